What follows belongs to an exercise in optimizing a design on an open flow for small area, a short achievable clock period and few clock cycles per item; a production flow would make more cautious choices. At most, simulation tests tie the RTL to the original design; equivalence was not proved. Order is by start time. A run may have started before the one above it ended, and the first run may already hold edits. The series may have gaps, and a smaller design here may also do less where the tests do not look. For run 1, only the layout was checked, not whether the RTL still works. Power and IR drop assume default switching activity.

==> run.sh <==
#!/bin/bash
# synth_recipe.tcl (not shown) runs the flow's synth.tcl, then flattens the netlist and writes it again
# the make line also repeats each setting of config.mk as NAME=value (left out here)
make -C /OpenROAD-flow-scripts/flow DESIGN_CONFIG=/design/flow/config.mk WORK_HOME=/design/flow/orfs CLKGATE_MAP_FILE= SYNTH_SCRIPT=/design/flow/synth_recipe.tcl finish
==> config.mk <==
export PLATFORM = sky130hd
export DESIGN_NAME = ddp
export DESIGN_NICKNAME = ddp
export VERILOG_FILES = /design/flow/design.v
export SDC_FILE = /design/flow/constraint.sdc
export NUM_CORES = 4
export LEC_CHECK = 0
export CAP_MARGIN = 20
export CORE_MARGIN = 2
export CORE_UTILIZATION = 30
export PLACE_DENSITY = 0.5
export SLEW_MARGIN = 20
==> constraint.sdc <==
create_clock -name core_clock -period 12.5 [get_ports {clk}]
set_input_delay 2.5000 -clock core_clock [delete_from_list [all_inputs] [get_ports {clk}]]
set_output_delay 2.5000 -clock core_clock [all_outputs]
set_load 0.01 [all_outputs]
==> design.v <==
module ddp #(
    parameter MAX_PAYLOAD_BYTES = 16
) (
    input  wire        clk,
    input  wire        rst,
    input  wire        bus_valid,
    input  wire        bus_we,
    input  wire [1:0]  bus_size,
    input  wire [18:0] bus_addr,
    input  wire [31:0] bus_wdata,
    output reg         rsp_valid,
    output reg         rsp_err,
    output wire [31:0] rsp_rdata
);
    localparam PB = 16;
    localparam MT = 17;
    localparam MF = 16;
    localparam ERR_OK    = 3'd0;
    localparam ERR_SHORT = 3'd1;
    localparam ERR_OOR   = 3'd2;
    localparam ERR_UNSUP = 3'd3;
    localparam ERR_BAD   = 3'd4;
    localparam S_IDLE = 3'd0;
    localparam S_FIN  = 3'd1;
    localparam S_EXT  = 3'd2;
    localparam S_NS   = 3'd3;
    localparam S_SCAN = 3'd4;
    reg [127:0] pbuf;           
    reg [87:0]  snap;           
    reg [11:0]  len_r;
    reg [31:0]  arg0, arg1, res0, cursor_r, err_bit;
    reg [5:0]   res1_lo;        
    reg [4:0]   res1_hi;        
    reg         st_busy, st_done, st_dd_valid, st_hit, st_wign;
    reg [2:0]   st_err;
    reg [23:0]  dd_mand;
    reg [5:0]   dd_flags;
    reg [5:0]   tido;
    reg [5:0]   dcnt;           
    reg [5:0]   tcnt;           
    reg [4:0]   sp_r, tp_r, mtp_r;
    reg [4:0]   fcnt;           
    reg [4:0]   lay_sp [0:MT-1];
    reg [4:0]   lay_tp [0:MT-1];
    reg [4:0]   fend   [0:MT-1];    
    reg [3:0]   fdv    [0:MF-1];    
    reg [2:0]   state;
    reg [2:0]   pend_err;
    reg         pend_ddv;
    reg [7:0]   cur;
    reg [5:0]   kidx;
    reg         fresh;
    reg [7:0]   amt;            
    reg         src_p;          
    reg [31:0]  pre_q;
    reg         dti_q, dti_h_q, fdi_q;
    reg [4:0]   fb_q;
    wire [127:0] sb;
    genvar gi;
    generate
        for (gi = 0; gi < PB; gi = gi + 1) begin : g_sb
            assign sb[127-8*gi -: 8] = pbuf[8*gi +: 8];
        end
    endgenerate
    wire [127:0] src = {sb[127:88], src_p ? sb[87:0] : snap};
    wire [191:0] big = {32'd0, src, 32'd0};
    wire [191:0] shl = big << amt;
    wire [31:0]  win = shl[191:160];
    wire [18:0] a = bus_addr;
    wire bus_error =
        (bus_size == 2'd1) || (bus_size == 2'd3) ||
        (bus_size == 2'd2 && a[1:0] != 2'b00) ||
        (bus_size == 2'd0 && a[18:12] != 7'h01) ||
        (a >= 19'h50000);
    wire host_wr = bus_valid && bus_we && !bus_error;
    wire wr_ok   = host_wr && !st_busy;
    wire wr_reg  = wr_ok && bus_size == 2'd2 && a[18:12] == 7'h00;
    wire issue   = wr_reg && a[11:0] == 12'h004;
    wire [31:0] c = bus_wdata;
    wire c_ext = (c == 32'd1);
    wire c_ns  = (c == 32'd2);
    wire c_dec = (c == 32'd3);
    wire c_lk  = (c == 32'd4);
    wire lenok = (len_r <= 12'd16);
    wire i_ext = c_ext && lenok;
    wire i_ns  = c_ns  && lenok;
    wire i_dec = c_dec && lenok;
    wire [4:0] L  = len_r[4:0];
    wire [7:0] L8 = {L, 3'b000};
    wire h_tds = (len_r >= 12'd4) && sb[127-24];
    reg  [5:0] h_t;
    reg        h_found;
    integer    hi;
    always @(*) begin
        h_t = 6'd0;
        h_found = 1'b0;
        for (hi = 43; hi >= 0; hi = hi - 1)
            if (sb[127-40-2*hi] && sb[127-41-2*hi]) begin
                h_t = hi;
                h_found = 1'b1;
            end
    end
    wire [5:0]  h_d1   = {1'b0, sb[127-35], sb[127-36], sb[127-37], sb[127-38], sb[127-39]} + 6'd1;
    wire [5:0]  h_T    = h_t + 6'd1;
    wire [11:0] h_prod = h_T * h_d1;
    wire [12:0] h_de   = 13'd40 + {6'd0, h_T, 1'b0} + {h_prod, 1'b0};
    wire        h_fail = !h_found || (h_de > {5'd0, L8});
    function [5:0] ns_width;           
        input [31:0] n;
        reg   [31:0] nm1;
        integer i;
        begin
            nm1 = n - 32'd1;
            ns_width = 6'd0;
            for (i = 0; i < 32; i = i + 1)
                if (nm1[i]) ns_width = i + 1;
        end
    endfunction
    function [31:0] lowmask;           
        input [5:0] n;
        integer i;
        begin
            for (i = 0; i < 32; i = i + 1)
                lowmask[i] = (i < n);
        end
    endfunction
    wire [5:0]  ns_w  = ns_width(arg1);
    wire [32:0] ns_m  = (33'd1 << ns_w) - {1'b0, arg1};
    wire [31:0] ns_x  = win & lowmask(ns_w);
    wire [31:0] ns_v  = ns_x >> 1;
    wire [32:0] p_w   = {1'b0, arg0} + {27'd0, ns_w};
    wire [32:0] p_wm1 = p_w - 33'd1;
    wire        ns_f1 = (ns_w >= 6'd2) && (p_wm1 > {25'd0, L8});
    wire        ns_lt = {1'b0, ns_v} < ns_m;
    wire        ns_f2 = p_w > {25'd0, L8};
    wire        ex_nok = (arg1 == 32'd0) || (arg1 > 32'd32);
    wire [32:0] ex_end = {1'b0, arg0} + {1'b0, arg1};
    wire        ex_oor = ex_nok || (ex_end > {25'd0, L8});
    wire [5:0] lk_k   = dd_mand[21:16] - tido;
    wire       lk_cus = dd_flags[3] || dd_flags[4] || dd_flags[5];
    wire       lk_hit = dd_flags[1] && ({1'b0, lk_k} < {1'b0, tcnt});
    wire [7:0] rem  = L8 - cur;
    wire       b0   = win[31];
    wire       b5   = win[26];
    wire       f_a  = (rem < 8'd1);
    wire       f_b  = b0 && (rem < 8'd5);
    wire       f_c  = b0 && (rem < 8'd6);
    wire       f_d  = b0 && b5 && (rem < 8'd10);
    wire       s_fail = f_a || f_b || f_c || f_d;
    wire [7:0] s_fpos = f_a ? cur : f_b ? cur + 8'd1 : f_c ? cur + 8'd5 : cur + 8'd6;
    wire       s_tdone = !b0 || !b5;
    wire [3:0] s_cons  = !b0 ? 4'd1 : !b5 ? 4'd6 : 4'd10;
    wire [1:0] s_nf    = !b0 ? 2'd0 : !b5 ? 2'd1 : 2'd2;
    wire [7:0] s_next  = cur + {4'd0, s_cons};
    wire [4:0] s_fcnt  = fcnt + {3'd0, s_nf};
    wire       s_last  = (kidx == tcnt - 6'd1);
    wire       s_end   = state == S_SCAN && (s_fail || (s_tdone && s_last));
    reg [1:0] idc;
    integer ii;
    always @(*) begin
        idc = 2'd0;
        for (ii = 0; ii < MT; ii = ii + 1)
            if (kidx == ii) idc = {sb[127-40-2*ii], sb[127-41-2*ii]};
    end
    wire [31:0] status_word = {24'd0, st_wign, st_hit, st_dd_valid, st_err, st_done, st_busy};
    wire [5:0]  tcnt_e  = st_dd_valid ? tcnt : 6'd0;
    wire [4:0]  ftot_e  = st_dd_valid ? fcnt : 5'd0;
    wire [31:0] adt     = lowmask(dcnt);
    wire [13:0] widx    = a[15:2];
    wire        k_ok    = (widx < {8'd0, tcnt_e});
    wire        kd_ok   = (a[15:3] < {7'd0, tcnt_e});
    wire [4:0]  kk      = a[6:2];
    wire        i_ok    = (widx < {9'd0, ftot_e});
    reg [31:0] pre_d;
    integer    ri;
    always @(*) begin
        pre_d = 32'd0;
        if (bus_size == 2'd0) begin
            if (a[11:4] == 8'd0) pre_d = {24'd0, pbuf[8*a[3:0] +: 8]};
        end else begin
            case (a[18:16])
                3'd0: begin
                    if (a[15:12] == 4'h0) begin
                        case (a[11:2])
                            10'h000: pre_d = 32'h0007_0010;
                            10'h002: pre_d = status_word;
                            10'h003: pre_d = {20'd0, len_r};
                            10'h004: pre_d = arg0;
                            10'h005: pre_d = arg1;
                            10'h006: pre_d = res0;
                            10'h007: pre_d = {11'd0, res1_hi, 10'd0, res1_lo};
                            10'h008: pre_d = cursor_r;
                            10'h009: pre_d = err_bit;
                            10'h00C: pre_d = st_dd_valid ? {8'd0, dd_mand} : 32'd0;
                            10'h00D: pre_d = st_dd_valid ? {26'd0, dd_flags} : 32'd0;
                            10'h00E: pre_d = st_dd_valid ? {10'd0, tcnt, 2'd0, dcnt, 2'd0, tido} : 32'd0;
                            10'h00F: pre_d = st_dd_valid ? {11'd0, mtp_r, 11'd0, sp_r} : 32'd0;
                            10'h010: pre_d = st_dd_valid ? adt : 32'd0;
                            10'h011: pre_d = {27'd0, ftot_e};
                            default: pre_d = 32'd0;
                        endcase
                    end else if (a[15:12] == 4'h1) begin
                        if (a[11:4] == 8'd0) pre_d = pbuf[32*a[3:2] +: 32];
                    end
                end
                3'd1: if (k_ok) pre_d = {11'd0, lay_tp[kk], 11'd0, lay_sp[kk]};
                3'd3: if (k_ok) pre_d = {27'd0, (kk == 5'd0) ? 5'd0 : fend[kk - 5'd1]};
                3'd4: if (i_ok) pre_d = {27'd0, {1'b0, fdv[a[5:2]]} + 5'd1};
                default: pre_d = 32'd0;
            endcase
        end
    end
    wire [10:0] dti_dk  = dcnt * a[7:3];
    wire [7:0]  dti_amt = 8'd72 + {1'b0, tcnt, 1'b0} + {dti_dk[6:0], 1'b0} + {2'd0, a[2], 5'd0};
    wire [31:0] dti_word;
    generate
        for (gi = 0; gi < 16; gi = gi + 1) begin : g_dti
            wire en = dti_h_q ? (gi + 16 < dcnt) : (gi < dcnt);
            assign dti_word[2*gi+1] = en && win[31-2*gi];
            assign dti_word[2*gi]   = en && win[30-2*gi];
        end
    endgenerate
    wire [4:0] fd_count = fb_q - pre_q[4:0];
    assign rsp_rdata = pre_q
                     | (dti_q ? dti_word : 32'd0)
                     | (fdi_q ? {11'd0, fd_count, 16'd0} : 32'd0);
    wire busy_next = issue || (st_busy && !(state == S_FIN || state == S_EXT || state == S_NS || s_end));
    integer i;
    always @(posedge clk) begin
        pre_q   <= pre_d;
        dti_q   <= (a[18:16] == 3'd2) && kd_ok && bus_size == 2'd2;
        dti_h_q <= a[2];
        fdi_q   <= (a[18:16] == 3'd3) && k_ok && bus_size == 2'd2;
        fb_q    <= fend[kk];
        src_p   <= busy_next;
        if (rst) begin
            rsp_valid   <= 1'b0;
            rsp_err     <= 1'b0;
            len_r       <= 12'd0;
            arg0        <= 32'd0;
            arg1        <= 32'd0;
            res0        <= 32'd0;
            res1_lo     <= 6'd0;
            res1_hi     <= 5'd0;
            cursor_r    <= 32'd0;
            err_bit     <= 32'd0;
            st_busy     <= 1'b0;
            st_done     <= 1'b0;
            st_err      <= 3'd0;
            st_dd_valid <= 1'b0;
            st_hit      <= 1'b0;
            st_wign     <= 1'b0;
            state       <= S_IDLE;
        end else begin
            rsp_valid <= bus_valid;
            rsp_err   <= bus_valid && bus_error;
            if (host_wr && st_busy) st_wign <= 1'b1;
            if (wr_ok && bus_size == 2'd0 && a[11:4] == 8'd0)
                pbuf[8*a[3:0] +: 8] <= bus_wdata[7:0];
            if (wr_ok && bus_size == 2'd2 && a[18:12] == 7'h01 && a[11:4] == 8'd0)
                pbuf[32*a[3:2] +: 32] <= bus_wdata;
            if (wr_reg) begin
                case (a[11:0])
                    12'h008: if (bus_wdata[1]) st_done <= 1'b0;
                    12'h00C: len_r <= bus_wdata[11:0];
                    12'h010: arg0  <= bus_wdata;
                    12'h014: arg1  <= bus_wdata;
                    default: ;
                endcase
            end
            if (issue) begin
                st_busy <= 1'b1;
                st_done <= 1'b0;
                st_err  <= 3'd0;
                st_wign <= 1'b0;
                pend_ddv <= 1'b0;
                if (i_ext) begin
                    state <= S_EXT;
                end else if (i_ns) begin
                    state <= S_NS;
                end else if (i_dec) begin
                    snap        <= sb[87:0];
                    st_dd_valid <= 1'b0;
                    st_hit      <= 1'b0;
                    dd_mand     <= sb[127:104];
                    dd_flags    <= (len_r >= 12'd4) ? {sb[127-28], sb[127-27], sb[127-26], sb[127-25], sb[127-24], 1'b1} : 6'd0;
                    tido        <= h_tds ? {sb[127-29], sb[127-30], sb[127-31], sb[127-32], sb[127-33], sb[127-34]} : 6'd0;
                    dcnt        <= h_tds ? h_d1 : 6'd0;
                    tcnt        <= h_tds ? h_T : 6'd0;
                    sp_r        <= 5'd0;
                    tp_r        <= 5'd0;
                    mtp_r       <= 5'd0;
                    fcnt        <= 5'd0;
                    kidx        <= 6'd0;
                    fresh       <= 1'b1;
                    cur         <= h_de[7:0];
                    err_bit     <= 32'd0;
                    cursor_r    <= 32'd0;
                    state       <= S_FIN;
                    if (len_r < 12'd3) begin
                        pend_err <= ERR_SHORT;
                    end else if (len_r == 12'd3) begin
                        pend_err <= ERR_OK; pend_ddv <= 1'b1; cursor_r <= 32'd24;
                    end else if (!h_tds) begin
                        pend_err <= ERR_OK; pend_ddv <= 1'b1; cursor_r <= 32'd29;
                    end else if (len_r == 12'd4) begin
                        pend_err <= ERR_OOR; err_bit <= 32'd29;
                    end else if (h_fail) begin
                        pend_err <= ERR_OOR; err_bit <= {24'd0, L8};
                    end else begin
                        state <= S_SCAN;
                    end
                end else if (c_lk) begin
                    state   <= S_FIN;
                    err_bit <= 32'd0;
                    if (st_dd_valid && lk_cus) begin
                        pend_err <= ERR_UNSUP;
                        st_hit <= 1'b0; res0 <= 32'd0; res1_lo <= 6'd0; res1_hi <= 5'd0;
                    end else if (st_dd_valid && lk_hit) begin
                        pend_err <= ERR_OK;
                        st_hit  <= 1'b1;
                        res0    <= {26'd0, lk_k};
                        res1_lo <= {1'b0, lay_sp[lk_k[4:0]]};
                        res1_hi <= lay_tp[lk_k[4:0]];
                    end else begin
                        pend_err <= ERR_OK;
                        st_hit <= 1'b0; res0 <= 32'd0; res1_lo <= 6'd0; res1_hi <= 5'd0;
                    end
                end else begin
                    state    <= S_FIN;
                    pend_err <= ERR_BAD;
                    err_bit  <= 32'd0;
                end
            end
            case (state)
                S_FIN: begin
                    st_busy <= 1'b0;
                    st_done <= 1'b1;
                    st_err  <= pend_err;
                    if (pend_ddv) st_dd_valid <= 1'b1;
                    state   <= S_IDLE;
                end
                S_EXT: begin
                    st_busy <= 1'b0;
                    st_done <= 1'b1;
                    state   <= S_IDLE;
                    if (ex_oor) begin
                        st_err <= ERR_OOR; err_bit <= arg0;
                        res0 <= 32'd0; res1_lo <= 6'd0; res1_hi <= 5'd0; cursor_r <= 32'd0;
                    end else begin
                        st_err <= ERR_OK; err_bit <= 32'd0;
                        res0 <= win & lowmask(arg1[5:0]);
                        res1_lo <= arg1[5:0]; res1_hi <= 5'd0;
                        cursor_r <= ex_end[31:0];
                    end
                end
                S_NS: begin
                    st_busy <= 1'b0;
                    st_done <= 1'b1;
                    state   <= S_IDLE;
                    res1_hi <= 5'd0;
                    if (arg1 == 32'd0 || (arg1 != 32'd1 && ns_f1)) begin
                        st_err <= ERR_OOR; err_bit <= arg0;
                        res0 <= 32'd0; res1_lo <= 6'd0; cursor_r <= 32'd0;
                    end else if (arg1 == 32'd1) begin
                        st_err <= ERR_OK; err_bit <= 32'd0;
                        res0 <= 32'd0; res1_lo <= 6'd0; cursor_r <= arg0;
                    end else if (ns_lt) begin
                        st_err <= ERR_OK; err_bit <= 32'd0;
                        res0 <= ns_v; res1_lo <= ns_w - 6'd1; cursor_r <= p_wm1[31:0];
                    end else if (ns_f2) begin
                        st_err <= ERR_OOR; err_bit <= p_wm1[31:0];
                        res0 <= 32'd0; res1_lo <= 6'd0; cursor_r <= 32'd0;
                    end else begin
                        st_err <= ERR_OK; err_bit <= 32'd0;
                        res0 <= ns_x - ns_m[31:0]; res1_lo <= ns_w; cursor_r <= p_w[31:0];
                    end
                end
                S_SCAN: begin
                    if (fresh) begin
                        case (idc)
                            2'd1: begin
                                tp_r <= tp_r + 5'd1;
                                if (tp_r + 5'd1 > mtp_r) mtp_r <= tp_r + 5'd1;
                            end
                            2'd2: begin
                                tp_r <= 5'd0;
                                sp_r <= sp_r + 5'd1;
                            end
                            default: ;
                        endcase
                    end
                    if (s_fail) begin
                        st_busy <= 1'b0; st_done <= 1'b1; state <= S_IDLE;
                        st_err <= ERR_OOR; err_bit <= {24'd0, s_fpos}; cursor_r <= 32'd0;
                    end else begin
                        cur   <= s_next;
                        fcnt  <= s_fcnt;
                        fresh <= s_tdone;
                        if (s_tdone) kidx <= kidx + 6'd1;
                        if (s_tdone && s_last) begin
                            st_busy <= 1'b0; st_done <= 1'b1; state <= S_IDLE;
                            st_err <= ERR_OK; st_dd_valid <= 1'b1;
                            cursor_r <= {24'd0, s_next};
                        end
                    end
                end
                default: ;
            endcase
        end
        if (issue && i_ext)
            amt <= arg0[7:0] + arg1[7:0];
        else if (issue && i_ns)
            amt <= arg0[7:0] + {2'd0, ns_w};
        else if (issue && i_dec)
            amt <= h_de[7:0] + 8'd32;
        else if (state == S_SCAN)
            amt <= s_next + 8'd32;
        else
            amt <= dti_amt;
        if (state == S_SCAN && fresh) begin
            for (i = 0; i < MT; i = i + 1)
                if (kidx == i) begin
                    lay_sp[i] <= sp_r;
                    lay_tp[i] <= tp_r;
                end
        end
        if (state == S_SCAN && s_tdone) begin
            for (i = 0; i < MT; i = i + 1)
                if (kidx == i) fend[i] <= s_fcnt;
        end
        if (state == S_SCAN && b0) begin
            for (i = 0; i < MF; i = i + 1) begin
                if (fcnt == i) fdv[i] <= win[30:27];
                if (b5 && fcnt + 5'd1 == i) fdv[i] <= win[25:22];
            end
        end
    end
endmodule
==> impl_metrics.toml, run 1 <==
[run_status]
status = "complete, no violations"

[min_path]
min_from = "arg0[8]$_SDFFE_PP0P_"
min_path_type = "register to register"

[layout]
final_nets = 7835
areaGrowthSynthToFinish_pct = 12.7
drive_gt1_share_pct = 13.3
fillers = 23423

[power_and_ir_drop]
netSwitchingFraction_pct = 43.6
power.switching_mw = 5.25
clockPowerShare_pct = 26.8
peakVddDrop_uv = 161
comb_power_share_pct = 45.3
cell_internal_pwr_mw = 6.80
leakage_nw = 27.3
p_per_area_nw_per_um2 = 156
power_frac_seq_pct = 27.9
total_power_mw = 12.1

[grt]
grt_overflow = 0
grt_pass1_wl_um = 520000
grt_pass1_vias = 63668
antenna_found_initial = 34
track_usage_pct = 31.7
grt_max_degree = 155

[detailed_routing]
wire_per_inst_um = 35.9
drt_iter0_drc = 10903
via_per_inst = 6.47
num_vias = 68423
firstDrtPassIters = 10
ant_nets = 0
drcViolationCount = 0
routed_wirelength_um = 379000

[sta]
hold_viol_final = 0
setup_tns_ps = 0
setup_viol = 0
finalCritPeriodShare_pct = 93.1
clock_skew_ps = 108
max_slew_margin_pct = 14.7
fin_crit_ps = 11640
fmax_mhz = 85.9
layout_setup_ws_ps = 858
slew_viol_final = 0
rsz0062_at_grt = "false"
worst_slew_pin_slew_ps = 1280

[clock_tree]
clk_pin_slew_ps = 70
cts-resized-gates = 0
cts_max_path_buffers = 3
cts_tree = "done"
root_buffer = "clkbuf_16"
post_cts_buffers = 0
ctsHoldBuffers = 0
cts_buffers = 104
ctsHtreeMaxLevel = 3
clock_latency_ps = 850
clock-sinks = 867

[synth]
ys.flop_type = "edfxtp_1"
synth_edf_count = 622
synth_area_leaders = "edfxtp_1, mux4_2, dfxtp_1"
synth-warning-count = 5
synth_area_sq_um = 68600
synth-async-reset-ratio_pct = 0
synth.largest_area_cell = "edfxtp_1"
synth_top_area_share_pct = 27.2
synth_fp_nets = 7873
synthTopCellsByCount = "nand2_1, nor2_1, edfxtp_1, a21oi_1, o21ai_0"
synth.distinct_cells = 98
synthCells = 7495
yosysMostFrequentCell = "nand2_1"
yosysSeqAreaShare_pct = 34.4
synth-seq-cells = 867
synth_area_per_cell_sq_um = 9.15

[setup_path]
cp.required_ps = 13210
endpoint_kind = "register"
cp_slowest_stage_delay_ps = 970
path_class = "register to register"
critical_path_arrival_ps = 12350
cp-startpoint = "pbuf[120]$_DFFE_PN_"
r2r_start = "pbuf[120]$_DFFE_PN_"
cp-start-kind = "register"
cp_max_fo = 9
critical-path-slowest-cell = "xnor2_1"

[place]
portBuffers = 90
finalWeightedCongestion = 1.03
pre_cts_ws_ps = 1120
dp_hpwl_um = 280000

[job]
drv_cap = 0

[die]
fp.dieArea_sq_um = 233000
rows = 175
core-area_sq_um = 227000
start_util_pct = 30.2
die_y_um = 482
die_w_um = 482
pin_count = 91
-- state kept, by name (all words and copies together), names as in the netlist, 24 cells and up --
name and cells:
cursor_r 32, fend 85, pbuf 128, fdv 64, arg1 32, pre_q 32, lay_tp 85, snap 88
lay_sp 85, arg0 32, err_bit 32, dd_mand 24, res0 32
-- per-layer routing --
| layer | up-vias | global-route usage (%) | wire length [um] |
|---|---|---|---|
| met1 | 34035 | 39.8 | 144000 |
| li1 | 28442 | - | - |
| met3 | 1095 | 8.33 | 41900 |
| met5 | - | 0.490 | 196 |
| met4 | 10 | 22.8 | 32400 |
| met2 | 4841 | 46.7 | 161000 |
-- cell type report --
class	instances	area, sq um	share of cell area, %
Multi-Input combinational cell	5873	42400	54.9
Timing Repair Buffer	379	3060	3.95
Antenna cell	24	60.1	0.0777
Inverter	232	886	1.15
Clock inverter	63	758	0.980
Sequential cell	867	23600	30.5
Tap cell	3009	3760	4.87
Clock buffer	133	2780	3.60
-- worst paths after layout --
path	endpoint	slack, ps	cells past startpoint
hold reg to reg	arg0[8]$_SDFFE_PP0P_	460	2
setup / recovery	err_bit[7]$_SDFF_PP0_	860	34
setup reg to reg	err_bit[7]$_SDFF_PP0_	860	34
hold / removal	arg0[8]$_SDFFE_PP0P_	460	2
-- power groups by stage --
| stage | logic [mW] | registers, mW | clock network (mW) |
|---|---|---|---|
| after floorplan | 3.06 | 3.33 | 0 |
| after global placement | 5.20 | 3.41 | 0 |
| after detailed placement | 5.19 | 3.41 | 0 |
| after CTS | 5.22 | 3.35 | 3.23 |
| after global routing | 5.68 | 3.36 | 3.34 |
| final | 5.46 | 3.36 | 3.23 |
-- cell usage in the layout, fill, tap and decap left out, types with 53 or more instances in the layout --
cell type / netlist / layout
a211oi_1: 53 / 53
a21o_1: 78 / 78
a21oi_1: 489 / 487
a221oi_1: 76 / 74
a222oi_1: 76 / 76
a22o_1: 77 / 77
a22oi_1: 256 / 256
a31oi_1: 81 / 81
and2_1: 64 / 65
and3_1: 87 / 87
buf_4: 6 / 284
clkbuf_16: 0 / 104
clkdlybuf4s50_1: 0 / 75
dfxtp_1: 245 / 238
edfxtp_1: 622 / 622
ha_1: 285 / 285
inv_1: 223 / 223
mux2_2: 134 / 134
mux2i_1: 306 / 306
mux4_2: 252 / 252
nand2_1: 923 / 923
nand2b_1: 56 / 56
nand3_1: 221 / 221
nand4_1: 87 / 87
nor2_1: 682 / 657
nor2b_1: 57 / 57
nor3_1: 173 / 157
nor4_1: 58 / 55
o211ai_1: 53 / 53
o21ai_0: 422 / 420
xnor2_1: 139 / 138
xor2_1: 68 / 68
-- per-stage QoR --
stage / area (sq um) / cells / hold WS, ps / utilization (%)
after floorplan: 68600 / 7495 / 424 / -
after detailed placement: 73700 / 10359 / 448 / 32.4
after CTS: 77300 / 10555 / 456 / 34.0
after global placement: 73700 / 10359 / 442 / 32.4
after global routing: 77300 / 10558 / 485 / 34.0
final: 77300 / 10580 / 455 / 34.0
-- cells by family (layout without fill, tap and decap cells) --
kind of cell | count (synthesis) | in the layout | share of synthesized area [%]
flip-flops | 867 | 867 | 34.4
other | 0 | 24 | 0
buffers and inverters | 755 | 807 | 4.26
adder cells (fa/ha/maj) | 321 | 321 | 6.25
multiplexers | 692 | 692 | 14.9
AO/OA/AOI/OAI | 2060 | 2060 | 20.1
XOR/XNOR | 208 | 208 | 2.67
AND/OR/NAND/NOR | 2592 | 2592 | 17.4
-- critical path: cells and delay by family (launching register included) --
kind,cells,cell delay (ps)
DFF,1,840
buffers and inverters,2,80
AOI/OAI and AO/OA,14,4250
xor gates and xnor gates,2,1680
and+or+nand+nor,8,1510
adders and majority gates,8,3180
==> run 2: changes to the inputs <==
==> design.v (replaced) <==
module ddp #(
    parameter MAX_PAYLOAD_BYTES = 16
) (
    input  wire        clk,
    input  wire        rst,
    input  wire        bus_valid,
    input  wire        bus_we,
    input  wire [1:0]  bus_size,
    input  wire [18:0] bus_addr,
    input  wire [31:0] bus_wdata,
    output reg         rsp_valid,
    output reg         rsp_err,
    output wire [31:0] rsp_rdata
);
    localparam PB = 16;
    localparam MT = 17;
    localparam MF = 16;
    localparam ERR_OK    = 3'd0;
    localparam ERR_SHORT = 3'd1;
    localparam ERR_OOR   = 3'd2;
    localparam ERR_UNSUP = 3'd3;
    localparam ERR_BAD   = 3'd4;
    localparam S_IDLE = 3'd0;
    localparam S_FIN  = 3'd1;
    localparam S_EXT  = 3'd2;
    localparam S_NS   = 3'd3;
    localparam S_SCAN = 3'd4;
    localparam S_HDR  = 3'd5;
    localparam S_LK   = 3'd6;
    reg [127:0] pbuf;           
    reg [87:0]  snap;           
    reg [11:0]  len_r;
    reg [31:0]  arg0, arg1, res0;
    reg [31:0]  bigv;
    reg [7:0]   cur_s, err_s;
    reg         cur_big, err_big;
    reg [5:0]   res1_lo;        
    reg [4:0]   res1_hi;        
    reg         st_busy, st_done, st_dd_valid, st_hit, st_wign;
    reg [2:0]   st_err;
    reg [23:0]  dd_mand;
    reg [5:0]   dd_flags;
    reg [5:0]   tido;
    reg [5:0]   dcnt;           
    reg [5:0]   tcnt;           
    reg [4:0]   sp_r, tp_r, mtp_r;
    reg [4:0]   fcnt;           
    reg [4:0]   fend   [0:MT-1];    
    reg [3:0]   fdv    [0:MF-1];    
    reg [2:0]   state;
    reg [2:0]   pend_err;
    reg         pend_ddv;
    reg [7:0]   cur;
    reg [5:0]   kidx;
    reg         fresh;
    reg [5:0]   pt_q;           
    reg         pf_q;           
    reg         pbw_q;          
    reg [7:0]   amt;            
    reg         src_p;          
    reg [31:0]  pre_q;
    reg         dti_q, dti_h_q, fdi_q;
    reg [4:0]   fb_q;
    wire [127:0] sb;
    genvar gi;
    generate
        for (gi = 0; gi < PB; gi = gi + 1) begin : g_sb
            assign sb[127-8*gi -: 8] = pbuf[8*gi +: 8];
        end
    endgenerate
    wire [127:0] src = {sb[127:88], src_p ? sb[87:0] : snap};
    wire [191:0] Z = {32'd0, src, 32'd0};    
    reg  [158:0] A7;
    reg  [94:0]  A6;
    reg  [62:0]  A5;
    reg  [46:0]  A4;
    reg  [38:0]  A3;
    reg  [34:0]  A2;
    reg  [32:0]  A1;
    reg  [31:0]  win;
    integer sx;
    always @(*) begin
        for (sx = 0; sx < 159; sx = sx + 1)
            A7[sx] = amt[7] ? ((sx + 128 < 192) ? Z[191-sx-128] : 1'b0) : Z[191-sx];
        for (sx = 0; sx < 95; sx = sx + 1) A6[sx] = amt[6] ? A7[sx+64] : A7[sx];
        for (sx = 0; sx < 63; sx = sx + 1) A5[sx] = amt[5] ? A6[sx+32] : A6[sx];
        for (sx = 0; sx < 47; sx = sx + 1) A4[sx] = amt[4] ? A5[sx+16] : A5[sx];
        for (sx = 0; sx < 39; sx = sx + 1) A3[sx] = amt[3] ? A4[sx+8] : A4[sx];
        for (sx = 0; sx < 35; sx = sx + 1) A2[sx] = amt[2] ? A3[sx+4] : A3[sx];
        for (sx = 0; sx < 33; sx = sx + 1) A1[sx] = amt[1] ? A2[sx+2] : A2[sx];
        for (sx = 0; sx < 32; sx = sx + 1) win[31-sx] = amt[0] ? A1[sx+1] : A1[sx];
    end
    wire [18:0] a = bus_addr;
    wire bus_error =
        (bus_size == 2'd1) || (bus_size == 2'd3) ||
        (bus_size == 2'd2 && a[1:0] != 2'b00) ||
        (bus_size == 2'd0 && a[18:12] != 7'h01) ||
        (a >= 19'h50000);
    wire host_wr = bus_valid && bus_we && !bus_error;
    wire wr_ok   = host_wr && !st_busy;
    wire wr_reg  = wr_ok && bus_size == 2'd2 && a[18:12] == 7'h00;
    wire issue   = wr_reg && a[11:0] == 12'h004;
    wire [31:0] c = bus_wdata;
    wire c_ext = (c == 32'd1);
    wire c_ns  = (c == 32'd2);
    wire c_dec = (c == 32'd3);
    wire c_lk  = (c == 32'd4);
    wire lenok = (len_r <= 12'd16);
    wire i_ext = c_ext && lenok;
    wire i_ns  = c_ns  && lenok;
    wire i_dec = c_dec && lenok;
    wire [4:0] L  = len_r[4:0];
    wire [7:0] L8 = {L, 3'b000};
    wire h_tds = (len_r >= 12'd4) && sb[127-24];
    wire [43:0] stp;
    genvar si;
    generate
        for (si = 0; si < 44; si = si + 1) begin : g_stp
            assign stp[si] = sb[127-40-2*si] & sb[127-41-2*si];
        end
    endgenerate
    reg  [5:0] p_t;
    integer    hi;
    always @(*) begin
        p_t = 6'd0;
        for (hi = 43; hi >= 0; hi = hi - 1)
            if (stp[hi]) p_t = hi;
    end
    wire [4:0]  h_dv   = {sb[127-35], sb[127-36], sb[127-37], sb[127-38], sb[127-39]};
    wire [5:0]  h_d1   = {1'b0, h_dv} + 6'd1;
    wire [5:0]  h_T    = pt_q + 6'd1;
    wire [10:0] h_prod = h_T * h_dv;                       
    wire [12:0] h_de   = 13'd40 + {5'd0, h_T, 2'b00} + {1'b0, h_prod, 1'b0};   
    wire        h_fail = !pf_q || (h_de > {5'd0, L8});
    function [5:0] ns_width;           
        input [31:0] n;
        reg   [31:0] nm1;
        integer i;
        begin
            nm1 = n - 32'd1;
            ns_width = 6'd0;
            for (i = 0; i < 32; i = i + 1)
                if (nm1[i]) ns_width = i + 1;
        end
    endfunction
    function [32:0] lowmask;           
        input [5:0] n;
        integer i;
        begin
            for (i = 0; i < 33; i = i + 1)
                lowmask[i] = (i < n);
        end
    endfunction
    wire        p_hi  = |arg0[31:8];
    wire [8:0]  p9    = {1'b0, arg0[7:0]};
    wire [8:0]  L9    = {1'b0, L8};
    wire [5:0]  ns_w  = ns_width(arg1);
    wire [32:0] ns_lm = lowmask(ns_w);
    wire [31:0] ns_x  = win & ns_lm[31:0];
    wire [31:0] ns_v  = {1'b0, ns_x[31:1]};
    wire [32:0] ns_u  = {1'b0, ns_v} + {1'b0, arg1};     
    wire [32:0] ns_s  = {1'b0, ns_x} + {1'b0, arg1};     
    wire        ns_lt = ~|(ns_u & ~ns_lm);
    wire [32:0] ns_r  = ns_s & ns_lm;
    wire [8:0]  p_w   = p9 + {3'd0, ns_w};
    wire [8:0]  p_wm1 = p_w - 9'd1;
    wire        ns_f1 = (ns_w >= 6'd2) && (p_hi || p_wm1 > L9);
    wire        ns_f2 = p_hi || p_w > L9;
    wire        ex_nok = (arg1 == 32'd0) || (arg1 > 32'd32);
    wire [8:0]  ex_end = p9 + {3'd0, arg1[5:0]};
    wire        ex_oor = ex_nok || p_hi || (ex_end > L9);
    wire [5:0] lk_k   = dd_mand[21:16] - tido;
    wire       lk_cus = dd_flags[3] || dd_flags[4] || dd_flags[5];
    wire       lk_hit = dd_flags[1] && ({1'b0, lk_k} < {1'b0, tcnt});
    wire [7:0] rem  = L8 - cur;
    wire       b0   = win[31];
    wire       b5   = win[26];
    wire       f_a  = (rem < 8'd1);
    wire       f_b  = b0 && (rem < 8'd5);
    wire       f_c  = b0 && (rem < 8'd6);
    wire       f_d  = b0 && b5 && (rem < 8'd10);
    wire       s_fail = f_a || f_b || f_c || f_d;
    wire [7:0] s_fpos = f_a ? cur : f_b ? cur + 8'd1 : f_c ? cur + 8'd5 : cur + 8'd6;
    wire       s_tdone = !b0 || !b5;
    wire [3:0] s_cons  = !b0 ? 4'd1 : !b5 ? 4'd6 : 4'd10;
    wire [1:0] s_nf    = !b0 ? 2'd0 : !b5 ? 2'd1 : 2'd2;
    wire [7:0] s_next  = cur + {4'd0, s_cons};
    wire [4:0] s_fcnt  = fcnt + {3'd0, s_nf};
    wire       s_last  = (kidx == tcnt - 6'd1);
    wire       s_end   = state == S_SCAN && (s_fail || (s_tdone && s_last));
    reg [4:0] lsp [0:MT-1];
    reg [4:0] ltp [0:MT-1];
    integer pk;
    always @(*) begin
        lsp[0] = 5'd0;
        ltp[0] = 5'd0;
        for (pk = 0; pk < MT - 1; pk = pk + 1) begin
            lsp[pk+1] = lsp[pk] + {4'd0, snap[87-2*pk] & ~snap[86-2*pk]};
            ltp[pk+1] = (snap[87-2*pk] & ~snap[86-2*pk]) ? 5'd0
                      : ltp[pk] + {4'd0, ~snap[87-2*pk] & snap[86-2*pk]};
        end
    end
    reg [1:0] idc;
    integer ii;
    always @(*) begin
        idc = 2'd0;
        for (ii = 0; ii < MT; ii = ii + 1)
            if (kidx == ii) idc = {sb[127-40-2*ii], sb[127-41-2*ii]};
    end
    wire [31:0] status_word = {24'd0, st_wign, st_hit, st_dd_valid, st_err, st_done, st_busy};
    wire [31:0] cursor_w    = cur_big ? bigv : {24'd0, cur_s};
    wire [31:0] errbit_w    = err_big ? bigv : {24'd0, err_s};
    wire [5:0]  tcnt_e  = st_dd_valid ? tcnt : 6'd0;
    wire [4:0]  ftot_e  = st_dd_valid ? fcnt : 5'd0;
    wire [31:0] adt     = st_dd_valid ? lowmask(dcnt) : 33'd0;
    wire [4:0]  kk      = a[6:2];
    wire        k_ok    = (a[15:7] == 9'd0) && ({1'b0, kk} < tcnt_e);
    wire        kd_ok   = (a[15:8] == 8'd0) && ({1'b0, a[7:3]} < tcnt_e);
    wire        i_ok    = (a[15:7] == 9'd0) && (kk < ftot_e);
    wire        rg      = (a[18:7] == 12'd0);
    wire        pbw     = (a[18:12] == 7'h01) && (a[11:4] == 8'd0);
    wire        word    = bus_size[1];
    reg [31:0] pword;
    reg [7:0]  pbyte;
    reg [31:0] regw;
    reg [4:0]  l_sp, l_tp, f_first, f_end;
    reg [3:0]  fdsel;
    always @(*) begin
        case (a[3:2])
            2'd0: pword = pbuf[31:0];
            2'd1: pword = pbuf[63:32];
            2'd2: pword = pbuf[95:64];
            default: pword = pbuf[127:96];
        endcase
        case (a[1:0])
            2'd0: pbyte = pword[7:0];
            2'd1: pbyte = pword[15:8];
            2'd2: pbyte = pword[23:16];
            default: pbyte = pword[31:24];
        endcase
        case (kk)
            5'd0:  regw = 32'h0007_0010;
            5'd2:  regw = status_word;
            5'd3:  regw = {20'd0, len_r};
            5'd4:  regw = arg0;
            5'd5:  regw = arg1;
            5'd6:  regw = res0;
            5'd7:  regw = {11'd0, res1_hi, 10'd0, res1_lo};
            5'd8:  regw = cursor_w;
            5'd9:  regw = errbit_w;
            5'd12: regw = st_dd_valid ? {8'd0, dd_mand} : 32'd0;
            5'd13: regw = st_dd_valid ? {26'd0, dd_flags} : 32'd0;
            5'd14: regw = st_dd_valid ? {10'd0, tcnt, 2'd0, dcnt, 2'd0, tido} : 32'd0;
            5'd15: regw = st_dd_valid ? {11'd0, mtp_r, 11'd0, sp_r} : 32'd0;
            5'd16: regw = adt;
            5'd17: regw = {27'd0, ftot_e};
            default: regw = 32'd0;
        endcase
        l_sp = lsp[kk];
        l_tp = ltp[kk];
        f_end = fend[kk];
        f_first = (kk == 5'd0) ? 5'd0 : fend[kk - 5'd1];
        fdsel = fdv[a[5:2]];
    end
    wire [31:0] pre_d =
          ((!word && pbw) ? {24'd0, pbyte} : 32'd0)
        | ((word && pbw) ? pword : 32'd0)
        | ((word && rg) ? regw : 32'd0)
        | ((word && a[18:16] == 3'd1 && k_ok) ? {11'd0, l_tp, 11'd0, l_sp} : 32'd0)
        | ((word && a[18:16] == 3'd3 && k_ok) ? {27'd0, f_first} : 32'd0)
        | ((word && a[18:16] == 3'd4 && i_ok) ? {27'd0, {1'b0, fdsel} + 5'd1} : 32'd0);
    wire [10:0] dti_dk  = dcnt * a[7:3];
    wire [7:0]  dti_amt = 8'd72 + {1'b0, tcnt, 1'b0} + {dti_dk[6:0], 1'b0} + {2'd0, a[2], 5'd0};
    wire [31:0] dti_word;
    generate
        for (gi = 0; gi < 16; gi = gi + 1) begin : g_dti
            wire en = dti_h_q ? (gi + 16 < dcnt) : (gi < dcnt);
            assign dti_word[2*gi+1] = en && win[31-2*gi];
            assign dti_word[2*gi]   = en && win[30-2*gi];
        end
    endgenerate
    wire [4:0] fd_count = fb_q - pre_q[4:0];
    assign rsp_rdata = pre_q
                     | (dti_q ? dti_word : 32'd0)
                     | (fdi_q ? {11'd0, fd_count, 16'd0} : 32'd0);
    wire hdr_go    = (issue && i_dec && !pbw_q) || state == S_HDR;
    wire        pb_in = wr_ok && a[18:12] == 7'h01 && a[11:4] == 8'd0;
    wire [15:0] pb_we;
    generate
        for (gi = 0; gi < PB; gi = gi + 1) begin : g_pbwe
            assign pb_we[gi] = pb_in && (word ? (a[3:2] == gi / 4) : (a[3:0] == gi));
        end
    endgenerate
    wire busy_next = issue || (st_busy && !(state == S_FIN || state == S_EXT || state == S_NS || state == S_LK || s_end));
    integer i;
    always @(posedge clk) begin
        pre_q   <= pre_d;
        dti_q   <= word && (a[18:16] == 3'd2) && kd_ok;
        dti_h_q <= a[2];
        fdi_q   <= word && (a[18:16] == 3'd3) && k_ok;
        fb_q    <= f_end;
        src_p   <= busy_next;
        pt_q    <= p_t;
        pf_q    <= |stp;
        pbw_q   <= |pb_we;
        if (rst) begin
            rsp_valid   <= 1'b0;
            rsp_err     <= 1'b0;
            len_r       <= 12'd0;
            arg0        <= 32'd0;
            arg1        <= 32'd0;
            res0        <= 32'd0;
            res1_lo     <= 6'd0;
            res1_hi     <= 5'd0;
            cur_s       <= 8'd0;
            err_s       <= 8'd0;
            cur_big     <= 1'b0;
            err_big     <= 1'b0;
            st_busy     <= 1'b0;
            st_done     <= 1'b0;
            st_err      <= 3'd0;
            st_dd_valid <= 1'b0;
            st_hit      <= 1'b0;
            st_wign     <= 1'b0;
            state       <= S_IDLE;
        end else begin
            rsp_valid <= bus_valid;
            rsp_err   <= bus_valid && bus_error;
            if (host_wr && st_busy) st_wign <= 1'b1;
            for (i = 0; i < PB; i = i + 1)
                if (pb_we[i]) pbuf[8*i +: 8] <= word ? bus_wdata[8*(i%4) +: 8] : bus_wdata[7:0];
            if (wr_reg) begin
                case (a[11:0])
                    12'h008: if (bus_wdata[1]) st_done <= 1'b0;
                    12'h00C: len_r <= bus_wdata[11:0];
                    12'h010: arg0  <= bus_wdata;
                    12'h014: arg1  <= bus_wdata;
                    default: ;
                endcase
            end
            if (issue) begin
                st_busy <= 1'b1;
                st_done <= 1'b0;
                st_err  <= 3'd0;
                st_wign <= 1'b0;
                pend_ddv <= 1'b0;
                if (i_ext) begin
                    state <= S_EXT;
                end else if (i_ns) begin
                    state <= S_NS;
                end else if (i_dec) begin
                    snap        <= sb[87:0];
                    st_dd_valid <= 1'b0;
                    st_hit      <= 1'b0;
                    state       <= S_HDR;
                end else if (c_lk) begin
                    state   <= S_LK;
                end else begin
                    state    <= S_FIN;
                    pend_err <= ERR_BAD;
                    err_big  <= 1'b0;
                    err_s    <= 8'd0;
                end
            end
            if (hdr_go) begin
                    dd_mand     <= sb[127:104];
                    dd_flags    <= (len_r >= 12'd4) ? {sb[127-28], sb[127-27], sb[127-26], sb[127-25], sb[127-24], 1'b1} : 6'd0;
                    tido        <= h_tds ? {sb[127-29], sb[127-30], sb[127-31], sb[127-32], sb[127-33], sb[127-34]} : 6'd0;
                    dcnt        <= h_tds ? h_d1 : 6'd0;
                    tcnt        <= h_tds ? h_T : 6'd0;
                    sp_r        <= 5'd0;
                    tp_r        <= 5'd0;
                    mtp_r       <= 5'd0;
                    fcnt        <= 5'd0;
                    kidx        <= 6'd0;
                    fresh       <= 1'b1;
                    cur         <= h_de[7:0];
                    err_big     <= 1'b0;
                    cur_big     <= 1'b0;
                    err_s       <= 8'd0;
                    cur_s       <= 8'd0;
                    state       <= S_FIN;
                    if (len_r < 12'd3) begin
                        pend_err <= ERR_SHORT;
                    end else if (len_r == 12'd3) begin
                        pend_err <= ERR_OK; pend_ddv <= 1'b1; cur_s <= 8'd24;
                    end else if (!h_tds) begin
                        pend_err <= ERR_OK; pend_ddv <= 1'b1; cur_s <= 8'd29;
                    end else if (len_r == 12'd4) begin
                        pend_err <= ERR_OOR; err_s <= 8'd29;
                    end else if (h_fail) begin
                        pend_err <= ERR_OOR; err_s <= L8;
                    end else begin
                        state <= S_SCAN;
                    end
            end
            case (state)
                S_FIN: begin
                    st_busy <= 1'b0;
                    st_done <= 1'b1;
                    st_err  <= pend_err;
                    if (pend_ddv) st_dd_valid <= 1'b1;
                    state   <= S_IDLE;
                end
                S_EXT: begin
                    st_busy <= 1'b0;
                    st_done <= 1'b1;
                    state   <= S_IDLE;
                    res1_hi <= 5'd0;
                    bigv    <= arg0;
                    cur_big <= 1'b0;
                    err_s   <= 8'd0;
                    if (ex_oor) begin
                        st_err <= ERR_OOR; err_big <= 1'b1;
                        res0 <= 32'd0; res1_lo <= 6'd0; cur_s <= 8'd0;
                    end else begin
                        st_err <= ERR_OK; err_big <= 1'b0;
                        res0 <= win & lowmask(arg1[5:0]);
                        res1_lo <= arg1[5:0];
                        cur_s <= ex_end[7:0];
                    end
                end
                S_NS: begin
                    st_busy <= 1'b0;
                    st_done <= 1'b1;
                    state   <= S_IDLE;
                    res1_hi <= 5'd0;
                    bigv    <= arg0;
                    if (arg1 == 32'd0 || (arg1 != 32'd1 && ns_f1)) begin
                        st_err <= ERR_OOR; err_big <= 1'b1; cur_big <= 1'b0; cur_s <= 8'd0;
                        res0 <= 32'd0; res1_lo <= 6'd0;
                    end else if (arg1 == 32'd1) begin
                        st_err <= ERR_OK; err_big <= 1'b0; err_s <= 8'd0; cur_big <= 1'b1;
                        res0 <= 32'd0; res1_lo <= 6'd0;
                    end else if (ns_lt) begin
                        st_err <= ERR_OK; err_big <= 1'b0; err_s <= 8'd0; cur_big <= 1'b0;
                        res0 <= ns_v; res1_lo <= ns_w - 6'd1; cur_s <= p_wm1[7:0];
                    end else if (ns_f2) begin
                        st_err <= ERR_OOR; cur_big <= 1'b0; cur_s <= 8'd0;
                        err_big <= (ns_w == 6'd1); err_s <= p_wm1[7:0];
                        res0 <= 32'd0; res1_lo <= 6'd0;
                    end else begin
                        st_err <= ERR_OK; err_big <= 1'b0; err_s <= 8'd0; cur_big <= 1'b0;
                        res0 <= ns_r[31:0]; res1_lo <= ns_w; cur_s <= p_w[7:0];
                    end
                end
                S_LK: begin
                    st_busy <= 1'b0;
                    st_done <= 1'b1;
                    state   <= S_IDLE;
                    err_big <= 1'b0;
                    err_s   <= 8'd0;
                    if (st_dd_valid && lk_cus) begin
                        st_err <= ERR_UNSUP;
                        st_hit <= 1'b0; res0 <= 32'd0; res1_lo <= 6'd0; res1_hi <= 5'd0;
                    end else if (st_dd_valid && lk_hit) begin
                        st_err <= ERR_OK;
                        st_hit  <= 1'b1;
                        res0    <= {26'd0, lk_k};
                        res1_lo <= {1'b0, lsp[lk_k[4:0]]};
                        res1_hi <= ltp[lk_k[4:0]];
                    end else begin
                        st_err <= ERR_OK;
                        st_hit <= 1'b0; res0 <= 32'd0; res1_lo <= 6'd0; res1_hi <= 5'd0;
                    end
                end
                S_SCAN: begin
                    if (fresh) begin
                        case (idc)
                            2'd1: begin
                                tp_r <= tp_r + 5'd1;
                                if (tp_r + 5'd1 > mtp_r) mtp_r <= tp_r + 5'd1;
                            end
                            2'd2: begin
                                tp_r <= 5'd0;
                                sp_r <= sp_r + 5'd1;
                            end
                            default: ;
                        endcase
                    end
                    if (s_fail) begin
                        st_busy <= 1'b0; st_done <= 1'b1; state <= S_IDLE;
                        st_err <= ERR_OOR; err_s <= s_fpos;
                    end else begin
                        cur   <= s_next;
                        fcnt  <= s_fcnt;
                        fresh <= s_tdone;
                        if (s_tdone) kidx <= kidx + 6'd1;
                        if (s_tdone && s_last) begin
                            st_busy <= 1'b0; st_done <= 1'b1; state <= S_IDLE;
                            st_err <= ERR_OK; st_dd_valid <= 1'b1;
                            cur_s <= s_next;
                        end
                    end
                end
                default: ;
            endcase
        end
        if (issue && i_ext)
            amt <= arg0[7:0] + arg1[7:0];
        else if (issue && i_ns)
            amt <= arg0[7:0] + {2'd0, ns_w};
        else if (hdr_go)
            amt <= h_de[7:0] + 8'd32;
        else if (state == S_SCAN)
            amt <= s_next + 8'd32;
        else
            amt <= dti_amt;
        if (state == S_SCAN && s_tdone) begin
            for (i = 0; i < MT; i = i + 1)
                if (kidx == i) fend[i] <= s_fcnt;
        end
        if (state == S_SCAN && b0) begin
            for (i = 0; i < MF; i = i + 1) begin
                if (fcnt == i) fdv[i] <= win[30:27];
                if (b5 && fcnt + 5'd1 == i) fdv[i] <= win[25:22];
            end
        end
    end
endmodule
--- a/config.mk
+++ b/config.mk
@@ -6,7 +6,9 @@
 export NUM_CORES = 4
 export LEC_CHECK = 0
+export ABC_CLOCK_PERIOD_IN_PS = 4000
 export CAP_MARGIN = 20
 export CORE_MARGIN = 2
 export CORE_UTILIZATION = 30
 export PLACE_DENSITY = 0.5
+export SETUP_SLACK_MARGIN = 5
 export SLEW_MARGIN = 20
==> impl_metrics.toml, run 2 <==
[detailed_routing]
drt_iter0_drc = 8610
wire_per_inst_um = 34.6
num_vias = 58365
ant_nets = 0
via_per_inst = 6.34
routed_wirelength_um = 318000
drcViolationCount = 0
firstDrtPassIters = 9

[layout]
areaGrowthSynthToFinish_pct = 24.5
largest_register_ffs = 128
final_cell_mix = "nand2_1, nor2_1, edfxtp_1"
drive_gt1_share_pct = 20.5
stdcell_count = 9206
final_nets = 7018
layout_commonest_cell = "nand2_1"

[die]
start_util_pct = 30.2
fp.dieArea_sq_um = 187000
core-area_sq_um = 183000
die_w_um = 433
pin_count = 91
rows = 157
die_y_um = 433

[synth]
synth-async-reset-ratio_pct = 0
synth.largest_area_cell = "edfxtp_1"
synth-seq-cells = 691
yosysSeqAreaShare_pct = 33.9
synth_area_sq_um = 55100
synth-warning-count = 5
synth_edf_count = 484
synth.distinct_cells = 117
synth_area_per_cell_sq_um = 8.61
synth_area_leaders = "edfxtp_1, dfxtp_1, ha_1"
synthTopCellsByCount = "nand2_1, nor2_1, edfxtp_1, a21oi_1, o21ai_0"
synth_top_area_share_pct = 26.4
synth_fp_nets = 6756
synthCells = 6408
ys.flop_type = "edfxtp_1"
yosysMostFrequentCell = "nand2_1"

[setup_path]
worst_path_most_repeated_cell = "buf_4"
cp_max_fo = 7
cp_num_buf_inv = 9
cp_slowest_stage_delay_ps = 500
critPathTopFamily = "compound AO/OA/AOI/OAI gates"
r2r_cells = 41
critical-path-slowest-cell = "or4_4"
cp.required_ps = 13060
path_class = "register to register"
r2r_end = "res0[10]$_SDFFE_PP0P_"
rrSetupSlack_ps = 4590
endpoint_kind = "register"
r2r_start = "arg1[1]$_SDFFE_PP0P_"
critical_path_arrival_ps = 8470
cp-start-kind = "register"

[sta]
clock_skew_ps = 32.1
fmax_mhz = 126
worst_slew_pin_slew_ps = 1200
setup_viol = 0
hold_viol_final = 0
fin_crit_ps = 7910
max_slew_margin_pct = 18.0
rsz0062_at_grt = "true"
finalCritPeriodShare_pct = 63.3
slew_viol_final = 0
setup_tns_ps = 0

[grt]
grt_overflow = 0
track_usage_pct = 32.8
grt_pass1_wl_um = 436000
grt_max_degree = 76
antenna_found_initial = 19
grt_pass1_vias = 54118

[place]
dp_cells = 8743
finalWeightedCongestion = 1.05
dp_hpwl_um = 239000
portBuffers = 90

[power_and_ir_drop]
leakage_nw = 24.7
netSwitchingFraction_pct = 41.9
cell_internal_pwr_mw = 5.27
comb_power_share_pct = 42.5
clockPowerShare_pct = 29.0
power_frac_seq_pct = 28.5
peakVddDrop_uv = 91.7
power.switching_mw = 3.81
p_per_area_nw_per_um2 = 132

[min_path]
min_path_type = "register to register"
min_delay_worst_endpoint = "len_r[5]$_SDFFE_PP0P_"
min_from = "len_r[5]$_SDFFE_PP0P_"
whs_path_depth = 2

[run_status]
status = "complete, no violations"

[clock_tree]
cts_tree = "done"
ctsHtreeMaxLevel = 3
cts_buffers = 81
clock-sinks = 691
ctsHoldBuffers = 0
root_buffer = "clkbuf_16"
cts_max_path_buffers = 3
clk_pin_slew_ps = 70
clock_latency_ps = 720

[job]
drv_cap = 0
run 2: changes by cell type after synthesis, sizes merged, moves of 79 or more:
cell | previous run | this run
edfxtp | 622 | 484
mux4 | 252 | 53
clkbuf | 413 | 327
nand2 | 923 | 745
o21ai | 444 | 365
a22oi | 256 | 147
nor2 | 683 | 572
mux2 | 134 | 41
run 2: worst max-delay path by stage:
stage / cells after the start / slack, ps / startpoint / endpoint
2_1_floorplan: 36 / 5000 / snap[86]$_DFFE_PP_ / pre_q[17]$_DFF_P_
3_3_place_gp: 32 / 2390 / arg1[3]$_SDFFE_PP0P_ / err_s[0]$_SDFF_PP0_
3_5_place_dp: 30 / 2320 / arg1[1]$_SDFFE_PP0P_ / cur_s[2]$_SDFF_PP0_
4_1_cts: 44 / 4620 / arg1[1]$_SDFFE_PP0P_ / res0[3]$_SDFFE_PP0P_
5_1_grt: 43 / 4250 / arg1[1]$_SDFFE_PP0P_ / res0[21]$_SDFFE_PP0P_
6_report: 41 / 4590 / arg1[1]$_SDFFE_PP0P_ / res0[10]$_SDFFE_PP0P_
run 2: cell families (layout without fill, tap and decap cells):
logic type | Yosys count | in the layout | share of synthesized area (%)
adders and majority gates | 316 | 316 | 7.50
muxes | 338 | 338 | 7.45
other | 0 | 6 | 0
buffers and inverters | 642 | 967 | 4.55
AOI/OAI and AO/OA | 1924 | 1924 | 23.4
xor gates and xnor gates | 221 | 221 | 3.59
and+or+nand+nor | 2276 | 2279 | 19.6
DFF | 691 | 691 | 33.9
run 2: stage by stage:
step                hold WS, ps  utilization (%)  area (sq um)  total power [mW]  worst slack, ps
global route                500             37.5         68600              9.25             4250
finish                      479             37.5         68700              9.08             4590
detailed placement          464             32.6         59600              5.81             2320
global placement            458             32.6         59600              5.82             2390
floorplan                   406                -         55700              4.37             5000
CTS                         473             36.7         67200              8.78             4620
run 2: cell type report:
cell class / instances / area, sq um
Antenna cell: 6 / 15.0
Clock buffer: 95 / 2170
Clock inverter: 54 / 687
Fill cell: 18495 / 114000
Inverter: 228 / 902
Multi-Input combinational cell: 5078 / 37800
Sequential cell: 691 / 18700
Tap cell: 2464 / 3080
Timing Repair Buffer: 590 / 5220
run 2: worst reg2reg max path: cells and delay by family (launching register included):
family                   cells  cell delay (ps)
buffers and inverters        9             1150
AO/OA/AOI/OAI               22             4000
multiplexers                 2              510
AND/OR/NAND/NOR              6             1260
flip-flops                   1              430
adder cells (fa/ha/maj)      2              400
run 2: power groups by stage:
stage	clock network, mW	logic (mW)	registers (mW)
after CTS	2.64	3.56	2.58
after floorplan	0	1.78	2.59
after global routing	2.72	3.94	2.59
after detailed placement	0	3.18	2.63
final	2.63	3.86	2.59
after global placement	0	3.19	2.63
run 2: routing by layer:
| metal | up-vias | share of wire, % | global-route usage [%] |
|---|---|---|---|
| met5 | - | 0.051 | 0.390 |
| met4 | 12 | 8.8 | 23.5 |
| met3 | 918 | 11 | 7.84 |
| met2 | 3966 | 43 | 49.2 |
| met1 | 28755 | 38 | 41.0 |
| li1 | 24714 | - | - |
run 2: timing repair:
item                       CTS  global route
gates resized for setup    546           199
gates cloned                 3             2
setup buffers              257            45
pin swaps                  174           123
setup endpoints to repair  104           212
Testbench counts for the RTL of run 2, summed over its fixed seeds: cycles 31,143, items 2,883.
==> run 3: changes to the inputs <==
--- a/design.v
+++ b/design.v
@@ -57,6 +57,6 @@
     reg         pf_q;           
     reg         pbw_q;          
-    reg [7:0]   amt;            
-    reg         src_p;          
+    reg [38:0]  w1;              
+    reg [2:0]   alo;            
     reg [31:0]  pre_q;
     reg         dti_q, dti_h_q, fdi_q;
@@ -69,5 +69,7 @@
         end
     endgenerate
-    wire [127:0] src = {sb[127:88], src_p ? sb[87:0] : snap};
+    reg  [7:0]   amt_d;
+    wire         src_p_d;
+    wire [127:0] src = {sb[127:88], src_p_d ? sb[87:0] : snap};
     wire [191:0] Z = {32'd0, src, 32'd0};    
     reg  [158:0] A7;
@@ -82,12 +84,14 @@
     always @(*) begin
         for (sx = 0; sx < 159; sx = sx + 1)
-            A7[sx] = amt[7] ? ((sx + 128 < 192) ? Z[191-sx-128] : 1'b0) : Z[191-sx];
-        for (sx = 0; sx < 95; sx = sx + 1) A6[sx] = amt[6] ? A7[sx+64] : A7[sx];
-        for (sx = 0; sx < 63; sx = sx + 1) A5[sx] = amt[5] ? A6[sx+32] : A6[sx];
-        for (sx = 0; sx < 47; sx = sx + 1) A4[sx] = amt[4] ? A5[sx+16] : A5[sx];
-        for (sx = 0; sx < 39; sx = sx + 1) A3[sx] = amt[3] ? A4[sx+8] : A4[sx];
-        for (sx = 0; sx < 35; sx = sx + 1) A2[sx] = amt[2] ? A3[sx+4] : A3[sx];
-        for (sx = 0; sx < 33; sx = sx + 1) A1[sx] = amt[1] ? A2[sx+2] : A2[sx];
-        for (sx = 0; sx < 32; sx = sx + 1) win[31-sx] = amt[0] ? A1[sx+1] : A1[sx];
+            A7[sx] = amt_d[7] ? ((sx + 128 < 192) ? Z[191-sx-128] : 1'b0) : Z[191-sx];
+        for (sx = 0; sx < 95; sx = sx + 1) A6[sx] = amt_d[6] ? A7[sx+64] : A7[sx];
+        for (sx = 0; sx < 63; sx = sx + 1) A5[sx] = amt_d[5] ? A6[sx+32] : A6[sx];
+        for (sx = 0; sx < 47; sx = sx + 1) A4[sx] = amt_d[4] ? A5[sx+16] : A5[sx];
+        for (sx = 0; sx < 39; sx = sx + 1) A3[sx] = amt_d[3] ? A4[sx+8] : A4[sx];
+    end
+    always @(*) begin
+        for (sx = 0; sx < 35; sx = sx + 1) A2[sx] = alo[2] ? w1[sx+4] : w1[sx];
+        for (sx = 0; sx < 33; sx = sx + 1) A1[sx] = alo[1] ? A2[sx+2] : A2[sx];
+        for (sx = 0; sx < 32; sx = sx + 1) win[31-sx] = alo[0] ? A1[sx+1] : A1[sx];
     end
     wire [18:0] a = bus_addr;
@@ -155,5 +159,6 @@
     wire [8:0]  p9    = {1'b0, arg0[7:0]};
     wire [8:0]  L9    = {1'b0, L8};
-    wire [5:0]  ns_w  = ns_width(arg1);
+    wire [5:0]  ns_wc = ns_width(arg1);
+    reg  [5:0]  ns_w;                                    
     wire [32:0] ns_lm = lowmask(ns_w);
     wire [31:0] ns_x  = win & ns_lm[31:0];
@@ -173,39 +178,127 @@
     wire       lk_cus = dd_flags[3] || dd_flags[4] || dd_flags[5];
     wire       lk_hit = dd_flags[1] && ({1'b0, lk_k} < {1'b0, tcnt});
-    wire [7:0] rem  = L8 - cur;
-    wire       b0   = win[31];
-    wire       b5   = win[26];
-    wire       f_a  = (rem < 8'd1);
-    wire       f_b  = b0 && (rem < 8'd5);
-    wire       f_c  = b0 && (rem < 8'd6);
-    wire       f_d  = b0 && b5 && (rem < 8'd10);
-    wire       s_fail = f_a || f_b || f_c || f_d;
-    wire [7:0] s_fpos = f_a ? cur : f_b ? cur + 8'd1 : f_c ? cur + 8'd5 : cur + 8'd6;
-    wire       s_tdone = !b0 || !b5;
-    wire [3:0] s_cons  = !b0 ? 4'd1 : !b5 ? 4'd6 : 4'd10;
-    wire [1:0] s_nf    = !b0 ? 2'd0 : !b5 ? 2'd1 : 2'd2;
+    wire [7:0] rem    = L8 - cur;
+    wire       s_lastA = (kidx == tcnt - 6'd1);
+    wire       s_lastB = (kidx + 6'd1 == tcnt - 6'd1);
+    wire       a0  = win[31];
+    wire       a5  = win[26];
+    wire       a10 = win[21];
+    wire       wv1  = win[30];
+    wire       wv6  = win[25];
+    wire       wv11 = win[20];
+    reg        s_fail, s_doneA, s_doneB, s_doB, s_fresh, s_sl0, s_sl1, s_src0, s_src1;
+    reg [7:0]  s_fpos;
+    reg [3:0]  s_cons;
+    reg [1:0]  s_nA, s_nf;
+    always @(*) begin
+        s_nA    = !a0 ? 2'd0 : !a5 ? 2'd1 : 2'd2;
+        s_doneA = !a0 || !a5 || !a10;
+        s_cons  = !a0 ? 4'd1 : !a5 ? 4'd6 : !a10 ? 4'd11 : 4'd10;
+        s_doB   = s_doneA && !(a0 && a5) && !s_lastA;
+        s_doneB = 1'b0;
+        s_nf    = s_nA;
+        if (s_doB) begin
+            if (!a0) begin                       
+                if (!wv1)       begin s_doneB = 1'b1; s_cons = 4'd2;  s_nf = 2'd0; end
+                else if (!wv6)  begin s_doneB = 1'b1; s_cons = 4'd7;  s_nf = 2'd1; end
+                else if (!wv11) begin s_doneB = 1'b1; s_cons = 4'd12; s_nf = 2'd2; end
+                else           begin s_doneB = 1'b0; s_cons = 4'd11; s_nf = 2'd2; end
+            end else begin                       
+                if (!wv6)       begin s_doneB = 1'b1; s_cons = 4'd7;  s_nf = 2'd1; end
+                else if (!wv11) begin s_doneB = 1'b1; s_cons = 4'd12; s_nf = 2'd2; end
+                else           begin s_doneB = 1'b0; s_cons = 4'd11; s_nf = 2'd2; end
+            end
+        end
+        s_fresh = s_doB ? s_doneB : s_doneA;
+        s_sl0   = (s_nf != 2'd0);
+        s_sl1   = (s_nf == 2'd2);
+        s_src0  = (s_nA == 2'd0);               
+        s_src1  = (s_nA != 2'd2);               
+        s_fail  = 1'b0;
+        s_fpos  = cur;
+        if ({4'd0, s_cons} > rem) begin
+            s_doB   = 1'b0;
+            s_doneB = 1'b0;
+            s_src0  = 1'b0;
+            s_sl1   = 1'b0;
+            s_nA    = {1'b0, a0};
+            s_nf    = {1'b0, a0};
+            s_sl0   = a0;
+            s_doneA = !a0;
+            s_fresh = !a0;
+            s_cons  = a0 ? 4'd5 : 4'd1;
+            if (rem == 8'd0) begin
+                s_fail = 1'b1; s_fpos = cur;
+            end else if (a0 && rem < 8'd5) begin
+                s_fail = 1'b1; s_fpos = cur + 8'd1;
+            end
+        end
+    end
     wire [7:0] s_next  = cur + {4'd0, s_cons};
+    wire [4:0] s_fcntA = fcnt + {3'd0, s_nA};
     wire [4:0] s_fcnt  = fcnt + {3'd0, s_nf};
-    wire       s_last  = (kidx == tcnt - 6'd1);
-    wire       s_end   = state == S_SCAN && (s_fail || (s_tdone && s_last));
+    wire       s_done  = (s_doneA && s_lastA) || (s_doB && s_doneB && s_lastB);
+    wire       s_end   = state == S_SCAN && (s_fail || s_done);
+    wire [1:0] s_nd    = {1'b0, s_doneA} + {1'b0, s_doB && s_doneB};
+    wire [3:0] s_v0    = s_src0 ? win[29:26] : win[30:27];
+    wire [3:0] s_v1    = s_src1 ? win[24:21] : win[25:22];
     reg [4:0] lsp [0:MT-1];
     reg [4:0] ltp [0:MT-1];
-    integer pk;
+    reg [4:0] psp [0:15];
+    reg [4:0] ptp [0:15];
+    reg       prs [0:15];
+    integer pk, pl, pj;
     always @(*) begin
+        for (pk = 0; pk < 16; pk = pk + 1) begin
+            psp[pk] = {4'd0, snap[87-2*pk] & ~snap[86-2*pk]};
+            prs[pk] = snap[87-2*pk] & ~snap[86-2*pk];
+            ptp[pk] = {4'd0, ~snap[87-2*pk] & snap[86-2*pk]};
+        end
+        for (pl = 0; pl < 4; pl = pl + 1) begin
+            for (pk = 15; pk >= 0; pk = pk - 1) begin
+                if (((pk >> pl) & 1) == 1) begin
+                    pj = ((pk >> pl) << pl) - 1;
+                    psp[pk] = psp[pk] + psp[pj];
+                    ptp[pk] = prs[pk] ? ptp[pk] : ptp[pk] + ptp[pj];
+                    prs[pk] = prs[pk] | prs[pj];
+                end
+            end
+        end
         lsp[0] = 5'd0;
         ltp[0] = 5'd0;
-        for (pk = 0; pk < MT - 1; pk = pk + 1) begin
-            lsp[pk+1] = lsp[pk] + {4'd0, snap[87-2*pk] & ~snap[86-2*pk]};
-            ltp[pk+1] = (snap[87-2*pk] & ~snap[86-2*pk]) ? 5'd0
-                      : ltp[pk] + {4'd0, ~snap[87-2*pk] & snap[86-2*pk]};
+        for (pk = 0; pk < 16; pk = pk + 1) begin
+            lsp[pk+1] = psp[pk];
+            ltp[pk+1] = ptp[pk];
         end
     end
-    reg [1:0] idc;
+    reg [1:0] idc, idcB;
     integer ii;
     always @(*) begin
-        idc = 2'd0;
-        for (ii = 0; ii < MT; ii = ii + 1)
-            if (kidx == ii) idc = {sb[127-40-2*ii], sb[127-41-2*ii]};
+        idc  = 2'd0;
+        idcB = 2'd0;
+        for (ii = 0; ii < MT; ii = ii + 1) begin
+            if (kidx == ii)         idc  = {sb[127-40-2*ii], sb[127-41-2*ii]};
+            if (kidx + 6'd1 == ii)  idcB = {sb[127-40-2*ii], sb[127-41-2*ii]};
+        end
     end
+    function [14:0] lstep;
+        input [1:0]  c;
+        input [14:0] st;      
+        reg   [4:0]  sp, tp, mt;
+        begin
+            sp = st[14:10]; tp = st[9:5]; mt = st[4:0];
+            if (c == 2'd1) begin
+                tp = tp + 5'd1;
+                if (tp > mt) mt = tp;
+            end else if (c == 2'd2) begin
+                tp = 5'd0;
+                sp = sp + 5'd1;
+            end
+            lstep = {sp, tp, mt};
+        end
+    endfunction
+    wire [14:0] lay0 = {sp_r, tp_r, mtp_r};
+    wire [14:0] layA = fresh ? lstep(idc, lay0) : lay0;
+    wire [14:0] layB = s_doB ? lstep(idcB, layA) : layA;
     wire [31:0] status_word = {24'd0, st_wign, st_hit, st_dd_valid, st_err, st_done, st_busy};
     wire [31:0] cursor_w    = cur_big ? bigv : {24'd0, cur_s};
@@ -270,6 +363,31 @@
         | ((word && a[18:16] == 3'd3 && k_ok) ? {27'd0, f_first} : 32'd0)
         | ((word && a[18:16] == 3'd4 && i_ok) ? {27'd0, {1'b0, fdsel} + 5'd1} : 32'd0);
-    wire [10:0] dti_dk  = dcnt * a[7:3];
-    wire [7:0]  dti_amt = 8'd72 + {1'b0, tcnt, 1'b0} + {dti_dk[6:0], 1'b0} + {2'd0, a[2], 5'd0};
+    wire [7:0]  d_base = 8'd72 + {1'b0, tcnt, 1'b0};             
+    wire [7:0]  d_bh   = {d_base[7:5] + {2'd0, a[2]}, d_base[4:0]};
+    wire [6:0]  d1x    = {1'b0, dcnt};                             
+    wire [6:0]  d3x    = {1'b0, dcnt} + {dcnt, 1'b0};
+    reg  [6:0]  pp0, pp1;
+    always @(*) begin
+        case (a[4:3])
+            2'd0: pp0 = 7'd0;
+            2'd1: pp0 = d1x;
+            2'd2: pp0 = {d1x[5:0], 1'b0};
+            default: pp0 = d3x;
+        endcase
+        case (a[6:5])
+            2'd0: pp1 = 7'd0;
+            2'd1: pp1 = {d1x[4:0], 2'b00};
+            2'd2: pp1 = {d1x[3:0], 3'b000};
+            default: pp1 = {d3x[4:0], 2'b00};
+        endcase
+    end
+    wire [6:0]  pp2 = a[7] ? {d1x[2:0], 4'b0000} : 7'd0;
+    wire [6:0]  cs_s = pp0 ^ pp1 ^ pp2;
+    wire [6:0]  cs_c = (pp0 & pp1) | (pp0 & pp2) | (pp1 & pp2);
+    wire [7:0]  op_a = {cs_s, 1'b0};
+    wire [7:0]  op_b = {cs_c[5:0], 2'b00};
+    wire [7:0]  cs2_s = op_a ^ op_b ^ d_bh;
+    wire [7:0]  cs2_c = (op_a & op_b) | (op_a & d_bh) | (op_b & d_bh);
+    wire [7:0]  dti_amt = cs2_s + {cs2_c[6:0], 1'b0};
     wire [31:0] dti_word;
     generate
@@ -292,4 +410,17 @@
         end
     endgenerate
+    always @(*) begin
+        if (issue && i_ext)
+            amt_d = arg0[7:0] + arg1[7:0];
+        else if (issue && i_ns)
+            amt_d = arg0[7:0] + {2'd0, ns_wc};
+        else if (hdr_go)
+            amt_d = h_de[7:0] + 8'd32;
+        else if (state == S_SCAN)
+            amt_d = s_next + 8'd32;
+        else
+            amt_d = dti_amt;
+    end
+    assign src_p_d = busy_next;
     wire busy_next = issue || (st_busy && !(state == S_FIN || state == S_EXT || state == S_NS || state == S_LK || s_end));
     integer i;
@@ -300,5 +431,5 @@
         fdi_q   <= word && (a[18:16] == 3'd3) && k_ok;
         fb_q    <= f_end;
-        src_p   <= busy_next;
+        if (issue) ns_w <= ns_wc;
         pt_q    <= p_t;
         pf_q    <= |stp;
@@ -339,60 +470,4 @@
                 endcase
             end
-            if (issue) begin
-                st_busy <= 1'b1;
-                st_done <= 1'b0;
-                st_err  <= 3'd0;
-                st_wign <= 1'b0;
-                pend_ddv <= 1'b0;
-                if (i_ext) begin
-                    state <= S_EXT;
-                end else if (i_ns) begin
-                    state <= S_NS;
-                end else if (i_dec) begin
-                    snap        <= sb[87:0];
-                    st_dd_valid <= 1'b0;
-                    st_hit      <= 1'b0;
-                    state       <= S_HDR;
-                end else if (c_lk) begin
-                    state   <= S_LK;
-                end else begin
-                    state    <= S_FIN;
-                    pend_err <= ERR_BAD;
-                    err_big  <= 1'b0;
-                    err_s    <= 8'd0;
-                end
-            end
-            if (hdr_go) begin
-                    dd_mand     <= sb[127:104];
-                    dd_flags    <= (len_r >= 12'd4) ? {sb[127-28], sb[127-27], sb[127-26], sb[127-25], sb[127-24], 1'b1} : 6'd0;
-                    tido        <= h_tds ? {sb[127-29], sb[127-30], sb[127-31], sb[127-32], sb[127-33], sb[127-34]} : 6'd0;
-                    dcnt        <= h_tds ? h_d1 : 6'd0;
-                    tcnt        <= h_tds ? h_T : 6'd0;
-                    sp_r        <= 5'd0;
-                    tp_r        <= 5'd0;
-                    mtp_r       <= 5'd0;
-                    fcnt        <= 5'd0;
-                    kidx        <= 6'd0;
-                    fresh       <= 1'b1;
-                    cur         <= h_de[7:0];
-                    err_big     <= 1'b0;
-                    cur_big     <= 1'b0;
-                    err_s       <= 8'd0;
-                    cur_s       <= 8'd0;
-                    state       <= S_FIN;
-                    if (len_r < 12'd3) begin
-                        pend_err <= ERR_SHORT;
-                    end else if (len_r == 12'd3) begin
-                        pend_err <= ERR_OK; pend_ddv <= 1'b1; cur_s <= 8'd24;
-                    end else if (!h_tds) begin
-                        pend_err <= ERR_OK; pend_ddv <= 1'b1; cur_s <= 8'd29;
-                    end else if (len_r == 12'd4) begin
-                        pend_err <= ERR_OOR; err_s <= 8'd29;
-                    end else if (h_fail) begin
-                        pend_err <= ERR_OOR; err_s <= L8;
-                    end else begin
-                        state <= S_SCAN;
-                    end
-            end
             case (state)
                 S_FIN: begin
@@ -466,17 +541,5 @@
                 end
                 S_SCAN: begin
-                    if (fresh) begin
-                        case (idc)
-                            2'd1: begin
-                                tp_r <= tp_r + 5'd1;
-                                if (tp_r + 5'd1 > mtp_r) mtp_r <= tp_r + 5'd1;
-                            end
-                            2'd2: begin
-                                tp_r <= 5'd0;
-                                sp_r <= sp_r + 5'd1;
-                            end
-                            default: ;
-                        endcase
-                    end
+                    {sp_r, tp_r, mtp_r} <= layB;
                     if (s_fail) begin
                         st_busy <= 1'b0; st_done <= 1'b1; state <= S_IDLE;
@@ -485,7 +548,7 @@
                         cur   <= s_next;
                         fcnt  <= s_fcnt;
-                        fresh <= s_tdone;
-                        if (s_tdone) kidx <= kidx + 6'd1;
-                        if (s_tdone && s_last) begin
+                        fresh <= s_fresh;
+                        kidx  <= kidx + {4'd0, s_nd};
+                        if (s_done) begin
                             st_busy <= 1'b0; st_done <= 1'b1; state <= S_IDLE;
                             st_err <= ERR_OK; st_dd_valid <= 1'b1;
@@ -496,23 +559,71 @@
                 default: ;
             endcase
+            if (issue) begin
+                st_busy <= 1'b1;
+                st_done <= 1'b0;
+                st_err  <= 3'd0;
+                st_wign <= 1'b0;
+                pend_ddv <= 1'b0;
+                if (i_ext) begin
+                    state <= S_EXT;
+                end else if (i_ns) begin
+                    state <= S_NS;
+                end else if (i_dec) begin
+                    snap        <= sb[87:0];
+                    st_dd_valid <= 1'b0;
+                    st_hit      <= 1'b0;
+                    state       <= S_HDR;
+                end else if (c_lk) begin
+                    state   <= S_LK;
+                end else begin
+                    state    <= S_FIN;
+                    pend_err <= ERR_BAD;
+                    err_big  <= 1'b0;
+                    err_s    <= 8'd0;
+                end
+            end
+            if (hdr_go) begin
+                    dd_mand     <= sb[127:104];
+                    dd_flags    <= (len_r >= 12'd4) ? {sb[127-28], sb[127-27], sb[127-26], sb[127-25], sb[127-24], 1'b1} : 6'd0;
+                    tido        <= h_tds ? {sb[127-29], sb[127-30], sb[127-31], sb[127-32], sb[127-33], sb[127-34]} : 6'd0;
+                    dcnt        <= h_tds ? h_d1 : 6'd0;
+                    tcnt        <= h_tds ? h_T : 6'd0;
+                    sp_r        <= 5'd0;
+                    tp_r        <= 5'd0;
+                    mtp_r       <= 5'd0;
+                    fcnt        <= 5'd0;
+                    kidx        <= 6'd0;
+                    fresh       <= 1'b1;
+                    cur         <= h_de[7:0];
+                    err_big     <= 1'b0;
+                    cur_big     <= 1'b0;
+                    err_s       <= 8'd0;
+                    cur_s       <= 8'd0;
+                    state       <= S_FIN;
+                    if (len_r < 12'd3) begin
+                        pend_err <= ERR_SHORT;
+                    end else if (len_r == 12'd3) begin
+                        pend_err <= ERR_OK; pend_ddv <= 1'b1; cur_s <= 8'd24;
+                    end else if (!h_tds) begin
+                        pend_err <= ERR_OK; pend_ddv <= 1'b1; cur_s <= 8'd29;
+                    end else if (len_r == 12'd4) begin
+                        pend_err <= ERR_OOR; err_s <= 8'd29;
+                    end else if (h_fail) begin
+                        pend_err <= ERR_OOR; err_s <= L8;
+                    end else begin
+                        state <= S_SCAN;
+                    end
+            end
         end
-        if (issue && i_ext)
-            amt <= arg0[7:0] + arg1[7:0];
-        else if (issue && i_ns)
-            amt <= arg0[7:0] + {2'd0, ns_w};
-        else if (hdr_go)
-            amt <= h_de[7:0] + 8'd32;
-        else if (state == S_SCAN)
-            amt <= s_next + 8'd32;
-        else
-            amt <= dti_amt;
-        if (state == S_SCAN && s_tdone) begin
-            for (i = 0; i < MT; i = i + 1)
-                if (kidx == i) fend[i] <= s_fcnt;
-        end
-        if (state == S_SCAN && b0) begin
+        w1  <= A3;
+        alo <= amt_d[2:0];
+        if (state == S_SCAN) begin
+            for (i = 0; i < MT; i = i + 1) begin
+                if (s_doneA && kidx == i)                 fend[i] <= s_fcntA;
+                if (s_doB && s_doneB && kidx + 6'd1 == i) fend[i] <= s_fcnt;
+            end
             for (i = 0; i < MF; i = i + 1) begin
-                if (fcnt == i) fdv[i] <= win[30:27];
-                if (b5 && fcnt + 5'd1 == i) fdv[i] <= win[25:22];
+                if (s_sl0 && fcnt == i)         fdv[i] <= s_v0;
+                if (s_sl1 && fcnt + 5'd1 == i)  fdv[i] <= s_v1;
             end
         end
--- a/config.mk
+++ b/config.mk
@@ -9,6 +9,6 @@
 export CAP_MARGIN = 20
 export CORE_MARGIN = 2
-export CORE_UTILIZATION = 30
-export PLACE_DENSITY = 0.5
+export CORE_UTILIZATION = 45
+export PLACE_DENSITY = 0.6
 export SETUP_SLACK_MARGIN = 5
 export SLEW_MARGIN = 20
==> impl_metrics.toml, run 3 <==
[power_and_ir_drop]
total_power_mw = 9.09
p_per_area_nw_per_um2 = 136
leakage_nw = 25.5
peakVddDrop_uv = 135

[synth]
synth_fp_nets = 7202
synth.distinct_cells = 122
yosysSeqAreaShare_pct = 33.1
synth_top_area_share_pct = 24.9
synth_area_leaders = "edfxtp_1, dfxtp_1, ha_1"
synth-seq-cells = 730
synthTopCellsByCount = "nand2_1, a21oi_1, nor2_1, edfxtp_1, o21ai_0"
ys.flop_type = "edfxtp_1"
synth-warning-count = 8
synth_area_sq_um = 59000
yosysMostFrequentCell = "nand2_1"
synth_area_per_cell_sq_um = 8.76
synth_edf_count = 490
synth.largest_area_cell = "edfxtp_1"
synthCells = 6739
synth-async-reset-ratio_pct = 0

[sta]
whs_ps = 478
clock_skew_ps = 39.8
slew_viol_final = 0
setup_tns_ps = 0
worst_slew_pin_slew_ps = 1370
fmax_mhz = 134
fin_crit_ps = 7480
rsz0062_at_grt = "true"
hold_viol_final = 0
setup_viol = 0
max_slew_margin_pct = 7.95
finalCritPeriodShare_pct = 59.9

[layout]
largest_register_ffs = 128
final_cell_mix = "nand2_1, a21oi_1, nor2_1"
fillers = 12344
layout_commonest_cell = "nand2_1"
final_nets = 7243
drive_gt1_share_pct = 12.5
areaGrowthSynthToFinish_pct = 13.1
final_core_util_pct = 51.4

[die]
die_y_um = 366
start_util_pct = 45.5
pin_count = 91
core-area_sq_um = 130000
fp.dieArea_sq_um = 134000
rows = 132
die_w_um = 366

[detailed_routing]
drt_iter0_drc = 9869
via_per_inst = 7.12
wire_per_inst_um = 37.6
num_vias = 61239
routed_wirelength_um = 323000
firstDrtPassIters = 10
drcViolationCount = 0
ant_nets = 0

[run_status]
status = "complete, no violations"

[setup_path]
cp-startpoint = "bus_addr[0]"
cp-start-kind = "input port"
cp.required_ps = 13090
cp_max_fo = 35
critical_path_arrival_ps = 8080
path_class = "input port to register"
r2r_start = "ns_w[4]$_DFFE_PP_"
endpoint_kind = "register"

[clock_tree]
ctsHoldBuffers = 0
root_buffer = "clkbuf_16"
clock_latency_ps = 730
clk_pin_slew_ps = 70
cts_buffers = 86
ctsHtreeMaxLevel = 3
cts_tree = "done"
cts_max_path_buffers = 3
clock-sinks = 730

[min_path]
min_from = "arg1[4]$_SDFFE_PP0P_"
min_path_type = "register to register"

[grt]
grt_overflow = 0
grt_pass1_wl_um = 442000
grt_max_degree = 75
grt_pass1_vias = 56255
track_usage_pct = 46.2
antenna_found_initial = 25

[job]
drv_cap = 0

[place]
finalWeightedCongestion = 1.08
portBuffers = 90
dp_hpwl_um = 245000
[run 3: changes by cell type after synthesis, sizes merged, moves of 30 or more]
cell   before  now
a21oi     485  593
and2       94   64
dfxtp     207  240
fa         32   71
ha        259  335
mux2       41   87
mux2i     244  299
nand2     745  818
nor2      572  524
nor3      160  202
[run 3: cells by family after synthesis]
group                    after synthesis  share of synthesized area, %
flip-flops                           730                          33.1
adder cells (fa/ha/maj)              406                          9.51
AND/OR/NAND/NOR                     2324                          18.7
XOR/XNOR                             216                          3.25
AO/OA/AOI/OAI                       1954                          21.8
buffers and inverters                658                          4.49
multiplexers                         451                          9.21
[run 3: final timing paths]
kind,to,slack (ps),cells after the start
setup / recovery,w1[19]$_DFF_P_,5020,16
setup reg to reg,res0[16]$_SDFFE_PP0P_,5040,20
hold / removal,arg1[4]$_SDFFE_PP0P_,480,2
hold reg to reg,arg1[4]$_SDFFE_PP0P_,480,2
[run 3: metrics by stage]
stage          instances  setup WS, ps  cell area (sq um)
3_5_place_dp        8332          2380              61900
2_1_floorplan       6739          5000              59100
6_report            8602          5020              66700
4_1_cts             8558          4990              66000
3_3_place_gp        8332          2500              61900
5_1_grt             8595          4960              66700
[run 3: power breakdown]
group	switching, mW	total (mW)	leakage [nW]	internal [mW]
Clock	1.19	2.73	1.43	1.54
Sequential	0.131	2.86	6.31	2.73
Combinational	2.34	3.50	17.8	1.16
Total	3.66	9.09	25.5	5.43
[run 3: final cells by class]
cell class | count | area, sq um | share of cell area (%)
Clock inverter | 53 | 573 | 0.859
Sequential cell | 730 | 19500 | 29.3
Inverter | 237 | 902 | 1.35
Tap cell | 1742 | 2180 | 3.27
Antenna cell | 7 | 17.5 | 0.0263
Clock buffer | 108 | 2360 | 3.54
Timing Repair Buffer | 371 | 3240 | 4.86
Multi-Input combinational cell | 5354 | 37900 | 56.8
[run 3: per-layer routing]
layer	wire [um]	track usage, %	vias up
li1	-	-	25322
met1	120000	58.5	29732
met2	130000	65.3	4912
met3	44100	15.6	1251
met4	28900	33.3	22
met5	137	0	-
[run 3: what timing repair did]
item                       in CTS  in global routing
cloned                          5                  0
setup endpoints to repair      85                 74
setup buffers                  60                 34
gates resized for setup       123                 96
pin swaps                      13                 33
[run 3: critical path, stage by stage]
cell,delay [ps]
clkdlybuf4s50_1,900
or3_1,740
nor4_1,300
nand4_1,260
o21ai_4,290
buf_4,410
nand2_1,210
a21boi_0,250
o211a_1,330
a21oi_4,320
buf_6,400
nor2_1,200
nand3_1,190
o22ai_1,160
nor3_2,350
o221ai_1,150
Testbench counts for the RTL of run 3, summed over its fixed seeds: cycles 28,790, items 2,883.
==> run 4: changes to the inputs <==
--- a/design.v
+++ b/design.v
@@ -57,6 +57,7 @@
     reg         pf_q;           
     reg         pbw_q;          
-    reg [38:0]  w1;              
-    reg [2:0]   alo;            
+    reg [62:0]  w1;             
+    reg [4:0]   alo;            
+    reg [7:0]   amt_q;          
     reg [31:0]  pre_q;
     reg         dti_q, dti_h_q, fdi_q;
@@ -87,9 +88,9 @@
         for (sx = 0; sx < 95; sx = sx + 1) A6[sx] = amt_d[6] ? A7[sx+64] : A7[sx];
         for (sx = 0; sx < 63; sx = sx + 1) A5[sx] = amt_d[5] ? A6[sx+32] : A6[sx];
-        for (sx = 0; sx < 47; sx = sx + 1) A4[sx] = amt_d[4] ? A5[sx+16] : A5[sx];
-        for (sx = 0; sx < 39; sx = sx + 1) A3[sx] = amt_d[3] ? A4[sx+8] : A4[sx];
     end
     always @(*) begin
-        for (sx = 0; sx < 35; sx = sx + 1) A2[sx] = alo[2] ? w1[sx+4] : w1[sx];
+        for (sx = 0; sx < 47; sx = sx + 1) A4[sx] = alo[4] ? w1[sx+16] : w1[sx];
+        for (sx = 0; sx < 39; sx = sx + 1) A3[sx] = alo[3] ? A4[sx+8] : A4[sx];
+        for (sx = 0; sx < 35; sx = sx + 1) A2[sx] = alo[2] ? A3[sx+4] : A3[sx];
         for (sx = 0; sx < 33; sx = sx + 1) A1[sx] = alo[1] ? A2[sx+2] : A2[sx];
         for (sx = 0; sx < 32; sx = sx + 1) win[31-sx] = alo[0] ? A1[sx+1] : A1[sx];
@@ -418,5 +419,5 @@
             amt_d = h_de[7:0] + 8'd32;
         else if (state == S_SCAN)
-            amt_d = s_next + 8'd32;
+            amt_d = amt_q + {4'd0, s_cons};      
         else
             amt_d = dti_amt;
@@ -616,6 +617,7 @@
             end
         end
-        w1  <= A3;
-        alo <= amt_d[2:0];
+        w1    <= A5;
+        alo   <= amt_d[4:0];
+        amt_q <= amt_d;
         if (state == S_SCAN) begin
             for (i = 0; i < MT; i = i + 1) begin
==> flow/run.sh (new file) <==
#!/bin/bash
set -euo pipefail
bash standard.sh SETUP_SLACK_MARGIN=7 finish > standard_flow.log 2>&1
==> standard.sh (new file) <==
#!/bin/bash
# synth_recipe.tcl (not shown) runs the flow's synth.tcl, then flattens the netlist and writes it again
# the make line also repeats each setting of config.mk as NAME=value (left out here)
make -C /OpenROAD-flow-scripts/flow DESIGN_CONFIG=/design/flow/config.mk WORK_HOME=/design/flow/orfs CLKGATE_MAP_FILE= SYNTH_SCRIPT=/design/flow/synth_recipe.tcl "${@:-finish}"
removed: run.sh
==> impl_metrics.toml, run 4 <==
[layout]
multi_input_area_sq_um = 41100
drive_gt1_share_pct = 26.2
final_cell_mix = "nand2_1, edfxtp_1, buf_4"
regArea_sq_um = 20100
final_nets = 7489
final_core_util_pct = 58.7
largest_register_ffs = 128
fillers = 11128
areaGrowthSynthToFinish_pct = 30.0
layout_commonest_cell = "nand2_1"

[synth]
yosysMostFrequentCell = "nand2_1"
synth_fa_ha_area_share_pct = 9.75
synth_fp_nets = 7007
synthXorXnorAreaFrac_pct = 3.30
muxShareOfSynthArea_pct = 9.90
synth-seq-cells = 759
yosys.area_share.simple_pct = 17.0
synth_edf_count = 490
synth_area_sq_um = 58200
synth.largest_area_cell = "edfxtp_1"
synthCells = 6540
synth.distinct_cells = 93
ys.flop_type = "edfxtp_1"
yosysSeqAreaShare_pct = 34.5
synth_top_area_share_pct = 25.3
synth-async-reset-ratio_pct = 0
synth-warning-count = 8
synthTopCellsByCount = "nand2_1, a21oi_1, edfxtp_1, nor2_1, mux2i_1"
synth_compound_area_share_pct = 21.1
synth_comb_area_leader = "compound AO/OA/AOI/OAI gates"
synth_area_per_cell_sq_um = 8.91
synth_area_leaders = "edfxtp_1, dfxtp_1, ha_1"

[die]
core-area_sq_um = 129000
start_util_pct = 45.2
fp.dieArea_sq_um = 132000
pin_count = 91
die_w_um = 364
die_y_um = 364
rows = 132

[detailed_routing]
routed.top_layer = "met5"
drcViolationCount = 0
via_per_inst = 7.08
wl_met1_um = 121000
routed_wirelength_um = 343000
firstDrtPassIters = 13
dr_wl_met2_um = 139000
ant_nets = 0
route.met3.wl_um = 48000
drt_iter0_drc = 10307
num_vias = 62635
wire_per_inst_um = 38.7

[power_and_ir_drop]
leakage_nw = 30.0
peakVddDrop_uv = 147
p_per_area_nw_per_um2 = 143

[place]
portBuffers = 90
dp_hpwl_um = 247000
finalWeightedCongestion = 1.12

[setup_path]
worst_path_most_repeated_cell = "nor2_2"
cp_num_buf_inv = 8
cp-start-kind = "register"
cp_slowest_stage_delay_ps = 620
endpoint_kind = "register"
path_class = "register to register"
cp.required_ps = 13160
critical_path_arrival_ps = 7120
critPathTopFamily = "simple AND/OR/NAND/NOR gates"
cp_max_fo = 12
critical-path-slowest-cell = "a22oi_2"

[job]
drv_cap = 0

[grt]
grt_pass1_wl_um = 455000
antenna_found_initial = 31
grt_max_degree = 63
grt_pass1_vias = 56615
grt_overflow = 0
track_usage_pct = 49.1

[clock_tree]
clock-sinks = 759
clk_pin_slew_ps = 70
ctsHoldBuffers = 0
ctsHtreeMaxLevel = 3
clock_latency_ps = 730
cts_max_path_buffers = 3
cts_buffers = 91
root_buffer = "clkbuf_16"
cts_tree = "done"

[sta]
setup_viol = 0
fmax_mhz = 155
max_slew_margin_pct = 5.18
fin_crit_ps = 6450
rsz0062_at_grt = "true"
hold_viol_final = 0
setup_tns_ps = 0
clock_skew_ps = 29.3
worst_slew_pin_slew_ps = 1410
slew_viol_final = 0
finalCritPeriodShare_pct = 51.6

[min_path]
min_path_type = "register to register"

[run_status]
status = "complete, no violations"
[run 4: changes by cell type after synthesis, sizes merged, moves of 18 or more]
cell	previous run	this run
nor2	524	441
a2bb2oi	5	27
o21ai	369	341
inv	232	252
or3	46	28
a21oi	593	541
and2	64	83
nor3	202	133
o221a	2	28
buf	107	79
mux2i	299	341
nand3	199	175
nand2	818	873
dfxtp	240	269
[run 4: routing by layer]
layer	global-route usage [%]	up-vias
li1	-	25488
met1	60.6	30400
met2	70.3	5242
met3	17.0	1487
met4	37.3	18
met5	0	-
[run 4: worst reg2reg max path, delay by kind of cell (launching register included)]
family          cells  cell delay [ps]
compound gates      6             1580
xor+xnor            1              180
fa+ha+maj           1              280
buf+inv             8             1150
flops               1              380
mux                 3              470
simple gates       11             2340
[run 4: final cells by class]
type	count	share of cell area [%]
diodes	13	0.0430
flip-flops and latches	759	26.6
well taps	1742	2.88
repair buffers	775	10.8
repair inverters	1	0.00991
clock buffers	120	3.37
multi-input cells	5137	54.3
inverters	257	1.36
clock inverters	49	0.646
[run 4: path summary, 6_finish.rpt]
| path | start | endpoint | slack (ps) | depth (start not counted) |
|---|---|---|---|---|
| setup / recovery | amt_q[3]$_DFF_P_ | cur_s[2]$_SDFFE_PP0P_ | 6050 | 30 |
| hold / removal | res1_hi[0]$_SDFFE_PP0P_ | res1_hi[0]$_SDFFE_PP0P_ | 460 | 2 |
| setup reg to reg | amt_q[3]$_DFF_P_ | cur_s[2]$_SDFFE_PP0P_ | 6050 | 30 |
| hold reg to reg | res1_hi[0]$_SDFFE_PP0P_ | res1_hi[0]$_SDFFE_PP0P_ | 460 | 2 |
[run 4: cells by family (layout without fill, tap and decap cells)]
family	after synthesis	count (layout)
mux	490	490
other cells	0	13
xor+xnor	218	218
simple gates	2145	2149
buf+inv	650	1202
flops	759	759
compound gates	1867	1869
fa+ha+maj	411	411
[run 4: timing repair]
action	CTS	global route
setup buffers	254	196
endpoints found under the setup margin	921	668
pin swaps	128	218
cloned	32	29
gates resized for setup	924	599
[run 4: through the flow]
stage	instances	power (mW)	hold slack (ps)	worst slack [ps]	cell area [sq um]
floorplan	6540	4.94	406	5580	59200
global placement	8158	6.13	444	3430	61800
detailed placement	8159	6.15	449	3250	61800
CTS	8614	9.76	459	6240	71000
global route	8844	11.0	484	5930	75700
finish	8853	10.9	460	6050	75700
[run 4: power breakdown]
part	internal [mW]	switching, mW	total, mW
logic	2.13	2.90	5.03
registers	2.87	0.199	3.07
clock network	1.54	1.23	2.76
Testbench counts for the RTL of run 4, summed over its fixed seeds: cycles 28,790, items 2,883.
==> run 5: changes to the inputs <==
--- a/design.v
+++ b/design.v
@@ -140,11 +140,17 @@
     function [5:0] ns_width;           
         input [31:0] n;
-        reg   [31:0] nm1;
+        reg   [4:0]  msb;
+        reg          above, np2;
         integer i;
         begin
-            nm1 = n - 32'd1;
-            ns_width = 6'd0;
-            for (i = 0; i < 32; i = i + 1)
-                if (nm1[i]) ns_width = i + 1;
+            msb = 5'd0;
+            above = 1'b0;
+            np2 = 1'b0;
+            for (i = 31; i >= 0; i = i - 1) begin
+                if (n[i] && above) np2 = 1'b1;
+                if (n[i] && !above) msb = i;
+                above = above | n[i];
+            end
+            ns_width = {1'b0, msb} + {5'd0, np2};
         end
     endfunction
@@ -432,5 +438,5 @@
         fdi_q   <= word && (a[18:16] == 3'd3) && k_ok;
         fb_q    <= f_end;
-        if (issue) ns_w <= ns_wc;
+        if (issue) ns_w <= c_ext ? arg1[5:0] : ns_wc;    
         pt_q    <= p_t;
         pf_q    <= |stp;
@@ -492,5 +498,5 @@
                     end else begin
                         st_err <= ERR_OK; err_big <= 1'b0;
-                        res0 <= win & lowmask(arg1[5:0]);
+                        res0 <= win & ns_lm[31:0];
                         res1_lo <= arg1[5:0];
                         cur_s <= ex_end[7:0];
==> impl_metrics.toml, run 5 <==
[detailed_routing]
ant_nets = 0
via_per_inst = 7.01
drcViolationCount = 0
drt_iter0_drc = 9412
num_vias = 59585
firstDrtPassIters = 7
routed_wirelength_um = 317000
wire_per_inst_um = 37.3

[setup_path]
path_class = "register to register"
cp.required_ps = 13140
r2r_start = "amt_q[4]$_DFF_P_"
cp_max_fo = 8
cp_slowest_stage_delay_ps = 570
critical_path_arrival_ps = 7010
endpoint_kind = "register"
cp-start-kind = "register"
cp-startpoint = "amt_q[4]$_DFF_P_"
critical-path-slowest-cell = "mux4_2"

[job]
drv_cap = 0

[grt]
grt_pass1_wl_um = 431000
grt_pass1_vias = 54843
track_usage_pct = 46.6
antenna_found_initial = 36
grt_overflow = 0
grt_max_degree = 72

[die]
pin_count = 91
core-area_sq_um = 127000
die_w_um = 362
fp.dieArea_sq_um = 131000
start_util_pct = 45.2
die_y_um = 362
rows = 131

[clock_tree]
cts_max_path_buffers = 3
clock-sinks = 759
clk_pin_slew_ps = 70
cts_buffers = 88
cts_tree = "done"
clock_latency_ps = 790
root_buffer = "clkbuf_16"
ctsHtreeMaxLevel = 3
ctsHoldBuffers = 0

[sta]
setup_viol = 0
clock_skew_ps = 85.5
slew_viol_final = 0
fin_crit_ps = 6380
fmax_mhz = 157
setup_tns_ps = 0
rsz0062_at_grt = "true"
finalCritPeriodShare_pct = 51.0
layout_setup_ws_ps = 6120
max_slew_margin_pct = 22.0
hold_viol_final = 0
worst_slew_pin_slew_ps = 1170

[place]
dp_hpwl_um = 236000
dpl_cell_area_sq_um = 61100
pre_cts_ws_ps = 3320
finalWeightedCongestion = 1.06
portBuffers = 90

[run_status]
status = "complete, no violations"

[synth]
ys.flop_type = "edfxtp_1"
synthTopCellsByCount = "nand2_1, edfxtp_1, nor2_1, a21oi_1, o21ai_0"
synth_area_sq_um = 57500
synth.largest_area_cell = "edfxtp_1"
yosysMostFrequentCell = "nand2_1"
synth_fp_nets = 6852
synth-seq-cells = 759
synth.distinct_cells = 102
synth_edf_count = 490
synthCells = 6387
yosysSeqAreaShare_pct = 34.9
synth-async-reset-ratio_pct = 0
synth_area_leaders = "edfxtp_1, dfxtp_1, ha_1"
synth-warning-count = 8
synth_top_area_share_pct = 25.6
synth_area_per_cell_sq_um = 9.01

[layout]
areaGrowthSynthToFinish_pct = 25.4
final_cell_mix = "nand2_1, edfxtp_1, buf_4"
fillers = 11270
largest_register_ffs = 128
final_nets = 7223
design_area_sq_um = 72100
layout_commonest_cell = "nand2_1"
drive_gt1_share_pct = 23.1

[min_path]
min_from = "arg0[9]$_SDFFE_PP0P_"
min_path_type = "register to register"

[power_and_ir_drop]
p_per_area_nw_per_um2 = 147
peakVddDrop_uv = 128
leakage_nw = 27.3
==> run 5: cell count changes after synthesis, moves of 22 or more <==
cell / before / now
a21oi_1: 540 / 437
mux2i_1: 341 / 304
o21ai_0: 328 / 364
nor3_1: 133 / 98
nor2_1: 441 / 474
clkbuf_1: 314 / 283
nand2_1: 873 / 844
a2bb2oi_1: 27 / 1
o221a_1: 24 / 0
a31oi_1: 90 / 68
==> run 5: cell type report <==
cell class	instances	area, sq um	share of cell area [%]
diodes	13	32.5	0.0451
inverters	248	995	1.38
clock buffers	107	2310	3.21
multi-input cells	5020	39300	54.5
repair buffers	641	6540	9.07
flip-flops and latches	759	20100	27.9
well taps	1662	2080	2.88
clock inverters	56	763	1.06
==> run 5: what timing repair did <==
item	4_1_cts	5_1_grt
setup endpoints to repair	852	753
setup buffers	219	111
gates resized for setup	779	343
cloned	35	11
pin swaps	142	174
==> run 5: worst paths after layout <==
path                  endpoint  slack (ps)  cells after the start
min          bigv[9]$_DFFE_PP_         470                      0
min reg2reg  bigv[9]$_DFFE_PP_         470                      0
max             w1[60]$_DFF_P_        6120                     28
max reg2reg     w1[60]$_DFF_P_        6120                     28
==> run 5: layer usage <==
metal / wire (um) / up-vias / global-route usage (%)
met4: 24000 / 28 / 28.8
met1: 121000 / 29144 / 61.2
met3: 43500 / 1136 / 15.3
li1: - / 24635 / -
met2: 129000 / 4642 / 66.0
met5: 198 / - / 0
==> run 5: logic make-up (layout without fill, tap and decap cells) <==
kind of cell / Yosys count / count (layout) / synth area share (%)
other cells: 0 / 13 / 0
flops: 759 / 759 / 34.9
xor+xnor: 198 / 198 / 3.04
simple gates: 2172 / 2177 / 17.7
fa+ha+maj: 413 / 413 / 9.90
mux: 482 / 482 / 10.2
compound gates: 1748 / 1750 / 20.0
buf+inv: 615 / 1052 / 4.14
==> run 5: through the flow <==
step / hold WS, ps / instances / util, % / power [mW]
after floorplan: 428 / 6387 / - / 5.00
after global placement: 457 / 7954 / 48.0 / 6.03
after detailed placement: 461 / 7954 / 48.0 / 6.05
after CTS: 468 / 8371 / 54.7 / 10.0
after global routing: 480 / 8495 / 56.7 / 10.8
final: 469 / 8506 / 56.7 / 10.6
==> run 5: report_power, final <==
group	switching, mW	internal (mW)
logic	2.77	2.08
registers	0.126	2.86
clock network	1.23	1.58
total	4.12	6.52
==> run 5: worst max-delay path, delay by kind of cell, from the launching register on <==
kind | cells | cell delay (ps)
adder cells (fa/ha/maj) | 2 | 510
AO/OA/AOI/OAI | 11 | 2290
XOR/XNOR | 1 | 160
buffers and inverters | 4 | 720
flip-flops | 1 | 410
AND/OR/NAND/NOR | 8 | 1010
multiplexers | 2 | 1100
Testbench counts for the RTL of run 5, summed over its fixed seeds: cycles 28,790, items 2,883.
==> run 6: changes to the inputs <==
--- a/design.v
+++ b/design.v
@@ -55,4 +55,5 @@
     reg         fresh;
     reg [5:0]   pt_q;           
+    reg [12:0]  pde_q;          
     reg         pf_q;           
     reg         pbw_q;          
@@ -134,7 +135,9 @@
     wire [4:0]  h_dv   = {sb[127-35], sb[127-36], sb[127-37], sb[127-38], sb[127-39]};
     wire [5:0]  h_d1   = {1'b0, h_dv} + 6'd1;
-    wire [5:0]  h_T    = pt_q + 6'd1;
-    wire [10:0] h_prod = h_T * h_dv;                       
-    wire [12:0] h_de   = 13'd40 + {5'd0, h_T, 2'b00} + {1'b0, h_prod, 1'b0};   
+    wire [5:0]  p_T    = p_t + 6'd1;
+    wire [10:0] p_prod = p_T * h_dv;                       
+    wire [12:0] p_de   = 13'd40 + {5'd0, p_T, 2'b00} + {1'b0, p_prod, 1'b0};   
+    wire [5:0]  h_T    = pt_q;
+    wire [12:0] h_de   = pde_q;
     wire        h_fail = !pf_q || (h_de > {5'd0, L8});
     function [5:0] ns_width;           
@@ -422,9 +425,9 @@
         else if (issue && i_ns)
             amt_d = arg0[7:0] + {2'd0, ns_wc};
-        else if (hdr_go)
+        else
             amt_d = h_de[7:0] + 8'd32;
-        else if (state == S_SCAN)
+        if (state == S_SCAN)
             amt_d = amt_q + {4'd0, s_cons};      
-        else
+        if (!busy_next)
             amt_d = dti_amt;
     end
@@ -439,5 +442,6 @@
         fb_q    <= f_end;
         if (issue) ns_w <= c_ext ? arg1[5:0] : ns_wc;    
-        pt_q    <= p_t;
+        pt_q    <= p_T;
+        pde_q   <= p_de;
         pf_q    <= |stp;
         pbw_q   <= |pb_we;
==> impl_metrics.toml, run 6 <==
[layout]
final_nets = 7454
fillers = 10928
drive_gt1_share_pct = 26.5
areaGrowthSynthToFinish_pct = 30.3
largest_register_ffs = 128
layout_commonest_cell = "nand2_1"
final_cell_mix = "nand2_1, edfxtp_1, buf_4"

[grt]
track_usage_pct = 48.8
antenna_found_initial = 30
grt_max_degree = 111
grt_pass1_vias = 56794
grt_overflow = 0
grt_pass1_wl_um = 453000

[setup_path]
path_class = "register to register"
cp_max_fo = 4
critical_path_arrival_ps = 7260
cp_num_buf_inv = 5
endpoint_kind = "register"
critPathTopFamily = "adder cells"
cp.required_ps = 13120
critical-path-slowest-cell = "fa_1"
rrSetupSlack_ps = 5860
cp-start-kind = "register"
cp_slowest_stage_delay_ps = 540

[place]
dp_hpwl_um = 244000
finalWeightedCongestion = 1.10
portBuffers = 90
pre_cts_ws_ps = 3250

[synth]
synthCells = 6520
synth_area_leaders = "edfxtp_1, dfxtp_1, ha_1"
synth-warning-count = 8
synth_area_per_cell_sq_um = 8.93
synth.distinct_cells = 94
synth_fp_nets = 6985
yosysSeqAreaShare_pct = 34.9
yosysMostFrequentCell = "nand2_1"
synth.largest_area_cell = "edfxtp_1"
synth_edf_count = 490
synth_area_sq_um = 58200
synth-async-reset-ratio_pct = 0
synthTopCellsByCount = "nand2_1, nor2_1, edfxtp_1, a21oi_1, o21ai_0"
synth-seq-cells = 771
ys.flop_type = "edfxtp_1"
synth_top_area_share_pct = 25.3

[power_and_ir_drop]
leakage_nw = 29.4
p_per_area_nw_per_um2 = 153
peakVddDrop_uv = 157

[die]
rows = 131
core-area_sq_um = 128000
pin_count = 91
start_util_pct = 45.5
die_w_um = 364
die_y_um = 364
fp.dieArea_sq_um = 132000

[clock_tree]
clock-sinks = 771
cts_max_path_buffers = 3
cts_buffers = 91
clk_pin_slew_ps = 60
ctsHtreeMaxLevel = 3
ctsHoldBuffers = 0
cts_tree = "done"
clock_latency_ps = 760
root_buffer = "clkbuf_16"

[sta]
clock_skew_ps = 67.5
fmax_mhz = 151
max_slew_margin_pct = 17.3
rsz0062_at_grt = "true"
finalCritPeriodShare_pct = 53.1
setup_tns_ps = 0
fin_crit_ps = 6640
worst_slew_pin_slew_ps = 1240
slew_viol_final = 0
hold_viol_final = 0
layout_setup_ws_ps = 5860
setup_viol = 0

[detailed_routing]
routed_wirelength_um = 338000
via_per_inst = 7.08
firstDrtPassIters = 10
drt_iter0_drc = 10821
drcViolationCount = 0
num_vias = 62484
ant_nets = 0
wire_per_inst_um = 38.3

[min_path]
min_path_type = "register to register"

[run_status]
status = "complete, no violations"

[job]
drv_cap = 0
==> run 6: area by class of cell <==
class,count,area [sq um],area share [%]
Clock inverter,53,586,0.772
Clock buffer,117,2460,3.24
Antenna cell,26,65.1,0.0858
Timing Repair Buffer,762,8010,10.6
Multi-Input combinational cell,5107,41200,54.3
Tap cell,1729,2160,2.85
Sequential cell,771,20400,26.8
Inverter,256,1010,1.34
==> run 6: cells by family (layout without fill, tap and decap cells) <==
| group | count (synthesis) | after routing | share of synthesized area [%] |
|---|---|---|---|
| flip-flops | 771 | 771 | 34.9 |
| other | 0 | 26 | 0 |
| AND/OR/NAND/NOR | 2216 | 2223 | 17.7 |
| multiplexers | 415 | 415 | 9.16 |
| adder cells (fa/ha/maj) | 415 | 415 | 9.82 |
| buffers and inverters | 649 | 1188 | 4.35 |
| AO/OA/AOI/OAI | 1843 | 1843 | 20.9 |
| XOR/XNOR | 211 | 211 | 3.20 |
==> run 6: power by group <==
group	internal (mW)	switching [mW]	leakage, nW
Clock	1.55	1.24	1.47
Combinational	2.46	3.25	21.4
Sequential	2.92	0.166	6.57
==> run 6: worst paths after layout <==
path | end | depth (start not counted) | start
hold / removal | res1_hi[4]$_SDFFE_PP0P_ | 2 | res1_hi[4]$_SDFFE_PP0P_
hold reg to reg | res1_hi[4]$_SDFFE_PP0P_ | 2 | res1_hi[4]$_SDFFE_PP0P_
setup reg to reg | pde_q[10]$_DFF_P_ | 30 | pbuf[123]$_DFFE_PP_
setup / recovery | pde_q[10]$_DFF_P_ | 30 | pbuf[123]$_DFFE_PP_
==> run 6: stage by stage <==
| step | hold slack, ps | total power [mW] | instance area [sq um] | utilization, % | std cells |
|---|---|---|---|---|---|
| floorplan | 406 | 5.27 | 58900 | - | 6520 |
| global route | 485 | 11.8 | 75800 | 59.2 | 8798 |
| CTS | 462 | 10.6 | 71600 | 56.0 | 8623 |
| global placement | 445 | 6.52 | 61800 | 48.3 | 8126 |
| finish | 463 | 11.6 | 75900 | 59.3 | 8821 |
| detailed placement | 454 | 6.53 | 61800 | 48.3 | 8126 |
==> run 6: worst reg2reg max path, delay by kind of cell, from the launching register on <==
kind	cells	cell delay [ps]
AOI/OAI and AO/OA	11	2050
xor gates and xnor gates	3	620
adders and majority gates	7	2450
buffers and inverters	5	430
DFF	1	520
and+or+nand+nor	4	470
==> run 6: repair_timing <==
| item | CTS | global route |
|---|---|---|
| cloned | 33 | 9 |
| setup buffers | 294 | 161 |
| resized for setup | 970 | 608 |
| pin swaps | 208 | 322 |
| endpoints found under the setup margin | 809 | 762 |
==> run 6: layer usage <==
| metal | global-route usage, % | vias to the layer above | share of wire (%) |
|---|---|---|---|
| met1 | 61.7 | 30447 | 36 |
| met4 | 32.9 | 20 | 9.0 |
| met2 | 69.1 | 5379 | 40 |
| met3 | 18.2 | 1312 | 15 |
| met5 | 0.763 | - | 0.11 |
| li1 | - | 25326 | - |
Testbench counts for the RTL of run 6, summed over its fixed seeds: cycles 28,790, items 2,883.
==> run 7: changes to the inputs <==
==> run.sh (new file) <==
#!/bin/bash
# synth_recipe.tcl (not shown) runs the flow's synth.tcl, then flattens the netlist and writes it again
# the make line also repeats each setting of config.mk as NAME=value (left out here)
make -C /OpenROAD-flow-scripts/flow DESIGN_CONFIG=/design/flow/config.mk WORK_HOME=/design/flow/orfs CLKGATE_MAP_FILE= SYNTH_SCRIPT=/design/flow/synth_recipe.tcl finish
--- a/config.mk
+++ b/config.mk
@@ -9,6 +9,6 @@
 export CAP_MARGIN = 20
 export CORE_MARGIN = 2
-export CORE_UTILIZATION = 45
-export PLACE_DENSITY = 0.6
+export CORE_UTILIZATION = 40
+export PLACE_DENSITY = 0.55
 export SETUP_SLACK_MARGIN = 5
 export SLEW_MARGIN = 20
removed: flow/run.sh
removed: standard.sh
==> impl_metrics.toml, run 7 <==
[run_status]
status = "complete, no violations"

[sta]
slew_viol_final = 0
finalCritPeriodShare_pct = 58.7
setup_tns_ps = 0
worst_slew_pin_slew_ps = 1280
layout_setup_ws_ps = 5160
setup_viol = 0
clock_skew_ps = 96.4
whs_ps = 461
hold_viol_final = 0
fmax_mhz = 136
rsz0062_at_grt = "false"
fin_crit_ps = 7340
max_slew_margin_pct = 14.1

[setup_path]
cp_slowest_stage_delay_ps = 800
cp_max_fo = 31
critical-path-slowest-cell = "nor3_1"
critPathTopFamily = "simple AND/OR/NAND/NOR gates"
endpoint_kind = "register"
cp.required_ps = 13110
worst_path_most_repeated_cell = "a211oi_1"
critical_path_arrival_ps = 7950
path_cells = "clkdlybuf4s50_1, nor3_1, nand3_1, a2111oi_1, and4_1, nand2_1, mux2_2, a211oi_1, a211oi_1, or2_4, inv_2, or2_1, buf_4, o22ai_1"
cp_num_buf_inv = 3
path_class = "input port to register"
cp-start-kind = "input port"

[synth]
synthTopCellsByCount = "nand2_1, nor2_1, edfxtp_1, a21oi_1, o21ai_0"
ys.flop_type = "edfxtp_1"
yosysMostFrequentCell = "nand2_1"
synth-async-reset-ratio_pct = 0
synth-seq-cells = 771
synthCells = 6520
synth_area_per_cell_sq_um = 8.93
synth_area_leaders = "edfxtp_1, dfxtp_1, ha_1"
synth_area_sq_um = 58200
synth_edf_count = 490
synth.distinct_cells = 94
synth.largest_area_cell = "edfxtp_1"
synth_top_area_share_pct = 25.3
synth_fp_nets = 6985
yosysSeqAreaShare_pct = 34.9
synth-warning-count = 8

[grt]
grt_overflow = 0
grt_max_degree = 103
grt_pass1_wl_um = 428000
track_usage_pct = 40.9
antenna_found_initial = 28
grt_pass1_vias = 52805

[power_and_ir_drop]
total_power_mw = 9.62
p_per_area_nw_per_um2 = 147
netSwitchingFraction_pct = 39.8
cell_internal_pwr_mw = 5.79
peakVddDrop_uv = 111
comb_power_share_pct = 38.0
leakage_nw = 25.3
power.switching_mw = 3.83
power_frac_seq_pct = 31.9
clockPowerShare_pct = 30.1

[clock_tree]
ctsHoldBuffers = 0
cts_buffers = 93
clock-sinks = 771
cts_tree = "done"
clock_latency_ps = 800
ctsHtreeMaxLevel = 3
clk_pin_slew_ps = 60
root_buffer = "clkbuf_16"
cts_max_path_buffers = 3

[layout]
design_area_sq_um = 65300
final_cell_mix = "nand2_1, nor2_1, edfxtp_1"
drive_gt1_share_pct = 10.3
layout_commonest_cell = "nand2_1"
stdcell_count = 8517
areaGrowthSynthToFinish_pct = 12.1
final_nets = 6975
largest_register_ffs = 128
final_core_util_pct = 45.0

[die]
die_w_um = 386
fp.dieArea_sq_um = 149000
die_y_um = 386
core-area_sq_um = 145000
rows = 140
pin_count = 91
start_util_pct = 40.1

[detailed_routing]
num_vias = 57749
wire_per_inst_um = 36.7
drcViolationCount = 0
via_per_inst = 6.78
ant_nets = 0
routed_wirelength_um = 313000
firstDrtPassIters = 7
drt_iter0_drc = 8917

[min_path]
min_path_type = "register to register"

[place]
portBuffers = 90
dp_cells = 8293
pre_cts_ws_ps = 3590
dpl_cell_area_sq_um = 61500
dp_hpwl_um = 242000
finalWeightedCongestion = 1.07

[job]
drv_cap = 0
## run 7: worst min-delay path, stage by stage (launching register included)
cell and delay, ps:
dfxtp_1 310, nand2_1 50, a21oi_1 50
## run 7: power by group through the flow
stage,combinational [mW],sequential [mW],clock (mW)
final,3.65,3.07,2.89
after global routing,3.83,3.07,2.99
after CTS,3.46,3.06,2.90
after detailed placement,3.41,3.12,0
after global placement,3.38,3.13,0
after floorplan,2.18,3.02,0
## run 7: cell families after synthesis
group | count (synthesis) | share of synthesized area [%]
buffers and inverters | 649 | 4.35
muxes | 415 | 9.16
adders and majority gates | 415 | 9.82
and+or+nand+nor | 2216 | 17.7
DFF | 771 | 34.9
AOI/OAI and AO/OA | 1843 | 20.9
xor gates and xnor gates | 211 | 3.20
## run 7: final cells by class
cell class | instances | area (sq um)
antenna | 9 | 22.5
clock buffer | 129 | 2600
clock inverter | 47 | 591
fill | 14160 | 79700
inverter | 256 | 965
multi-input combinational | 5101 | 35900
sequential | 771 | 20300
tap | 1917 | 2400
timing repair buffer | 286 | 2460
timing repair inverter | 1 | 5.00
## run 7: worst paths after layout
| path | endpoint | slack, ps | cells past startpoint | from |
|---|---|---|---|---|
| max | w1[49]$_DFF_P_ | 5160 | 14 | bus_addr[15] |
| min | res1_hi[4]$_SDFFE_PP0P_ | 460 | 2 | res1_hi[4]$_SDFFE_PP0P_ |
| max reg2reg | fend[4][3]$_DFFE_PP_ | 5220 | 18 | amt_q[3]$_DFF_P_ |
| min reg2reg | res1_hi[4]$_SDFFE_PP0P_ | 460 | 2 | res1_hi[4]$_SDFFE_PP0P_ |
## run 7: per-layer routing
metal	track usage [%]	wire, um	vias to the layer above
li1	-	-	24310
met4	22.4	21900	26
met1	54.6	123000	28527
met5	0	155	-
met2	59.0	129000	4044
met3	12.2	39500	842
## run 7: timing repair
item | 4_1_cts | 5_1_grt
resized for setup | 25 | 38
pin swaps | 1 | 1
cloned | 1 | 2
setup buffers | 5 | 31
endpoints found under the setup margin | 194 | 143
==> run 8: changes to the inputs <==
==> flow/run.sh (new file) <==
#!/bin/bash
set -euo pipefail
bash standard.sh SETUP_SLACK_MARGIN=7 finish > standard_flow.log 2>&1
==> standard.sh (new file) <==
#!/bin/bash
# synth_recipe.tcl (not shown) runs the flow's synth.tcl, then flattens the netlist and writes it again
# the make line also repeats each setting of config.mk as NAME=value (left out here)
make -C /OpenROAD-flow-scripts/flow DESIGN_CONFIG=/design/flow/config.mk WORK_HOME=/design/flow/orfs CLKGATE_MAP_FILE= SYNTH_SCRIPT=/design/flow/synth_recipe.tcl "${@:-finish}"
removed: run.sh
==> impl_metrics.toml, run 8 <==
[run_status]
status = "complete, no violations"

[power_and_ir_drop]
power_frac_seq_pct = 26.1
netSwitchingFraction_pct = 40.2
cell_internal_pwr_mw = 7.26
power.switching_mw = 4.87
total_power_mw = 12.1
leakage_nw = 29.7
p_per_area_nw_per_um2 = 158
clockPowerShare_pct = 24.7
peakVddDrop_uv = 136
comb_power_share_pct = 49.2

[synth]
synth-async-reset-ratio_pct = 0
synth_fp_nets = 6985
synthCells = 6520
yosysSeqAreaShare_pct = 34.9
synth_top_area_share_pct = 25.3
synth_area_sq_um = 58200
synth-seq-cells = 771
ys.flop_type = "edfxtp_1"
synth.largest_area_cell = "edfxtp_1"
synth_edf_count = 490
synth_area_leaders = "edfxtp_1, dfxtp_1, ha_1"
synthTopCellsByCount = "nand2_1, nor2_1, edfxtp_1, a21oi_1, o21ai_0"
yosysMostFrequentCell = "nand2_1"
synth-warning-count = 8
synth.distinct_cells = 94
synth_area_per_cell_sq_um = 8.93

[detailed_routing]
via_per_inst = 6.78
routed_wirelength_um = 340000
firstDrtPassIters = 9
drt_iter0_drc = 9513
drcViolationCount = 0
wire_per_inst_um = 37.5
num_vias = 61547
ant_nets = 0

[min_path]
min_delay_worst_endpoint = "res1_hi[4]$_SDFFE_PP0P_"
min_from = "res1_hi[4]$_SDFFE_PP0P_"
min_path_type = "register to register"
whs_path_depth = 2

[die]
core-area_sq_um = 145000
rows = 140
fp.dieArea_sq_um = 149000
pin_count = 91
die_y_um = 386
start_util_pct = 40.1
die_w_um = 386

[place]
dpl_cell_area_sq_um = 62100
pre_cts_ws_ps = 4030
portBuffers = 90
finalWeightedCongestion = 1.06
dp_hpwl_um = 245000

[grt]
antenna_found_initial = 36
track_usage_pct = 43.8
grt_pass1_wl_um = 454000
grt_max_degree = 81
grt_overflow = 0
grt_pass1_vias = 55984

[setup_path]
r2r_start = "pbuf[56]$_DFFE_PP_"
rrSetupSlack_ps = 6090
path_cells = "a22oi_1, and3_1, nand3_1, nor2_4, nor2_1, xnor2_2, nor2_1, fa_1, fa_1, inv_1, fa_1, inv_2, ha_4, inv_4, o21bai_4, xor2_2, ha_4, ha_4, a21oi_4, nor2b_1, o21a_1, xor2_1"
endpoint_kind = "register"
r2r_end = "pde_q[10]$_DFF_P_"
cp_slowest_stage_delay_ps = 660
cp_num_buf_inv = 3
critPathTopFamily = "adder cells"
r2r_cells = 22
critical-path-slowest-cell = "edfxtp_1"
cp-start-kind = "register"
path_class = "register to register"
cp.depth = 22
critical_path_arrival_ps = 7010
cp_max_fo = 8
cp.required_ps = 13100

[layout]
final_nets = 7520
final_core_util_pct = 52.9
largest_register_ffs = 128
areaGrowthSynthToFinish_pct = 31.7
drive_gt1_share_pct = 27.3
final_cell_mix = "nand2_1, buf_4, edfxtp_1"
fillers = 13155
layout_commonest_cell = "nand2_1"
design_area_sq_um = 76700

[sta]
layout_setup_ws_ps = 6090
rsz0062_at_grt = "true"
slew_viol_final = 0
max_slew_margin_pct = 3.53
clock_skew_ps = 35.5
fmax_mhz = 156
setup_viol = 0
hold_viol_final = 0
worst_slew_pin_slew_ps = 1450
finalCritPeriodShare_pct = 51.3
setup_tns_ps = 0
fin_crit_ps = 6410

[clock_tree]
cts_buffers = 94
clock_latency_ps = 750
root_buffer = "clkbuf_16"
cts_tree = "done"
ctsHtreeMaxLevel = 3
clock-sinks = 771
clk_pin_slew_ps = 70
ctsHoldBuffers = 0
cts_max_path_buffers = 3

[job]
drv_cap = 0
==> run 8: cell counts after synthesis <==
No cell type changed its count.
==> run 8: worst max-delay path by stage <==
stage | startpoint | end | slack, ps
after floorplan | bus_addr[4] | w1[33]$_DFF_P_ | 6120
final | pbuf[56]$_DFFE_PP_ | pde_q[10]$_DFF_P_ | 6090
after global routing | amt_q[3]$_DFF_P_ | w1[31]$_DFF_P_ | 5920
after CTS | pbuf[122]$_DFFE_PP_ | pde_q[9]$_DFF_P_ | 6150
after global placement | bus_addr[13] | w1[50]$_DFF_P_ | 4070
after detailed placement | bus_addr[13] | w1[1]$_DFF_P_ | 4030
==> run 8: what timing repair did <==
action	CTS	global route
cloned	33	13
setup buffers	308	198
gates resized for setup	1005	552
hold endpoints to repair	0	0
pin swaps	231	246
setup endpoints to repair	880	557
==> run 8: routing by layer <==
layer  track usage (%)  vias up  wire, um
met5             0.422        -       226
met4              31.8       14     31100
met3              13.8     1189     44400
met2              62.2     4693    139000
met1              55.6    30184    125000
li1                  -    25467         -
==> run 8: through the flow <==
step | std cells | hold WS [ps]
final | 9075 | 468
after global routing | 9058 | 477
after CTS | 8840 | 463
after detailed placement | 8322 | 455
after global placement | 8322 | 446
after floorplan | 6520 | 406
==> run 8: worst reg2reg max path: cells and delay by family, from the launching register on <==
| kind | cells | cell delay, ps |
|---|---|---|
| adder cells (fa/ha/maj) | 6 | 2250 |
| AND/OR/NAND/NOR | 6 | 1780 |
| AO/OA/AOI/OAI | 4 | 890 |
| XOR/XNOR | 3 | 560 |
| flip-flops | 1 | 660 |
| buffers and inverters | 3 | 150 |
==> run 8: cell families (layout without fill, tap and decap cells) <==
family,count (synthesis),in the layout,synth area share [%]
other cells,0,22,0
flops,771,771,34.9
mux,415,415,9.16
fa+ha+maj,415,415,9.82
simple gates,2216,2224,17.7
compound gates,1843,1843,20.9
buf+inv,649,1257,4.35
xor+xnor,211,211,3.20
==> run 8: cell type report <==
cell class                      count  area, sq um  area share [%]
Sequential cell                   771        20400            26.6
Clock inverter                     60          754           0.984
Tap cell                         1917         2400            3.13
Timing Repair inverter              2         15.0          0.0196
Clock buffer                      117         2520            3.29
Antenna cell                       22         55.1          0.0718
Inverter                          256         1020            1.33
Timing Repair Buffer              822         8430            11.0
Multi-Input combinational cell   5108        41100            53.6
==> run 8: power groups by stage <==
stage | Clock (mW) | Combinational (mW) | Sequential, mW
2_1_floorplan | 0 | 2.25 | 3.02
3_3_place_gp | 0 | 3.52 | 3.18
3_5_place_dp | 0 | 3.54 | 3.17
4_1_cts | 2.98 | 4.92 | 3.11
5_1_grt | 3.08 | 6.10 | 3.14
6_report | 2.99 | 5.97 | 3.17

## afterwards: timing with drivers on the ports
How much do the figures lean on ideal ports? The routed layouts below were timed once more, with nothing changed but the port constraints. Step 1, drivers: a clkbuf_16 drives clk and a buf_2 each remaining input, both assumed. Step 2 also shifts input and output timing later by t, the mid clock arrival at the registers, as if the neighbouring blocks saw the same clock. Three values: no drivers, after step 1, after step 2; two values: the first two.
run	t, ns	setup WS [ns]	worst setup path at the end	latest minus earliest clock arrival (ns)	slew at the worst register clock pin (ns)
run 1	0.886	0.858 / 0.858 / 0.858	register to register	0.110 / 0.110	0.07 / 0.07
run 2	0.772	4.586 / 4.586 / 4.053	input to register	0.032 / 0.032	0.07 / 0.07
run 3	0.802	5.016 / 5.035 / 4.280	input to register	0.040 / 0.040	0.07 / 0.07
run 4	0.797	6.048 / 6.048 / 5.540	input to register	0.032 / 0.031	0.07 / 0.07
run 5	0.831	6.124 / 6.124 / 5.397	input to register	0.088 / 0.089	0.07 / 0.07
run 6	0.809	5.856 / 5.856 / 5.480	input to register	0.068 / 0.068	0.07 / 0.07
run 7	0.842	5.159 / 5.216 / 4.381	input to register	0.097 / 0.096	0.07 / 0.07
run 8	0.818	6.088 / 6.088 / 5.493	input to register	0.038 / 0.038	0.08 / 0.08
After both steps every run listed still meets setup and hold. For run 7, which loses most, drivers alone change the setup slack by +0.057 ns; drivers and shift together by -0.778 ns.
